Context: an optimization exercise on an open-source flow, tuned for small area, a short achievable clock period and few clock cycles. The choices shown serve that exercise and are no tape-out recipe.
In this exercise RTL edits were held to simulation tests only and were not proved equivalent to the original.
The runs stand in the order in which they began. Some may have run side by side, so a run need not build on the results above it, and the first need not be the original design.
Some runs may be left out. An edit can pass the tests and still lose a function that they never use.
Power is estimated from default activity; no workload was simulated.

==> flow/design.v <==
module osmsl_qadd (
    input  wire [63:0] b,
    input  wire        is_lat,      
    output reg         t_sign,
    output reg  [10:0] t_exp,
    output reg  [52:0] t_mant,
    output reg         t_zero,
    output reg         fault
);
    localparam [52:0] C_MANT = 53'h16800000000000;
    wire        b_sign = b[63];
    wire [10:0] b_efld = b[62:52];
    wire [51:0] b_frac = b[51:0];
    wire [10:0] a_exp  = (b_efld == 11'd0) ? 11'd1 : b_efld;
    wire [52:0] a_mant = {b_efld != 11'd0, b_frac};
    wire [10:0] c_exp  = is_lat ? 11'd1029 : 11'd1030;
    reg         a_big;
    reg  [10:0] e_big;
    reg  [52:0] m_big, m_small;
    reg  [10:0] diff;
    reg  [5:0]  dsh;
    reg  [111:0] shifted;
    reg  [55:0] aligned;
    reg  [56:0] sum;
    reg  [55:0] norm;
    reg  [11:0] e_norm;
    reg  [5:0]  lz;
    reg         sub;
    reg  [53:0] rounded;
    reg         round_up;
    integer     k;
    always @* begin
        a_big = (a_exp > c_exp) || ((a_exp == c_exp) && (a_mant >= C_MANT));
        if (a_big) begin
            e_big   = a_exp;
            m_big   = a_mant;
            m_small = C_MANT;
            diff    = a_exp - c_exp;
        end else begin
            e_big   = c_exp;
            m_big   = C_MANT;
            m_small = a_mant;
            diff    = c_exp - a_exp;
        end
        sub = b_sign;    
        dsh = (diff > 11'd60) ? 6'd60 : diff[5:0];
        shifted = {m_small, 3'b000, 56'd0} >> dsh;
        aligned = shifted[111:56] | {55'd0, |shifted[55:0]};
        if (sub)
            sum = {1'b0, m_big, 3'b000} - {1'b0, aligned};
        else
            sum = {1'b0, m_big, 3'b000} + {1'b0, aligned};
        lz = 6'd0;
        for (k = 0; k <= 55; k = k + 1)
            if (sum[k]) lz = 6'd55 - k[5:0];
        if (sum[56]) begin
            norm   = {sum[56:2], sum[1] | sum[0]};
            e_norm = {1'b0, e_big} + 12'd1;
        end else begin
            norm   = sum[55:0] << lz;
            e_norm = {1'b0, e_big} - {6'd0, lz};
        end
        round_up = norm[2] & (norm[1] | norm[0] | norm[3]);
        rounded  = {1'b0, norm[55:3]} + {53'd0, round_up};
        if (rounded[53]) begin
            t_mant = rounded[53:1];
            e_norm = e_norm + 12'd1;
        end else begin
            t_mant = rounded[52:0];
        end
        t_zero = (sum == 57'd0);
        t_sign = a_big ? b_sign : 1'b0;
        t_exp  = e_norm[10:0];
        if (t_zero) begin
            t_sign = 1'b0;
            t_exp  = 11'd0;
            t_mant = 53'd0;
        end
        fault = (b_efld == 11'h7FF) || (!t_zero && (e_norm >= 12'd2017));
    end
endmodule
module osmsl_qround (
    input  wire        t_sign,
    input  wire [10:0] t_exp,
    input  wire        t_zero,
    input  wire [61:0] q,
    input  wire        rem_nz,
    input  wire        is_lat,
    output reg  [31:0] r
);
    reg  [52:0] vm;
    reg         g, s;
    reg  [53:0] vr;
    reg  signed [13:0] e;      
    reg  [5:0]  n;
    reg  [52:0] ipart;
    reg         half;
    reg  [31:0] mag;
    always @* begin
        if (q[56]) begin
            vm = q[56:4];
            g  = q[3];
            s  = (|q[2:0]) | rem_nz;
            e  = $signed({3'b000, t_exp}) - 14'sd1050;
        end else begin
            vm = q[55:3];
            g  = q[2];
            s  = (|q[1:0]) | rem_nz;
            e  = $signed({3'b000, t_exp}) - 14'sd1051;
        end
        if (!is_lat)
            e = e - 14'sd1;
        vr = {1'b0, vm} + {53'd0, g & (s | vm[0])};
        if (vr[53]) begin
            vm = vr[53:1];
            e  = e + 14'sd1;
        end else begin
            vm = vr[52:0];
        end
        n     = 6'd0;
        ipart = 53'd0;
        half  = 1'b0;
        mag   = 32'd0;
        if (e >= 14'sd0) begin
            if (e < 14'sd32)
                mag = vm[31:0] << e[4:0];
        end else if (e >= -14'sd53) begin
            n     = -e[5:0];
            ipart = vm >> n;
            half  = vm[n - 6'd1];
            mag   = ipart[31:0] + {31'd0, half};
        end
        if (t_zero)
            r = 32'd0;
        else if (t_sign)
            r = -mag;
        else
            r = mag;
    end
endmodule
module osmsl_dqn (
    input  wire [44:0] a,
    input  wire [3:0]  i,
    input  wire        is_lat,
    output reg  [63:0] f
);
    reg  [5:0]  n;
    reg  [46:0] nv;        
    reg  [46:0] nmag;
    reg  [52:0] m;         
    reg  [5:0]  lz;
    reg  [52:0] mn;
    reg  [11:0] ex;
    integer     k;
    always @* begin
        n    = {i, 1'b0} + {2'b00, i};
        nv   = {1'b0, a, 1'b0} - (47'd1 << n);
        nmag = nv[46] ? -nv : nv;
        m    = {6'd0, nmag} * 53'd45;
        lz   = 6'd0;
        for (k = 0; k <= 52; k = k + 1)
            if (m[k]) lz = 6'd52 - k[5:0];
        mn = m << lz;
        ex = (is_lat ? 12'd1076 : 12'd1077) - {6'd0, n} - {6'd0, lz};
        if (m == 53'd0)
            f = 64'd0;
        else
            f = {nv[46], ex[10:0], mn[51:0]};
    end
endmodule
module osmsl_core (
    input  wire         clk,
    input  wire         rst,           
    input  wire         cmd_valid,
    input  wire [7:0]   cmd,
    input  wire         wr_en,
    input  wire [4:0]   wr_addr,       
    input  wire [63:0]  wr_data,
    output wire         busy,
    output reg  [63:0]  lat,
    output reg  [63:0]  lon,
    output reg  [7:0]   zoom,
    output reg  [44:0]  x,
    output reg  [44:0]  y,
    output reg  [31:0]  c1,
    output reg  [31:0]  c2,
    output reg  [3:0]   nd,
    output reg  [1:0]   np,
    output reg  [3:0]   idx,
    output reg  [3:0]   clen,
    output wire [119:0] cbuf,          
    output reg          stop,
    output reg  [2:0]   err
);
    localparam [7:0] C_QNT  = 8'h10, C_DQN = 8'h11, C_MRT  = 8'h20,
                     C_ENC  = 8'h40, C_LEN = 8'h41, C_EIN  = 8'h42,
                     C_EMIT = 8'h43, C_PADC = 8'h44,
                     C_DEC  = 8'h50, C_DIN = 8'h51, C_ACC  = 8'h52,
                     C_ZADJ = 8'h53;
    localparam [2:0] E_ILLCMD = 3'd1, E_NONFINITE = 3'd2, E_ZOOM = 3'd3,
                     E_SEQ = 3'd4;
    localparam [3:0] S_IDLE = 4'd0, S_QDIV = 4'd1, S_QFIN = 4'd2,
                     S_MRT  = 4'd3, S_LEN  = 4'd4, S_EIN  = 4'd5,
                     S_EMIT = 4'd6, S_PADC = 4'd7,
                     S_ACC  = 4'd8, S_DQN  = 4'd9, S_ZADJ = 4'd10;
    reg [3:0] state;
    reg       in_enc;                
    reg [7:0] buf_q [0:14];
    genvar gk;
    generate
        for (gk = 0; gk < 15; gk = gk + 1) begin : g_cbuf
            assign cbuf[8*gk+7:8*gk] = buf_q[gk];
        end
    endgenerate
    assign busy = (state != S_IDLE);
    wire accept = cmd_valid && (state == S_IDLE);
    wire        tx_sign, ty_sign, tx_zero, ty_zero, fx, fy;
    wire [10:0] tx_exp, ty_exp;
    wire [52:0] tx_mant, ty_mant;
    osmsl_qadd u_add_lon (.b(lon), .is_lat(1'b0), .t_sign(tx_sign), .t_exp(tx_exp),
                          .t_mant(tx_mant), .t_zero(tx_zero), .fault(fx));
    osmsl_qadd u_add_lat (.b(lat), .is_lat(1'b1), .t_sign(ty_sign), .t_exp(ty_exp),
                          .t_mant(ty_mant), .t_zero(ty_zero), .fault(fy));
    reg         qx_sign, qy_sign, qx_zero, qy_zero;
    reg  [10:0] qx_exp, qy_exp;
    reg  [61:0] qx_num, qy_num;      
    reg  [61:0] qx_quo, qy_quo;
    reg  [5:0]  qx_rem, qy_rem;
    reg  [5:0]  qcnt;
    wire [6:0] qx_trial = {qx_rem, qx_num[61]};
    wire [6:0] qy_trial = {qy_rem, qy_num[61]};
    wire       qx_ge    = (qx_trial >= 7'd45);
    wire       qy_ge    = (qy_trial >= 7'd45);
    wire [6:0] qx_next  = qx_ge ? (qx_trial - 7'd45) : qx_trial;
    wire [6:0] qy_next  = qy_ge ? (qy_trial - 7'd45) : qy_trial;
    wire [31:0] rx, ry;
    osmsl_qround u_rnd_lon (.t_sign(qx_sign), .t_exp(qx_exp), .t_zero(qx_zero),
                            .q(qx_quo), .rem_nz(qx_rem != 6'd0), .is_lat(1'b0), .r(rx));
    osmsl_qround u_rnd_lat (.t_sign(qy_sign), .t_exp(qy_exp), .t_zero(qy_zero),
                            .q(qy_quo), .rem_nz(qy_rem != 6'd0), .is_lat(1'b1), .r(ry));
    wire [63:0] dq_lon, dq_lat;
    osmsl_dqn u_dqn_lon (.a(x), .i(idx), .is_lat(1'b0), .f(dq_lon));
    osmsl_dqn u_dqn_lat (.a(y), .i(idx), .is_lat(1'b1), .f(dq_lat));
    function [31:0] interleave;
        input [14:0] a;
        input [14:0] b;
        integer j;
        begin
            interleave = 32'd0;
            for (j = 0; j < 15; j = j + 1) begin
                interleave[2*j+1] = a[j];
                interleave[2*j]   = b[j];
            end
        end
    endfunction
    wire [31:0] mrt_c1 = interleave(x[31:17], y[31:17]);
    wire [31:0] mrt_c2 = interleave(x[16:2],  y[16:2]);
    wire signed [7:0] zs      = zoom;
    wire              zoom_ok = (zs >= -8'sd8) && (zs <= 8'sd22);
    wire [4:0]        zp8     = zoom[4:0] + 5'd8;       
    wire [5:0]        zp10    = {1'b0, zp8} + 6'd2;
    wire [5:0]        len_ndw = zp10 / 6'd3;
    wire [5:0]        len_npw = {1'b0, zp8} % 6'd3;
    wire [3:0]        len_nd  = len_ndw[3:0];
    wire [1:0]        len_np  = len_npw[1:0];
    reg  [5:0] digit;
    reg  [7:0] digit_char;
    always @* begin
        case (idx)
            4'd0: digit = c1[29:24];
            4'd1: digit = c1[23:18];
            4'd2: digit = c1[17:12];
            4'd3: digit = c1[11:6];
            4'd4: digit = c1[5:0];
            4'd5: digit = c2[29:24];
            4'd6: digit = c2[23:18];
            4'd7: digit = c2[17:12];
            4'd8: digit = c2[11:6];
            default: digit = c2[5:0];
        endcase
        if (digit < 6'd26)
            digit_char = 8'h41 + {2'b00, digit};
        else if (digit < 6'd52)
            digit_char = 8'h61 + {2'b00, digit - 6'd26};
        else if (digit < 6'd62)
            digit_char = 8'h30 + {2'b00, digit - 6'd52};
        else if (digit == 6'd62)
            digit_char = 8'h5F;
        else
            digit_char = 8'h7E;
    end
    wire emit_ok = (idx < nd);
    wire [4:0] nd_np = {1'b0, nd} + {3'b000, np};
    wire padc_ok = (idx >= nd) && ({1'b0, idx} < nd_np);
    wire [7:0] acc_char = (idx < 4'd15) ? buf_q[idx] : 8'h00;
    reg  [5:0] acc_d;
    reg        acc_found;
    always @* begin
        acc_found = 1'b1;
        acc_d     = 6'd0;
        if (acc_char >= 8'h41 && acc_char <= 8'h5A)
            acc_d = acc_char[5:0] - 6'h01;           
        else if (acc_char >= 8'h61 && acc_char <= 8'h7A)
            acc_d = acc_char[5:0] - 6'h21 + 6'd26;   
        else if (acc_char >= 8'h30 && acc_char <= 8'h39)
            acc_d = acc_char[5:0] - 6'h30 + 6'd52;   
        else if (acc_char == 8'h5F)
            acc_d = 6'd62;                           
        else if (acc_char == 8'h7E || acc_char == 8'h40)
            acc_d = 6'd63;                           
        else
            acc_found = 1'b0;
    end
    wire [2:0] acc_xb = {acc_d[5], acc_d[3], acc_d[1]};
    wire [2:0] acc_yb = {acc_d[4], acc_d[2], acc_d[0]};
    wire       acc_end = stop || (idx >= clen);
    wire [4:0] idx1    = {1'b0, idx} + 5'd1;
    wire [7:0] pad_c0  = (idx < 4'd15) ? buf_q[idx] : 8'h00;
    wire [7:0] pad_c1  = (idx1 < 5'd15) ? buf_q[idx1[3:0]] : 8'h00;
    wire       pad0    = (idx < clen) && (pad_c0 == 8'h2D);
    wire       pad1    = (idx1 < {1'b0, clen}) && (pad_c1 == 8'h2D);
    wire [7:0] zadj_zoom = pad0 ? (pad1 ? zoom - 8'd1 : zoom - 8'd2) : zoom;
    integer k;
    always @(posedge clk) begin
        if (rst) begin
            state   <= S_IDLE;
            in_enc  <= 1'b0;
            lat     <= 64'd0;
            lon     <= 64'd0;
            zoom    <= 8'd0;
            x       <= 45'd0;
            y       <= 45'd0;
            c1      <= 32'd0;
            c2      <= 32'd0;
            nd      <= 4'd0;
            np      <= 2'd0;
            idx     <= 4'd0;
            clen    <= 4'd0;
            stop    <= 1'b0;
            err     <= 3'd0;
            for (k = 0; k < 15; k = k + 1)
                buf_q[k] <= 8'd0;
            qx_sign <= 1'b0; qy_sign <= 1'b0;
            qx_zero <= 1'b0; qy_zero <= 1'b0;
            qx_exp  <= 11'd0; qy_exp <= 11'd0;
            qx_num  <= 62'd0; qy_num <= 62'd0;
            qx_quo  <= 62'd0; qy_quo <= 62'd0;
            qx_rem  <= 6'd0;  qy_rem <= 6'd0;
            qcnt    <= 6'd0;
        end else begin
            if (wr_en) begin
                case (wr_addr)
                    5'd0: lat  <= wr_data;
                    5'd1: lon  <= wr_data;
                    5'd2: zoom <= wr_data[7:0];
                    5'd3: clen <= wr_data[3:0];
                    default:
                        if (wr_addr[4] && wr_addr[3:0] != 4'd15)
                            buf_q[wr_addr[3:0]] <= wr_data[7:0];
                endcase
            end
            case (state)
                S_IDLE: if (accept && err == 3'd0) begin
                    case (cmd)
                        C_QNT, C_ENC: begin
                            if (fx || fy) begin
                                err <= E_NONFINITE;
                            end else begin
                                in_enc  <= (cmd == C_ENC);
                                qx_sign <= tx_sign;  qy_sign <= ty_sign;
                                qx_zero <= tx_zero;  qy_zero <= ty_zero;
                                qx_exp  <= tx_exp;   qy_exp  <= ty_exp;
                                qx_num  <= {tx_mant, 9'd0};
                                qy_num  <= {ty_mant, 9'd0};
                                qx_quo  <= 62'd0;    qy_quo  <= 62'd0;
                                qx_rem  <= 6'd0;     qy_rem  <= 6'd0;
                                qcnt    <= 6'd0;
                                state   <= S_QDIV;
                            end
                        end
                        C_DQN: begin
                            lon <= dq_lon;
                            lat <= dq_lat;
                        end
                        C_MRT: begin
                            c1 <= mrt_c1;
                            c2 <= mrt_c2;
                        end
                        C_LEN: begin
                            if (!zoom_ok) begin
                                err <= E_ZOOM;
                            end else begin
                                nd <= len_nd;
                                np <= len_np;
                            end
                        end
                        C_EIN: begin
                            idx  <= 4'd0;
                            clen <= 4'd0;
                        end
                        C_EMIT: begin
                            if (!emit_ok) begin
                                err <= E_SEQ;
                            end else begin
                                buf_q[idx] <= digit_char;
                                idx  <= idx + 4'd1;
                                clen <= idx + 4'd1;
                            end
                        end
                        C_PADC: begin
                            if (!padc_ok) begin
                                err <= E_SEQ;
                            end else begin
                                buf_q[idx] <= 8'h2D;
                                idx  <= idx + 4'd1;
                                clen <= idx + 4'd1;
                            end
                        end
                        C_DIN, C_DEC: begin
                            x    <= 45'd0;
                            y    <= 45'd0;
                            zoom <= 8'hF8;
                            idx  <= 4'd0;
                            stop <= 1'b0;
                            if (cmd == C_DEC)
                                state <= S_ACC;
                        end
                        C_ACC: begin
                            if (acc_end || !acc_found) begin
                                stop <= 1'b1;
                            end else begin
                                x    <= {x[41:0], acc_xb};
                                y    <= {y[41:0], acc_yb};
                                zoom <= zoom + 8'd3;
                                idx  <= idx + 4'd1;
                            end
                        end
                        C_ZADJ: zoom <= zadj_zoom;
                        default: err <= E_ILLCMD;
                    endcase
                end
                S_QDIV: begin
                    qx_rem <= qx_next[5:0];
                    qy_rem <= qy_next[5:0];
                    qx_quo <= {qx_quo[60:0], qx_ge};
                    qy_quo <= {qy_quo[60:0], qy_ge};
                    qx_num <= {qx_num[60:0], 1'b0};
                    qy_num <= {qy_num[60:0], 1'b0};
                    qcnt   <= qcnt + 6'd1;
                    if (qcnt == 6'd61)
                        state <= S_QFIN;
                end
                S_QFIN: begin
                    x     <= {13'd0, rx};
                    y     <= {13'd0, ry};
                    state <= in_enc ? S_MRT : S_IDLE;
                end
                S_MRT: begin
                    c1    <= mrt_c1;
                    c2    <= mrt_c2;
                    state <= S_LEN;
                end
                S_LEN: begin
                    if (!zoom_ok) begin
                        err   <= E_ZOOM;
                        state <= S_IDLE;
                    end else begin
                        nd    <= len_nd;
                        np    <= len_np;
                        state <= S_EIN;
                    end
                end
                S_EIN: begin
                    idx  <= 4'd0;
                    clen <= 4'd0;
                    if (nd != 4'd0)
                        state <= S_EMIT;
                    else if (np != 2'd0)
                        state <= S_PADC;
                    else
                        state <= S_IDLE;
                end
                S_EMIT: begin
                    buf_q[idx] <= digit_char;
                    idx  <= idx + 4'd1;
                    clen <= idx + 4'd1;
                    if (idx + 4'd1 < nd)
                        state <= S_EMIT;
                    else if (np != 2'd0)
                        state <= S_PADC;
                    else
                        state <= S_IDLE;
                end
                S_PADC: begin
                    buf_q[idx] <= 8'h2D;
                    idx  <= idx + 4'd1;
                    clen <= idx + 4'd1;
                    if ({1'b0, idx} + 5'd1 < nd_np)
                        state <= S_PADC;
                    else
                        state <= S_IDLE;
                end
                S_ACC: begin
                    if (acc_end || !acc_found) begin
                        stop  <= 1'b1;
                        state <= S_DQN;
                    end else begin
                        x    <= {x[41:0], acc_xb};
                        y    <= {y[41:0], acc_yb};
                        zoom <= zoom + 8'd3;
                        idx  <= idx + 4'd1;
                    end
                end
                S_DQN: begin
                    lon   <= dq_lon;
                    lat   <= dq_lat;
                    state <= S_ZADJ;
                end
                S_ZADJ: begin
                    zoom  <= zadj_zoom;
                    state <= S_IDLE;
                end
                default: state <= S_IDLE;
            endcase
        end
    end
endmodule
==> flow/run.sh <==
#!/bin/bash
# synth_recipe.tcl (not shown) runs the flow's synth.tcl, then flattens the netlist and writes it again
# the make line also repeats each setting of config.mk as NAME=value (left out here)
make -C /OpenROAD-flow-scripts/flow DESIGN_CONFIG=/design/flow/config.mk WORK_HOME=/design/flow/orfs CLKGATE_MAP_FILE= SYNTH_SCRIPT=/design/flow/synth_recipe.tcl finish
==> flow/config.mk <==
export PLATFORM = sky130hd
export DESIGN_NAME = osmsl_core
export DESIGN_NICKNAME = osmsl_core
export VERILOG_FILES = /design/flow/design.v
export SDC_FILE = /design/flow/constraint.sdc
export NUM_CORES = 4
export LEC_CHECK = 0
export CAP_MARGIN = 20
export CORE_MARGIN = 2
export CORE_UTILIZATION = 35
export SLEW_MARGIN = 20
==> flow/constraint.sdc <==
create_clock -name core_clock -period 18.0 [get_ports {clk}]
set_input_delay 3.6000 -clock core_clock [delete_from_list [all_inputs] [get_ports {clk}]]
set_output_delay 3.6000 -clock core_clock [all_outputs]
set_load 0.01 [all_outputs]
==> flow_metrics.py, run 1 <==
metrics = {
    "drt": {
        "detail-route-antenna-nets": 0,
        "wl_um": 638200,
        "wire_per_inst_um": 28.32,
        "drt_first_pass_iters": 9,
        "vias_per_cell": 6.316,
        "drc_errors": 0,
        "initialDrtViolationCount": 18450,
        "via_count": 142336,
    },
    "place": {
        "dp_hpwl_um": 505800,
        "routabilityCongestion": 1.038,
        "port-buffer-count": 505,
    },
    "cells_and_area": {
        "final_layout_size_suffix_gt1_frac": 0.1123,
        "synthToLayoutAreaGrowth_pct": 16.40,
        "finish.net_count": 18839,
        "nFillCells": 36119,
        "final_core_util": 0.4089,
    },
    "setup_path": {
        "critPathBufInv": 13,
        "worst_r2r_path_depth": 69,
        "worst-endpoint-arrival_ns": 17.90,
        "crit-reg2reg-launch": "lat[61]",
        "critPathKind": "reg -> reg",
        "timing.critical_path.slowest_cell_delay_ns": 0.57,
        "endpoint_kind": "flip-flop",
        "crit_family": "compound AO/OA/AOI/OAI gates",
        "crit_path_frequent_cell": "sky130_fd_sc_hd__a21oi_1",
        "timing.critical_path.from_type": "flip-flop",
        "r2r_end": "qy_num[27]",
        "r2r_setup_slack_ns": 0.72,
        "crit_fanout": 41,
        "cp.required_ns": 18.63,
        "worst_path_max_delay_cell": "sky130_fd_sc_hd__a21oi_1",
    },
    "logic_synthesis": {
        "synth_area_per_cell_um2": 6.908,
        "synth_top_cells_by_area": "sky130_fd_sc_hd__dfxtp_1, sky130_fd_sc_hd__ha_1, sky130_fd_sc_hd__a21oi_1",
        "synthDominantAreaCellType": "sky130_fd_sc_hd__dfxtp_1",
        "netlist_top_cells_count": "sky130_fd_sc_hd__nor2_1, sky130_fd_sc_hd__nand2_1, sky130_fd_sc_hd__a21oi_1, sky130_fd_sc_hd__o21ai_0, sky130_fd_sc_hd__clkbuf_1",
        "most_numerous_cell_in_the_yosys_netlist": "sky130_fd_sc_hd__nor2_1",
        "post_synthesis_cell_type_count": 149,
        "synth_seq_area_share": 0.1291,
        "syn-instance-count": 17268,
        "yosys.area.top_type_share": 0.09684,
        "synth_async_sr_flop_share": 0,
        "synth.ff_latch_count": 705,
        "synth-edff-count": 128,
        "synth.cell_area_um2": 119300,
        "yosys_most_used_dff": "sky130_fd_sc_hd__dfxtp_1",
        "synthesis.yosys.warnings": 4,
    },
    "timing": {
        "timing.final.hold_violations": 0,
        "finalCritPeriodShare": 0.9599,
        "max_freq_ghz": 0.05788,
        "fin_hold_ws_ns": 0.4625,
        "worst_slew_margin_rel": 0.1506,
        "fin_skew_ns": 0.1070,
        "worstMarginPinSlew_ns": 1.266,
        "layout_min_cycle_time_ns": 17.28,
        "setup_violations": 0,
        "maxSlewViolCount": 0,
    },
    "grt": {
        "grt_pass1_wl_um": 915900,
        "pin_count_of_the_biggest_net_entering_global_routing": 106,
        "gr-max-usage-layer": "met2",
        "grt_use_met1": 0.4897,
        "total_routing_usage_gr": 0.3482,
        "grt_use_met2": 0.5108,
        "first_global_vias": 130502,
        "met3_usage": 0.07575,
        "grt-ovfl-total": 0,
        "grt_antenna_before_repair": 33,
    },
    "pwr": {
        "pwr_density_cell_nw_per_um2": 83.94,
        "power.static_leakage_nw": 56.52,
        "fin_total_pwr_mw": 11.65,
        "ir_worst_vdd_mv": 0.1992,
    },
    "clock_network": {
        "cts.root.buffer_cell": "sky130_fd_sc_hd__clkbuf_16",
        "tritoncts_clock_tree": "built",
        "clock_sink_count": 705,
        "worst_skew_pair.late_latency_ns": 0.79,
        "cts-htree-levels": 3,
        "post_cts_clock_slew_at_the_launch_and_capture_registers_of_the_worst_setup_and_hold_paths_ns": 0.06,
        "ctsLongestPathBuffers": 3,
        "cts_made_buffers": 87,
    },
    "floorplan": {
        "starting_density_of_the_core": 0.3513,
        "rows": 214,
        "placeableCoreArea_um2": 339500,
        "design.die.area_um2": 345500,
        "die_w_um": 587.8,
        "die_height_um": 587.8,
        "num_io_pins": 510,
    },
    "worst_hold_path": {
        "holdCritPathClass": "reg -> reg",
        "hold-path-cell-count": 2,
        "whs_endpoint": "qx_num[60]",
        "min-delay-start": "qx_num[60]",
    },
    "run_status": {
        "run_status": "timing/DRC/antenna clean",
    },
    "flow_run": {
        "cap_violations": 0,
    },
}
==> area by class of cell <==
type	instances	area, µm²	share of cell area
Clock inverter	47	688.2	0.004957
Inverter	655	2476	0.01783
Multi-Input combinational cell	14737	97470	0.7020
Sequential cell	705	15410	0.1110
Timing Repair inverter	2	10.01	0.00007210
Clock buffer	114	2474	0.01782
Antenna cell	26	65.06	0.0004686
Tap cell	4536	5675	0.04088
Timing Repair Buffer	1715	14570	0.1049
==> flip-flops by register name, summed over array words and instances, names as in the netlist, 45 cells and up, named ones only <==
name,count
qx_num,53
qy_quo,57
lon,64
lat,64
y,45
qx_quo,57
x,45
buf_q,128
qy_num,53
==> power by group <==
part	internal (mW)	total (mW)	leakage, nW	switching (mW)
Sequential	1.65	1.71	5.87	0.0646
Combinational	2.67	7.95	49.1	5.28
Clock	1.14	1.99	1.54	0.851
==> kinds of logic after synthesis <==
| group | share of synthesized area |
|---|---|
| simple gates | 0.2642 |
| flops | 0.1291 |
| mux | 0.07814 |
| xor+xnor | 0.05690 |
| other cells | 0.00006296 |
| buf+inv | 0.06249 |
| fa+ha+maj | 0.1014 |
| compound gates | 0.3077 |
==> per-stage QoR <==
step / cell area (µm²) / setup TNS (ns) / instances / setup slack [ns]
6_report: 138800 / 0 / 22537 / 0.7216
5_1_grt: 138800 / -1.929 / 22514 / -0.1319
4_1_cts: 138000 / 0 / 22479 / 0.02135
3_5_place_dp: 134800 / -1.453 / 22317 / -0.2241
3_3_place_gp: 134700 / -0.03395 / 22315 / -0.03395
2_1_floorplan: 119300 / 0 / 17276 / 0.04394
==> worst register-to-register path: cells and delay by family (launching register included) <==
kind	cells	cell delay, ns
buf+inv	13	2.47
simple gates	20	5.11
flops	1	0.54
xor+xnor	1	0.22
fa+ha+maj	4	0.88
mux	2	0.65
compound gates	29	7.36
==> routing by layer <==
metal / part of all wire / vias to the layer above
met3: 0.10 / 1252
met2: 0.41 / 7574
met4: 0.047 / 24
met1: 0.44 / 68677
met5: 0.00029 / -
li1: - / 64809
==> placed cells by master (no fill, tap or decap), types with 97 or more instances in the layout <==
master / Yosys / layout
sky130_fd_sc_hd__a211oi_1: 322 / 314
sky130_fd_sc_hd__a21o_1: 201 / 201
sky130_fd_sc_hd__a21oi_1: 1550 / 1521
sky130_fd_sc_hd__a22oi_1: 235 / 235
sky130_fd_sc_hd__a31oi_1: 196 / 195
sky130_fd_sc_hd__a32o_1: 134 / 134
sky130_fd_sc_hd__and2_1: 207 / 206
sky130_fd_sc_hd__and3_1: 198 / 198
sky130_fd_sc_hd__buf_4: 44 / 1167
sky130_fd_sc_hd__clkdlybuf4s50_1: 0 / 496
sky130_fd_sc_hd__dfxtp_1: 577 / 570
sky130_fd_sc_hd__edfxtp_1: 128 / 128
sky130_fd_sc_hd__fa_1: 186 / 186
sky130_fd_sc_hd__ha_1: 669 / 667
sky130_fd_sc_hd__inv_1: 639 / 634
sky130_fd_sc_hd__mux2_2: 132 / 132
sky130_fd_sc_hd__mux2i_1: 563 / 552
sky130_fd_sc_hd__nand2_1: 1947 / 1946
sky130_fd_sc_hd__nand2b_1: 167 / 165
sky130_fd_sc_hd__nand3_1: 680 / 674
sky130_fd_sc_hd__nand4_1: 138 / 138
sky130_fd_sc_hd__nor2_1: 1972 / 1948
sky130_fd_sc_hd__nor2b_1: 241 / 240
sky130_fd_sc_hd__nor3_1: 494 / 481
sky130_fd_sc_hd__nor4_1: 119 / 117
sky130_fd_sc_hd__o211ai_1: 219 / 219
sky130_fd_sc_hd__o21a_1: 102 / 99
sky130_fd_sc_hd__o21ai_0: 1083 / 1066
sky130_fd_sc_hd__o21ai_1: 87 / 97
sky130_fd_sc_hd__o21bai_1: 108 / 108
sky130_fd_sc_hd__o22ai_1: 167 / 167
sky130_fd_sc_hd__o31ai_1: 133 / 129
sky130_fd_sc_hd__or3_1: 144 / 141
sky130_fd_sc_hd__xnor2_1: 515 / 494
sky130_fd_sc_hd__xor2_1: 258 / 248
==> timing repair <==
action                                  in CTS  in global routing
hold buffers                                 0                  0
pin swaps                                    0                 23
endpoints found under the setup margin      36                399
cloned                                       1                  1
resized for setup                            7                133
setup buffers                                0                 30
==> worst max path at each step <==
stage          startpoint         end  cells after the start
3_5_place_dp       idx[2]     lat[46]                     78
5_1_grt            idx[1]     lon[62]                     86
2_1_floorplan      idx[1]     lat[58]                     85
6_report          lat[61]  qy_num[27]                     69
3_3_place_gp       idx[2]     lat[46]                     78
4_1_cts            idx[1]     lat[58]                     84
Testbench counts, summed over its fixed seeds: cycles 28,778.
==> run 2: changes to the inputs <==
--- a/flow/design.v
+++ b/flow/design.v
@@ -20,5 +20,4 @@
     reg  [10:0] diff;
-    reg  [5:0]  dsh;
-    reg  [111:0] shifted;
-    reg  [55:0] aligned;
+    reg  [55:0] ms3, mask, aligned;
+    reg         sticky;
     reg  [56:0] sum;
@@ -27,3 +26,2 @@
     reg  [5:0]  lz;
-    reg         sub;
     reg  [53:0] rounded;
@@ -44,7 +42,12 @@
         end
-        sub = b_sign;    
-        dsh = (diff > 11'd60) ? 6'd60 : diff[5:0];
-        shifted = {m_small, 3'b000, 56'd0} >> dsh;
-        aligned = shifted[111:56] | {55'd0, |shifted[55:0]};
-        if (sub)
+        ms3 = {m_small, 3'b000};
+        for (k = 0; k < 56; k = k + 1)
+            mask[k] = (diff > k);
+        sticky = |(ms3 & mask);
+        if (diff > 11'd55)
+            aligned = 56'd0;
+        else
+            aligned = ms3 >> diff[5:0];
+        aligned[0] = aligned[0] | sticky;
+        if (b_sign)      
             sum = {1'b0, m_big, 3'b000} - {1'b0, aligned};
@@ -81,2 +84,253 @@
 endmodule
+module osmsl_qdiv (
+    input  wire [53:0] t,
+    output wire [56:0] q,
+    output wire        rem_nz
+);
+    function [3:0] nmod9;    
+        input [6:0] s;
+        case (s)
+            7'd0: nmod9 = 4'd0;
+            7'd1: nmod9 = 4'd8;
+            7'd2: nmod9 = 4'd7;
+            7'd3: nmod9 = 4'd6;
+            7'd4: nmod9 = 4'd5;
+            7'd5: nmod9 = 4'd4;
+            7'd6: nmod9 = 4'd3;
+            7'd7: nmod9 = 4'd2;
+            7'd8: nmod9 = 4'd1;
+            7'd9: nmod9 = 4'd0;
+            7'd10: nmod9 = 4'd8;
+            7'd11: nmod9 = 4'd7;
+            7'd12: nmod9 = 4'd6;
+            7'd13: nmod9 = 4'd5;
+            7'd14: nmod9 = 4'd4;
+            7'd15: nmod9 = 4'd3;
+            7'd16: nmod9 = 4'd2;
+            7'd17: nmod9 = 4'd1;
+            7'd18: nmod9 = 4'd0;
+            7'd19: nmod9 = 4'd8;
+            7'd20: nmod9 = 4'd7;
+            7'd21: nmod9 = 4'd6;
+            7'd22: nmod9 = 4'd5;
+            7'd23: nmod9 = 4'd4;
+            7'd24: nmod9 = 4'd3;
+            7'd25: nmod9 = 4'd2;
+            7'd26: nmod9 = 4'd1;
+            7'd27: nmod9 = 4'd0;
+            7'd28: nmod9 = 4'd8;
+            7'd29: nmod9 = 4'd7;
+            7'd30: nmod9 = 4'd6;
+            7'd31: nmod9 = 4'd5;
+            7'd32: nmod9 = 4'd4;
+            7'd33: nmod9 = 4'd3;
+            7'd34: nmod9 = 4'd2;
+            7'd35: nmod9 = 4'd1;
+            7'd36: nmod9 = 4'd0;
+            7'd37: nmod9 = 4'd8;
+            7'd38: nmod9 = 4'd7;
+            7'd39: nmod9 = 4'd6;
+            7'd40: nmod9 = 4'd5;
+            7'd41: nmod9 = 4'd4;
+            7'd42: nmod9 = 4'd3;
+            7'd43: nmod9 = 4'd2;
+            7'd44: nmod9 = 4'd1;
+            7'd45: nmod9 = 4'd0;
+            7'd46: nmod9 = 4'd8;
+            7'd47: nmod9 = 4'd7;
+            7'd48: nmod9 = 4'd6;
+            7'd49: nmod9 = 4'd5;
+            7'd50: nmod9 = 4'd4;
+            7'd51: nmod9 = 4'd3;
+            7'd52: nmod9 = 4'd2;
+            7'd53: nmod9 = 4'd1;
+            7'd54: nmod9 = 4'd0;
+            7'd55: nmod9 = 4'd8;
+            7'd56: nmod9 = 4'd7;
+            7'd57: nmod9 = 4'd6;
+            7'd58: nmod9 = 4'd5;
+            7'd59: nmod9 = 4'd4;
+            7'd60: nmod9 = 4'd3;
+            7'd61: nmod9 = 4'd2;
+            7'd62: nmod9 = 4'd1;
+            7'd63: nmod9 = 4'd0;
+            7'd64: nmod9 = 4'd8;
+            7'd65: nmod9 = 4'd7;
+            7'd66: nmod9 = 4'd6;
+            7'd67: nmod9 = 4'd5;
+            7'd68: nmod9 = 4'd4;
+            7'd69: nmod9 = 4'd3;
+            7'd70: nmod9 = 4'd2;
+            7'd71: nmod9 = 4'd1;
+            7'd72: nmod9 = 4'd0;
+            7'd73: nmod9 = 4'd8;
+            7'd74: nmod9 = 4'd7;
+            7'd75: nmod9 = 4'd6;
+            7'd76: nmod9 = 4'd5;
+            7'd77: nmod9 = 4'd4;
+            7'd78: nmod9 = 4'd3;
+            7'd79: nmod9 = 4'd2;
+            7'd80: nmod9 = 4'd1;
+            7'd81: nmod9 = 4'd0;
+            7'd82: nmod9 = 4'd8;
+            7'd83: nmod9 = 4'd7;
+            7'd84: nmod9 = 4'd6;
+            7'd85: nmod9 = 4'd5;
+            7'd86: nmod9 = 4'd4;
+            7'd87: nmod9 = 4'd3;
+            7'd88: nmod9 = 4'd2;
+            7'd89: nmod9 = 4'd1;
+            7'd90: nmod9 = 4'd0;
+            7'd91: nmod9 = 4'd8;
+            7'd92: nmod9 = 4'd7;
+            7'd93: nmod9 = 4'd6;
+            7'd94: nmod9 = 4'd5;
+            7'd95: nmod9 = 4'd4;
+            7'd96: nmod9 = 4'd3;
+            7'd97: nmod9 = 4'd2;
+            7'd98: nmod9 = 4'd1;
+            7'd99: nmod9 = 4'd0;
+            7'd100: nmod9 = 4'd8;
+            7'd101: nmod9 = 4'd7;
+            7'd102: nmod9 = 4'd6;
+            7'd103: nmod9 = 4'd5;
+            7'd104: nmod9 = 4'd4;
+            7'd105: nmod9 = 4'd3;
+            7'd106: nmod9 = 4'd2;
+            7'd107: nmod9 = 4'd1;
+            7'd108: nmod9 = 4'd0;
+            7'd109: nmod9 = 4'd8;
+            7'd110: nmod9 = 4'd7;
+            7'd111: nmod9 = 4'd6;
+            7'd112: nmod9 = 4'd5;
+            7'd113: nmod9 = 4'd4;
+            7'd114: nmod9 = 4'd3;
+            7'd115: nmod9 = 4'd2;
+            7'd116: nmod9 = 4'd1;
+            7'd117: nmod9 = 4'd0;
+            7'd118: nmod9 = 4'd8;
+            7'd119: nmod9 = 4'd7;
+            7'd120: nmod9 = 4'd6;
+            7'd121: nmod9 = 4'd5;
+            7'd122: nmod9 = 4'd4;
+            7'd123: nmod9 = 4'd3;
+            7'd124: nmod9 = 4'd2;
+            7'd125: nmod9 = 4'd1;
+            7'd126: nmod9 = 4'd0;
+            7'd127: nmod9 = 4'd8;
+            default: nmod9 = 4'd0;
+        endcase
+    endfunction
+    function [2:0] dmod5;    
+        input [4:0] s;
+        case (s)
+            5'd0: dmod5 = 3'd0;
+            5'd1: dmod5 = 3'd2;
+            5'd2: dmod5 = 3'd4;
+            5'd3: dmod5 = 3'd1;
+            5'd4: dmod5 = 3'd3;
+            5'd5: dmod5 = 3'd0;
+            5'd6: dmod5 = 3'd2;
+            5'd7: dmod5 = 3'd4;
+            5'd8: dmod5 = 3'd1;
+            5'd9: dmod5 = 3'd3;
+            5'd10: dmod5 = 3'd0;
+            5'd11: dmod5 = 3'd2;
+            5'd12: dmod5 = 3'd4;
+            5'd13: dmod5 = 3'd1;
+            5'd14: dmod5 = 3'd3;
+            5'd15: dmod5 = 3'd0;
+            5'd16: dmod5 = 3'd2;
+            5'd17: dmod5 = 3'd4;
+            5'd18: dmod5 = 3'd1;
+            5'd19: dmod5 = 3'd3;
+            5'd20: dmod5 = 3'd0;
+            5'd21: dmod5 = 3'd2;
+            5'd22: dmod5 = 3'd4;
+            5'd23: dmod5 = 3'd1;
+            5'd24: dmod5 = 3'd3;
+            5'd25: dmod5 = 3'd0;
+            5'd26: dmod5 = 3'd2;
+            5'd27: dmod5 = 3'd4;
+            5'd28: dmod5 = 3'd1;
+            5'd29: dmod5 = 3'd3;
+            5'd30: dmod5 = 3'd0;
+            5'd31: dmod5 = 3'd2;
+            default: dmod5 = 3'd0;
+        endcase
+    endfunction
+    function [11:0] r91;     
+        input [6:0] a;       
+        case (a)
+            7'd0: r91 = 12'd0;
+            7'd1: r91 = 12'd3276;
+            7'd2: r91 = 12'd2457;
+            7'd3: r91 = 12'd1638;
+            7'd4: r91 = 12'd819;
+            7'd8: r91 = 12'd910;
+            7'd9: r91 = 12'd91;
+            7'd10: r91 = 12'd3367;
+            7'd11: r91 = 12'd2548;
+            7'd12: r91 = 12'd1729;
+            7'd16: r91 = 12'd1820;
+            7'd17: r91 = 12'd1001;
+            7'd18: r91 = 12'd182;
+            7'd19: r91 = 12'd3458;
+            7'd20: r91 = 12'd2639;
+            7'd24: r91 = 12'd2730;
+            7'd25: r91 = 12'd1911;
+            7'd26: r91 = 12'd1092;
+            7'd27: r91 = 12'd273;
+            7'd28: r91 = 12'd3549;
+            7'd32: r91 = 12'd3640;
+            7'd33: r91 = 12'd2821;
+            7'd34: r91 = 12'd2002;
+            7'd35: r91 = 12'd1183;
+            7'd36: r91 = 12'd364;
+            7'd40: r91 = 12'd455;
+            7'd41: r91 = 12'd3731;
+            7'd42: r91 = 12'd2912;
+            7'd43: r91 = 12'd2093;
+            7'd44: r91 = 12'd1274;
+            7'd48: r91 = 12'd1365;
+            7'd49: r91 = 12'd546;
+            7'd50: r91 = 12'd3822;
+            7'd51: r91 = 12'd3003;
+            7'd52: r91 = 12'd2184;
+            7'd56: r91 = 12'd2275;
+            7'd57: r91 = 12'd1456;
+            7'd58: r91 = 12'd637;
+            7'd59: r91 = 12'd3913;
+            7'd60: r91 = 12'd3094;
+            7'd64: r91 = 12'd3185;
+            7'd65: r91 = 12'd2366;
+            7'd66: r91 = 12'd1547;
+            7'd67: r91 = 12'd728;
+            7'd68: r91 = 12'd4004;
+            default: r91 = 12'd0;
+        endcase
+    endfunction
+    wire [9:0] s9 = {4'd0, t[5:0]}   + {4'd0, t[11:6]}  + {4'd0, t[17:12]} +
+                    {4'd0, t[23:18]} + {4'd0, t[29:24]} + {4'd0, t[35:30]} +
+                    {4'd0, t[41:36]} + {4'd0, t[47:42]} + {4'd0, t[53:48]};
+    wire [6:0] s9b = {3'd0, s9[9:6]} + {1'b0, s9[5:0]};
+    wire [7:0] s5 = {4'd0, t[3:0]}   + {4'd0, t[7:4]}   + {4'd0, t[11:8]}  +
+                    {4'd0, t[15:12]} + {4'd0, t[19:16]} + {4'd0, t[23:20]} +
+                    {4'd0, t[27:24]} + {4'd0, t[31:28]} + {4'd0, t[35:32]} +
+                    {4'd0, t[39:36]} + {4'd0, t[43:40]} + {4'd0, t[47:44]} +
+                    {4'd0, t[51:48]} + {6'd0, t[53:52]};
+    wire [4:0] s5b = {1'b0, s5[7:4]} + {1'b0, s5[3:0]};
+    wire [3:0] a9 = nmod9(s9b);
+    wire [2:0] a5 = dmod5(s5b);
+    assign rem_nz = (a9 != 4'd0) || (a5 != 3'd0);
+    wire [11:0] m91r = r91({a9, a5});
+    wire [47:0] tl = t[47:0];
+    wire [47:0] p37 = {tl[42:0], 5'd0} + {tl[45:0], 2'd0} + tl;
+    wire [47:0] n91 = p37 - {tl[40:0], 7'd0};
+    wire [56:0] mn  = {n91, 9'd0} + {45'd0, m91r};
+    wire [44:0] u1  = mn[56:12] + mn[44:0];
+    wire [32:0] u2  = u1[44:12] + {u1[20:0], mn[11:0]};
+    wire [8:0]  u3  = u2[32:24] + mn[8:0];
+    assign q = {u3, u2[23:0], u1[11:0], mn[11:0]};
+endmodule
 module osmsl_qround (
@@ -85,3 +339,3 @@
     input  wire        t_zero,
-    input  wire [61:0] q,
+    input  wire [56:0] q,
     input  wire        rem_nz,
@@ -130,3 +384,3 @@
             half  = vm[n - 6'd1];
-            mag   = ipart[31:0] + {31'd0, half};
+            mag   = ipart[31:0];
         end
@@ -134,6 +388,4 @@
             r = 32'd0;
-        else if (t_sign)
-            r = -mag;
         else
-            r = mag;
+            r = (mag ^ {32{t_sign}}) + {31'd0, half ^ t_sign};
     end
@@ -201,8 +453,5 @@
                      E_SEQ = 3'd4;
-    localparam [3:0] S_IDLE = 4'd0, S_QDIV = 4'd1, S_QFIN = 4'd2,
-                     S_MRT  = 4'd3, S_LEN  = 4'd4, S_EIN  = 4'd5,
-                     S_EMIT = 4'd6, S_PADC = 4'd7,
-                     S_ACC  = 4'd8, S_DQN  = 4'd9, S_ZADJ = 4'd10;
-    reg [3:0] state;
-    reg       in_enc;                
+    localparam [1:0] S_IDLE = 2'd0, S_EXEC = 2'd1, S_DEC2 = 2'd2;
+    reg [1:0] state;
+    reg [7:0] creg;                  
     reg [7:0] buf_q [0:14];
@@ -216,29 +465,34 @@
     wire accept = cmd_valid && (state == S_IDLE);
-    wire        tx_sign, ty_sign, tx_zero, ty_zero, fx, fy;
-    wire [10:0] tx_exp, ty_exp;
-    wire [52:0] tx_mant, ty_mant;
-    osmsl_qadd u_add_lon (.b(lon), .is_lat(1'b0), .t_sign(tx_sign), .t_exp(tx_exp),
-                          .t_mant(tx_mant), .t_zero(tx_zero), .fault(fx));
-    osmsl_qadd u_add_lat (.b(lat), .is_lat(1'b1), .t_sign(ty_sign), .t_exp(ty_exp),
-                          .t_mant(ty_mant), .t_zero(ty_zero), .fault(fy));
-    reg         qx_sign, qy_sign, qx_zero, qy_zero;
-    reg  [10:0] qx_exp, qy_exp;
-    reg  [61:0] qx_num, qy_num;      
-    reg  [61:0] qx_quo, qy_quo;
-    reg  [5:0]  qx_rem, qy_rem;
-    reg  [5:0]  qcnt;
-    wire [6:0] qx_trial = {qx_rem, qx_num[61]};
-    wire [6:0] qy_trial = {qy_rem, qy_num[61]};
-    wire       qx_ge    = (qx_trial >= 7'd45);
-    wire       qy_ge    = (qy_trial >= 7'd45);
-    wire [6:0] qx_next  = qx_ge ? (qx_trial - 7'd45) : qx_trial;
-    wire [6:0] qy_next  = qy_ge ? (qy_trial - 7'd45) : qy_trial;
-    wire [31:0] rx, ry;
-    osmsl_qround u_rnd_lon (.t_sign(qx_sign), .t_exp(qx_exp), .t_zero(qx_zero),
-                            .q(qx_quo), .rem_nz(qx_rem != 6'd0), .is_lat(1'b0), .r(rx));
-    osmsl_qround u_rnd_lat (.t_sign(qy_sign), .t_exp(qy_exp), .t_zero(qy_zero),
-                            .q(qy_quo), .rem_nz(qy_rem != 6'd0), .is_lat(1'b1), .r(ry));
-    wire [63:0] dq_lon, dq_lat;
-    osmsl_dqn u_dqn_lon (.a(x), .i(idx), .is_lat(1'b0), .f(dq_lon));
-    osmsl_dqn u_dqn_lat (.a(y), .i(idx), .is_lat(1'b1), .f(dq_lat));
+    function [7:0] enc_char;
+        input [5:0] d;
+        begin
+            if (d < 6'd26)
+                enc_char = 8'h41 + {2'b00, d};
+            else if (d < 6'd52)
+                enc_char = 8'h61 + {2'b00, d - 6'd26};
+            else if (d < 6'd62)
+                enc_char = 8'h30 + {2'b00, d - 6'd52};
+            else if (d == 6'd62)
+                enc_char = 8'h5F;
+            else
+                enc_char = 8'h7E;
+        end
+    endfunction
+    function [6:0] dec_char;
+        input [7:0] c;
+        begin
+            if (c >= 8'h41 && c <= 8'h5A)
+                dec_char = {1'b1, c[5:0] - 6'h01};
+            else if (c >= 8'h61 && c <= 8'h7A)
+                dec_char = {1'b1, c[5:0] - 6'h21 + 6'd26};
+            else if (c >= 8'h30 && c <= 8'h39)
+                dec_char = {1'b1, c[5:0] - 6'h30 + 6'd52};
+            else if (c == 8'h5F)
+                dec_char = {1'b1, 6'd62};
+            else if (c == 8'h7E || c == 8'h40)
+                dec_char = {1'b1, 6'd63};
+            else
+                dec_char = 7'd0;
+        end
+    endfunction
     function [31:0] interleave;
@@ -255,4 +509,58 @@
     endfunction
-    wire [31:0] mrt_c1 = interleave(x[31:17], y[31:17]);
-    wire [31:0] mrt_c2 = interleave(x[16:2],  y[16:2]);
+    reg        dirty_x, dirty_y;      
+    wire       sel_y = !dirty_x && dirty_y;     
+    wire        t_sign, t_zero, t_fault;
+    wire [10:0] t_exp;
+    wire [52:0] t_mant;
+    osmsl_qadd u_add (.b(sel_y ? lat : lon), .is_lat(sel_y), .t_sign(t_sign),
+                      .t_exp(t_exp), .t_mant(t_mant), .t_zero(t_zero), .fault(t_fault));
+    reg         a_tag, a_pend;        
+    reg         a_sign, a_zero, a_fault;
+    reg  [10:0] a_exp;
+    reg  [52:0] a_mant;
+    always @(posedge clk) begin
+        a_tag   <= sel_y;
+        a_sign  <= t_sign;
+        a_zero  <= t_zero;
+        a_fault <= t_fault;
+        a_exp   <= t_exp;
+        a_mant  <= t_mant;
+    end
+    wire [56:0] d_q;
+    wire        d_nz;
+    osmsl_qdiv u_div (.t({1'b0, a_mant}), .q(d_q), .rem_nz(d_nz));
+    reg         b_tag;
+    reg         b_sign, b_zero, b_fault;
+    reg  [10:0] b_exp;
+    reg  [56:0] b_q;
+    reg         b_nz;
+    always @(posedge clk) begin
+        b_tag   <= a_tag;
+        b_sign  <= a_sign;
+        b_zero  <= a_zero;
+        b_fault <= a_fault;
+        b_exp   <= a_exp;
+        b_q     <= d_q;
+        b_nz    <= d_nz;
+    end
+    wire [31:0] r_out;
+    osmsl_qround u_rnd (.t_sign(b_sign), .t_exp(b_exp), .t_zero(b_zero),
+                        .q(b_q), .rem_nz(b_nz), .is_lat(b_tag), .r(r_out));
+    reg  [31:0] hx, hy;
+    reg         hfx, hfy;
+    wire [31:0] rx  = b_tag ? hx  : r_out;      
+    wire [31:0] ry  = b_tag ? r_out : hy;
+    wire        rfx = b_tag ? hfx : b_fault;
+    wire        rfy = b_tag ? b_fault : hfy;
+    wire        q_fault = rfx | rfy;
+    always @(posedge clk) begin
+        hx  <= rx;
+        hy  <= ry;
+        hfx <= rfx;
+        hfy <= rfy;
+    end
+    wire qvalid = !dirty_x && !dirty_y && !a_pend;
+    wire [63:0] dq_lon, dq_lat;
+    osmsl_dqn u_dqn_lon (.a(x), .i(idx), .is_lat(1'b0), .f(dq_lon));
+    osmsl_dqn u_dqn_lat (.a(y), .i(idx), .is_lat(1'b1), .f(dq_lat));
     wire signed [7:0] zs      = zoom;
@@ -265,4 +573,7 @@
     wire [1:0]        len_np  = len_npw[1:0];
+    wire [3:0]        len_tot = len_nd + {2'b00, len_np};
+    wire [31:0] enc_c1 = interleave(rx[31:17], ry[31:17]);
+    wire [31:0] enc_c2 = interleave(rx[16:2],  ry[16:2]);
+    wire [59:0] enc_dig = {enc_c1[29:0], enc_c2[29:0]};    
     reg  [5:0] digit;
-    reg  [7:0] digit_char;
     always @* begin
@@ -280,13 +591,4 @@
         endcase
-        if (digit < 6'd26)
-            digit_char = 8'h41 + {2'b00, digit};
-        else if (digit < 6'd52)
-            digit_char = 8'h61 + {2'b00, digit - 6'd26};
-        else if (digit < 6'd62)
-            digit_char = 8'h30 + {2'b00, digit - 6'd52};
-        else if (digit == 6'd62)
-            digit_char = 8'h5F;
-        else
-            digit_char = 8'h7E;
     end
+    wire [7:0] digit_char = enc_char(digit);
     wire emit_ok = (idx < nd);
@@ -295,23 +597,34 @@
     wire [7:0] acc_char = (idx < 4'd15) ? buf_q[idx] : 8'h00;
-    reg  [5:0] acc_d;
-    reg        acc_found;
+    wire [6:0] acc_dec  = dec_char(acc_char);
+    wire       acc_found = acc_dec[6];
+    wire [5:0] acc_d    = acc_dec[5:0];
+    wire [2:0] acc_xb   = {acc_d[5], acc_d[3], acc_d[1]};
+    wire [2:0] acc_yb   = {acc_d[4], acc_d[2], acc_d[0]};
+    wire       acc_end  = stop || (idx >= clen);
+    reg  [14:0] dm;           
+    reg  [44:0] dxl, dyl;     
+    reg  [3:0]  dn;           
+    reg         dok;
+    reg  [6:0]  dd;
+    integer     i;
     always @* begin
-        acc_found = 1'b1;
-        acc_d     = 6'd0;
-        if (acc_char >= 8'h41 && acc_char <= 8'h5A)
-            acc_d = acc_char[5:0] - 6'h01;           
-        else if (acc_char >= 8'h61 && acc_char <= 8'h7A)
-            acc_d = acc_char[5:0] - 6'h21 + 6'd26;   
-        else if (acc_char >= 8'h30 && acc_char <= 8'h39)
-            acc_d = acc_char[5:0] - 6'h30 + 6'd52;   
-        else if (acc_char == 8'h5F)
-            acc_d = 6'd62;                           
-        else if (acc_char == 8'h7E || acc_char == 8'h40)
-            acc_d = 6'd63;                           
-        else
-            acc_found = 1'b0;
+        dok = 1'b1;
+        dn  = 4'd0;
+        dxl = 45'd0;
+        dyl = 45'd0;
+        for (i = 0; i < 15; i = i + 1) begin
+            dd  = dec_char(buf_q[i]);
+            dok = dok && dd[6] && (i < clen);
+            dm[i] = dok;
+            if (dok) begin
+                dn = i + 1;
+                dxl[44-3*i -: 3] = {dd[5], dd[3], dd[1]};
+                dyl[44-3*i -: 3] = {dd[4], dd[2], dd[0]};
+            end
+        end
     end
-    wire [2:0] acc_xb = {acc_d[5], acc_d[3], acc_d[1]};
-    wire [2:0] acc_yb = {acc_d[4], acc_d[2], acc_d[0]};
-    wire       acc_end = stop || (idx >= clen);
+    wire [3:0]  dsh = 4'd15 - dn;
+    wire [44:0] dx_r = dxl >> ({dsh, 1'b0} + {2'b00, dsh});
+    wire [44:0] dy_r = dyl >> ({dsh, 1'b0} + {2'b00, dsh});
+    wire [7:0]  dzoom = 8'hF8 + {2'b00, dn, 1'b0} + {4'b0000, dn};
     wire [4:0] idx1    = {1'b0, idx} + 5'd1;
@@ -326,3 +639,6 @@
             state   <= S_IDLE;
-            in_enc  <= 1'b0;
+            creg    <= 8'd0;
+            dirty_x <= 1'b1;
+            dirty_y <= 1'b1;
+            a_pend  <= 1'b0;
             lat     <= 64'd0;
@@ -342,14 +658,10 @@
                 buf_q[k] <= 8'd0;
-            qx_sign <= 1'b0; qy_sign <= 1'b0;
-            qx_zero <= 1'b0; qy_zero <= 1'b0;
-            qx_exp  <= 11'd0; qy_exp <= 11'd0;
-            qx_num  <= 62'd0; qy_num <= 62'd0;
-            qx_quo  <= 62'd0; qy_quo <= 62'd0;
-            qx_rem  <= 6'd0;  qy_rem <= 6'd0;
-            qcnt    <= 6'd0;
         end else begin
+            a_pend <= sel_y ? dirty_y : dirty_x;
+            if (sel_y) dirty_y <= 1'b0;
+            else       dirty_x <= 1'b0;
             if (wr_en) begin
                 case (wr_addr)
-                    5'd0: lat  <= wr_data;
-                    5'd1: lon  <= wr_data;
+                    5'd0: begin lat  <= wr_data; dirty_y <= 1'b1; end
+                    5'd1: begin lon  <= wr_data; dirty_x <= 1'b1; end
                     5'd2: zoom <= wr_data[7:0];
@@ -362,18 +674,62 @@
             case (state)
-                S_IDLE: if (accept && err == 3'd0) begin
-                    case (cmd)
-                        C_QNT, C_ENC: begin
-                            if (fx || fy) begin
+                S_IDLE: if (accept) begin
+                    creg <= cmd;
+                    if (err == 3'd0) begin
+                        if (cmd == C_DEC) begin
+                            x     <= dx_r;
+                            y     <= dy_r;
+                            zoom  <= dzoom;
+                            idx   <= dn;
+                            stop  <= 1'b1;
+                            state <= S_DEC2;
+                        end else begin
+                            state <= S_EXEC;
+                        end
+                    end
+                end
+                S_DEC2: begin
+                    lon   <= dq_lon;
+                    lat   <= dq_lat;
+                    dirty_x <= 1'b1;
+                    dirty_y <= 1'b1;
+                    zoom  <= zadj_zoom;
+                    state <= S_IDLE;
+                end
+                default: begin
+                    state <= S_IDLE;
+                    case (creg)
+                        C_QNT: begin
+                            if (!qvalid)
+                                state <= S_EXEC;
+                            else if (q_fault)
                                 err <= E_NONFINITE;
-                            end else begin
-                                in_enc  <= (cmd == C_ENC);
-                                qx_sign <= tx_sign;  qy_sign <= ty_sign;
-                                qx_zero <= tx_zero;  qy_zero <= ty_zero;
-                                qx_exp  <= tx_exp;   qy_exp  <= ty_exp;
-                                qx_num  <= {tx_mant, 9'd0};
-                                qy_num  <= {ty_mant, 9'd0};
-                                qx_quo  <= 62'd0;    qy_quo  <= 62'd0;
-                                qx_rem  <= 6'd0;     qy_rem  <= 6'd0;
-                                qcnt    <= 6'd0;
-                                state   <= S_QDIV;
+                            else begin
+                                x <= {13'd0, rx};
+                                y <= {13'd0, ry};
+                            end
+                        end
+                        C_ENC: begin
+                            if (!qvalid)
+                                state <= S_EXEC;
+                            else if (q_fault)
+                                err <= E_NONFINITE;
+                            else begin
+                                x  <= {13'd0, rx};
+                                y  <= {13'd0, ry};
+                                c1 <= enc_c1;
+                                c2 <= enc_c2;
+                                if (!zoom_ok) begin
+                                    err <= E_ZOOM;
+                                end else begin
+                                    nd   <= len_nd;
+                                    np   <= len_np;
+                                    idx  <= len_tot;
+                                    clen <= len_tot;
+                                    for (k = 0; k < 12; k = k + 1) begin
+                                        if (k < len_nd)
+                                            buf_q[k] <= enc_char(enc_dig[59-6*k -: 6]);
+                                        else if (k < len_tot)
+                                            buf_q[k] <= 8'h2D;
+                                    end
+                                end
                             end
@@ -381,8 +737,10 @@
                         C_DQN: begin
-                            lon <= dq_lon;
-                            lat <= dq_lat;
+                            lon  <= dq_lon;
+                            lat  <= dq_lat;
+                            dirty_x <= 1'b1;
+                            dirty_y <= 1'b1;
                         end
                         C_MRT: begin
-                            c1 <= mrt_c1;
-                            c2 <= mrt_c2;
+                            c1 <= interleave(x[31:17], y[31:17]);
+                            c2 <= interleave(x[16:2],  y[16:2]);
                         end
@@ -418,3 +776,3 @@
                         end
-                        C_DIN, C_DEC: begin
+                        C_DIN: begin
                             x    <= 45'd0;
@@ -424,4 +782,2 @@
                             stop <= 1'b0;
-                            if (cmd == C_DEC)
-                                state <= S_ACC;
                         end
@@ -441,84 +797,2 @@
                 end
-                S_QDIV: begin
-                    qx_rem <= qx_next[5:0];
-                    qy_rem <= qy_next[5:0];
-                    qx_quo <= {qx_quo[60:0], qx_ge};
-                    qy_quo <= {qy_quo[60:0], qy_ge};
-                    qx_num <= {qx_num[60:0], 1'b0};
-                    qy_num <= {qy_num[60:0], 1'b0};
-                    qcnt   <= qcnt + 6'd1;
-                    if (qcnt == 6'd61)
-                        state <= S_QFIN;
-                end
-                S_QFIN: begin
-                    x     <= {13'd0, rx};
-                    y     <= {13'd0, ry};
-                    state <= in_enc ? S_MRT : S_IDLE;
-                end
-                S_MRT: begin
-                    c1    <= mrt_c1;
-                    c2    <= mrt_c2;
-                    state <= S_LEN;
-                end
-                S_LEN: begin
-                    if (!zoom_ok) begin
-                        err   <= E_ZOOM;
-                        state <= S_IDLE;
-                    end else begin
-                        nd    <= len_nd;
-                        np    <= len_np;
-                        state <= S_EIN;
-                    end
-                end
-                S_EIN: begin
-                    idx  <= 4'd0;
-                    clen <= 4'd0;
-                    if (nd != 4'd0)
-                        state <= S_EMIT;
-                    else if (np != 2'd0)
-                        state <= S_PADC;
-                    else
-                        state <= S_IDLE;
-                end
-                S_EMIT: begin
-                    buf_q[idx] <= digit_char;
-                    idx  <= idx + 4'd1;
-                    clen <= idx + 4'd1;
-                    if (idx + 4'd1 < nd)
-                        state <= S_EMIT;
-                    else if (np != 2'd0)
-                        state <= S_PADC;
-                    else
-                        state <= S_IDLE;
-                end
-                S_PADC: begin
-                    buf_q[idx] <= 8'h2D;
-                    idx  <= idx + 4'd1;
-                    clen <= idx + 4'd1;
-                    if ({1'b0, idx} + 5'd1 < nd_np)
-                        state <= S_PADC;
-                    else
-                        state <= S_IDLE;
-                end
-                S_ACC: begin
-                    if (acc_end || !acc_found) begin
-                        stop  <= 1'b1;
-                        state <= S_DQN;
-                    end else begin
-                        x    <= {x[41:0], acc_xb};
-                        y    <= {y[41:0], acc_yb};
-                        zoom <= zoom + 8'd3;
-                        idx  <= idx + 4'd1;
-                    end
-                end
-                S_DQN: begin
-                    lon   <= dq_lon;
-                    lat   <= dq_lat;
-                    state <= S_ZADJ;
-                end
-                S_ZADJ: begin
-                    zoom  <= zadj_zoom;
-                    state <= S_IDLE;
-                end
-                default: state <= S_IDLE;
             endcase
==> flow_metrics.py, run 2 <==
metrics = {
    "cells_and_area": {
        "final_layout_size_suffix_gt1_frac": 0.1075,
        "finalInstanceArea_um2": 135700,
        "final_common_cell": "sky130_fd_sc_hd__nor2_1",
        "number_of_flip_flops_in_the_largest_register": 128,
        "synthToLayoutAreaGrowth_pct": 16.00,
        "finish.net_count": 18009,
        "layout_common_cells": "sky130_fd_sc_hd__nor2_1, sky130_fd_sc_hd__nand2_1, sky130_fd_sc_hd__a21oi_1",
        "registers.top_by_ff_count": "buf_q",
        "registers_with_the_most_flip_flops": "buf_q (128), lat (64), lon (64)",
    },
    "timing": {
        "layout_min_cycle_time_ns": 17.36,
        "maxSlewViolCount": 0,
        "rsz_0062_raised_after_global_routing": "yes",
        "max_freq_ghz": 0.05761,
        "timing.final.hold_violations": 0,
        "finalCritPeriodShare": 0.9644,
        "setup_violations": 0,
        "worst_slew_margin_rel": 0.1171,
        "worstMarginPinSlew_ns": 1.316,
        "fin_skew_ns": 0.1124,
    },
    "clock_network": {
        "cts_made_buffers": 87,
        "ctsLongestPathBuffers": 3,
        "cts-htree-levels": 3,
        "clock_sink_count": 656,
        "tritoncts_clock_tree": "built",
        "cts.root.buffer_cell": "sky130_fd_sc_hd__clkbuf_16",
        "worst_skew_pair.late_latency_ns": 0.81,
        "post_cts_clock_slew_at_the_launch_and_capture_registers_of_the_worst_setup_and_hold_paths_ns": 0.06,
        "cts_hold_buf": 0,
    },
    "logic_synthesis": {
        "synthDominantAreaCellType": "sky130_fd_sc_hd__ha_1",
        "netlist_top_cells_count": "sky130_fd_sc_hd__nor2_1, sky130_fd_sc_hd__nand2_1, sky130_fd_sc_hd__a21oi_1, sky130_fd_sc_hd__ha_1, sky130_fd_sc_hd__inv_1",
        "syn-instance-count": 15983,
        "synthesis.yosys.warnings": 7,
        "synth-edff-count": 128,
        "synth_area_per_cell_um2": 7.321,
        "synth_top_cells_by_area": "sky130_fd_sc_hd__ha_1, sky130_fd_sc_hd__dfxtp_1, sky130_fd_sc_hd__mux2i_1",
        "post_synthesis_cell_type_count": 148,
        "synth.ff_latch_count": 656,
        "synth_seq_area_share": 0.1232,
        "yosys.area.top_type_share": 0.1013,
        "synth_async_sr_flop_share": 0,
        "yosys_most_used_dff": "sky130_fd_sc_hd__dfxtp_1",
        "synth.cell_area_um2": 117000,
        "most_numerous_cell_in_the_yosys_netlist": "sky130_fd_sc_hd__nor2_1",
    },
    "worst_hold_path": {
        "min-delay-start": "a_exp[5]",
        "holdCritPathClass": "reg -> reg",
        "hold-path-cell-count": 0,
        "whs_endpoint": "b_exp[5]",
    },
    "floorplan": {
        "rows": 212,
        "die_w_um": 582.2,
        "die_height_um": 582.2,
        "placeableCoreArea_um2": 333200,
        "design.die.area_um2": 338900,
        "num_io_pins": 510,
        "starting_density_of_the_core": 0.3512,
    },
    "grt": {
        "total_routing_usage_gr": 0.3466,
        "grt_antenna_before_repair": 51,
        "grt_pass1_wl_um": 874400,
        "grt-ovfl-total": 0,
        "first_global_vias": 120454,
        "pin_count_of_the_biggest_net_entering_global_routing": 102,
    },
    "drt": {
        "drc_errors": 0,
        "initialDrtViolationCount": 16223,
        "via_count": 131065,
        "drt_first_pass_iters": 8,
        "wl_um": 616600,
        "vias_per_cell": 6.206,
        "wire_per_inst_um": 29.20,
        "detail-route-antenna-nets": 0,
    },
    "setup_path": {
        "r2r_setup_slack_ns": 0.64,
        "crit_family": "compound AO/OA/AOI/OAI gates",
        "timing.critical_path.slowest_cell_delay_ns": 0.93,
        "worst-endpoint-arrival_ns": 17.87,
        "cp.required_ns": 18.51,
        "worst_path_max_delay_cell": "sky130_fd_sc_hd__o31ai_1",
        "critPathBufInv": 8,
        "timing.critical_path.from_type": "flip-flop",
        "endpoint_kind": "flip-flop",
        "critPathKind": "reg -> reg",
        "crit-reg2reg-launch": "dirty_x",
        "r2r_end": "a_mant[41]",
        "crit_fanout": 39,
        "worst_r2r_path_depth": 51,
    },
    "place": {
        "dp_hpwl_um": 500500,
        "port-buffer-count": 505,
        "place_area_um2": 131200,
        "routabilityCongestion": 1.063,
    },
    "run_status": {
        "run_status": "timing/DRC/antenna clean",
    },
    "flow_run": {
        "cap_violations": 0,
    },
}
-- run 2: kinds of logic after synthesis --
kind of cell / count (synthesis) / share of synthesized area
other: 2 / 0.00006419
adder cells (fa/ha/maj): 1302 / 0.1619
XOR/XNOR: 926 / 0.06962
AND/OR/NAND/NOR: 5616 / 0.2237
flip-flops: 656 / 0.1232
multiplexers: 1103 / 0.1048
buffers and inverters: 1841 / 0.06341
AO/OA/AOI/OAI: 4537 / 0.2533
-- run 2: per-layer routing --
layer,up-vias,part of all wire,track usage
li1,59278,-,-
met1,63051,0.42,0.4638
met2,7174,0.42,0.5226
met3,1540,0.090,0.06147
met4,22,0.069,0.1974
met5,-,0.00028,0
-- run 2: how the worst max path moves through the flow --
stage                     cells after the start  startpoint         end  slack [ns]
after detailed placement                     97   a_mant[1]     b_q[56]       -0.89
after global routing                         99   a_mant[1]     b_q[56]       -0.15
after floorplan                              98   a_mant[1]     b_q[56]        0.06
after global placement                       97   a_mant[1]     b_q[56]       -0.76
final                                        51     dirty_x  a_mant[41]        0.64
after CTS                                    97   a_mant[1]     b_q[56]       0.007
-- run 2: repair_timing --
item                       CTS  global route
resized for setup           30           235
gates cloned                 0             1
setup endpoints to repair    2           152
pin swaps                   14           103
setup buffers                2            19
-- run 2: stage by stage --
stage                       util  setup slack (ns)  hold WS (ns)  instances  setup TNS, ns
after floorplan                -           0.05902        0.3096      15988              0
after global placement    0.3939           -0.7556        0.3104      20900        -0.7556
after detailed placement  0.3939           -0.8863        0.3120      20901        -0.8863
after CTS                 0.4036          0.007342        0.2817      21067              0
after global routing      0.4072           -0.1527        0.2854      21093        -0.1527
final                     0.4074            0.6406        0.2893      21118              0
-- run 2: final cells by class --
type                       count  area, µm²
timing repair buffer        1446      12290
sequential                   656      14430
clock inverter                57      829.5
inverter                     945       3557
clock buffer                 107       2332
antenna                       29      72.57
fill                       34880     197400
tap                         4387       5489
multi-input combinational  13491      96730
Testbench counts for the RTL of run 2, summed over its fixed seeds: cycles 2,872.
Power of run 2 is not shown: default switching activity piles up to over one toggle a cycle in this logic, so the estimate is an artifact.
==> run 3: changes to the inputs <==
--- a/flow/design.v
+++ b/flow/design.v
@@ -6,2 +6,3 @@
     output reg  [52:0] t_mant,
+    output reg         t_inc,
     output reg         t_zero,
@@ -16,6 +17,10 @@
     wire [10:0] c_exp  = is_lat ? 11'd1029 : 11'd1030;
-    reg         a_big;
-    reg  [10:0] e_big;
-    reg  [52:0] m_big, m_small;
-    reg  [10:0] diff;
+    wire        a_big  = (a_exp > c_exp) ||
+                         ((a_exp == c_exp) && (a_mant[52:47] >= 6'b101101));
+    wire [10:0] e_big  = a_big ? a_exp : c_exp;
+    wire [52:0] m_big  = a_big ? a_mant : C_MANT;
+    wire [52:0] m_small = a_big ? C_MANT : a_mant;
+    wire [10:0] d_ac   = a_exp - c_exp;
+    wire [10:0] d_ca   = c_exp - a_exp;
+    wire [10:0] diff   = a_big ? d_ac : d_ca;
     reg  [55:0] ms3, mask, aligned;
@@ -24,20 +29,10 @@
     reg  [55:0] norm;
-    reg  [11:0] e_norm;
+    reg  [11:0] e_far;
+    reg  [53:0] dcl, dnorm;
     reg  [5:0]  lz;
-    reg  [53:0] rounded;
-    reg         round_up;
+    reg         close;
+    reg  [11:0] e_t;
+    reg         ovf;
     integer     k;
     always @* begin
-        a_big = (a_exp > c_exp) || ((a_exp == c_exp) && (a_mant >= C_MANT));
-        if (a_big) begin
-            e_big   = a_exp;
-            m_big   = a_mant;
-            m_small = C_MANT;
-            diff    = a_exp - c_exp;
-        end else begin
-            e_big   = c_exp;
-            m_big   = C_MANT;
-            m_small = a_mant;
-            diff    = c_exp - a_exp;
-        end
         ms3 = {m_small, 3'b000};
@@ -55,23 +50,31 @@
             sum = {1'b0, m_big, 3'b000} + {1'b0, aligned};
-        lz = 6'd0;
-        for (k = 0; k <= 55; k = k + 1)
-            if (sum[k]) lz = 6'd55 - k[5:0];
         if (sum[56]) begin
-            norm   = {sum[56:2], sum[1] | sum[0]};
-            e_norm = {1'b0, e_big} + 12'd1;
+            norm  = {sum[56:2], sum[1] | sum[0]};
+            e_far = {1'b0, e_big} + 12'd1;
+        end else if (sum[55]) begin
+            norm  = sum[55:0];
+            e_far = {1'b0, e_big};
         end else begin
-            norm   = sum[55:0] << lz;
-            e_norm = {1'b0, e_big} - {6'd0, lz};
+            norm  = {sum[54:0], 1'b0};
+            e_far = {1'b0, e_big} - 12'd1;
         end
-        round_up = norm[2] & (norm[1] | norm[0] | norm[3]);
-        rounded  = {1'b0, norm[55:3]} + {53'd0, round_up};
-        if (rounded[53]) begin
-            t_mant = rounded[53:1];
-            e_norm = e_norm + 12'd1;
+        dcl = {m_big, 1'b0} - (diff[0] ? {1'b0, m_small} : {m_small, 1'b0});
+        lz = 6'd0;
+        for (k = 0; k <= 53; k = k + 1)
+            if (dcl[k]) lz = 6'd53 - k[5:0];
+        dnorm = dcl << lz;
+        close = b_sign && (diff[10:1] == 10'd0) && !dcl[53] && !dcl[52];
+        if (close) begin
+            t_mant = dnorm[53:1];
+            t_inc  = 1'b0;
+            e_t    = {1'b0, e_big} - {6'd0, lz};
         end else begin
-            t_mant = rounded[52:0];
+            t_mant = norm[55:3];
+            t_inc  = norm[2] & (norm[1] | norm[0] | norm[3]);
+            e_t    = e_far;
         end
-        t_zero = (sum == 57'd0);
+        ovf = t_inc && (&norm[55:3]);
+        t_zero = close && (dcl == 54'd0);
         t_sign = a_big ? b_sign : 1'b0;
-        t_exp  = e_norm[10:0];
+        t_exp  = e_t[10:0];
         if (t_zero) begin
@@ -81,3 +84,4 @@
         end
-        fault = (b_efld == 11'h7FF) || (!t_zero && (e_norm >= 12'd2017));
+        fault = (b_efld == 11'h7FF) ||
+                (!t_zero && ((e_t >= 12'd2017) || ((e_t == 12'd2016) && ovf)));
     end
@@ -85,3 +89,4 @@
 module osmsl_qdiv (
-    input  wire [53:0] t,
+    input  wire [52:0] t_mant,
+    input  wire        t_inc,
     output wire [56:0] q,
@@ -89,228 +94,183 @@
 );
-    function [3:0] nmod9;    
+    function [11:0] ta9;     
         input [6:0] s;
         case (s)
-            7'd0: nmod9 = 4'd0;
-            7'd1: nmod9 = 4'd8;
-            7'd2: nmod9 = 4'd7;
-            7'd3: nmod9 = 4'd6;
-            7'd4: nmod9 = 4'd5;
-            7'd5: nmod9 = 4'd4;
-            7'd6: nmod9 = 4'd3;
-            7'd7: nmod9 = 4'd2;
-            7'd8: nmod9 = 4'd1;
-            7'd9: nmod9 = 4'd0;
-            7'd10: nmod9 = 4'd8;
-            7'd11: nmod9 = 4'd7;
-            7'd12: nmod9 = 4'd6;
-            7'd13: nmod9 = 4'd5;
-            7'd14: nmod9 = 4'd4;
-            7'd15: nmod9 = 4'd3;
-            7'd16: nmod9 = 4'd2;
-            7'd17: nmod9 = 4'd1;
-            7'd18: nmod9 = 4'd0;
-            7'd19: nmod9 = 4'd8;
-            7'd20: nmod9 = 4'd7;
-            7'd21: nmod9 = 4'd6;
-            7'd22: nmod9 = 4'd5;
-            7'd23: nmod9 = 4'd4;
-            7'd24: nmod9 = 4'd3;
-            7'd25: nmod9 = 4'd2;
-            7'd26: nmod9 = 4'd1;
-            7'd27: nmod9 = 4'd0;
-            7'd28: nmod9 = 4'd8;
-            7'd29: nmod9 = 4'd7;
-            7'd30: nmod9 = 4'd6;
-            7'd31: nmod9 = 4'd5;
-            7'd32: nmod9 = 4'd4;
-            7'd33: nmod9 = 4'd3;
-            7'd34: nmod9 = 4'd2;
-            7'd35: nmod9 = 4'd1;
-            7'd36: nmod9 = 4'd0;
-            7'd37: nmod9 = 4'd8;
-            7'd38: nmod9 = 4'd7;
-            7'd39: nmod9 = 4'd6;
-            7'd40: nmod9 = 4'd5;
-            7'd41: nmod9 = 4'd4;
-            7'd42: nmod9 = 4'd3;
-            7'd43: nmod9 = 4'd2;
-            7'd44: nmod9 = 4'd1;
-            7'd45: nmod9 = 4'd0;
-            7'd46: nmod9 = 4'd8;
-            7'd47: nmod9 = 4'd7;
-            7'd48: nmod9 = 4'd6;
-            7'd49: nmod9 = 4'd5;
-            7'd50: nmod9 = 4'd4;
-            7'd51: nmod9 = 4'd3;
-            7'd52: nmod9 = 4'd2;
-            7'd53: nmod9 = 4'd1;
-            7'd54: nmod9 = 4'd0;
-            7'd55: nmod9 = 4'd8;
-            7'd56: nmod9 = 4'd7;
-            7'd57: nmod9 = 4'd6;
-            7'd58: nmod9 = 4'd5;
-            7'd59: nmod9 = 4'd4;
-            7'd60: nmod9 = 4'd3;
-            7'd61: nmod9 = 4'd2;
-            7'd62: nmod9 = 4'd1;
-            7'd63: nmod9 = 4'd0;
-            7'd64: nmod9 = 4'd8;
-            7'd65: nmod9 = 4'd7;
-            7'd66: nmod9 = 4'd6;
-            7'd67: nmod9 = 4'd5;
-            7'd68: nmod9 = 4'd4;
-            7'd69: nmod9 = 4'd3;
-            7'd70: nmod9 = 4'd2;
-            7'd71: nmod9 = 4'd1;
-            7'd72: nmod9 = 4'd0;
-            7'd73: nmod9 = 4'd8;
-            7'd74: nmod9 = 4'd7;
-            7'd75: nmod9 = 4'd6;
-            7'd76: nmod9 = 4'd5;
-            7'd77: nmod9 = 4'd4;
-            7'd78: nmod9 = 4'd3;
-            7'd79: nmod9 = 4'd2;
-            7'd80: nmod9 = 4'd1;
-            7'd81: nmod9 = 4'd0;
-            7'd82: nmod9 = 4'd8;
-            7'd83: nmod9 = 4'd7;
-            7'd84: nmod9 = 4'd6;
-            7'd85: nmod9 = 4'd5;
-            7'd86: nmod9 = 4'd4;
-            7'd87: nmod9 = 4'd3;
-            7'd88: nmod9 = 4'd2;
-            7'd89: nmod9 = 4'd1;
-            7'd90: nmod9 = 4'd0;
-            7'd91: nmod9 = 4'd8;
-            7'd92: nmod9 = 4'd7;
-            7'd93: nmod9 = 4'd6;
-            7'd94: nmod9 = 4'd5;
-            7'd95: nmod9 = 4'd4;
-            7'd96: nmod9 = 4'd3;
-            7'd97: nmod9 = 4'd2;
-            7'd98: nmod9 = 4'd1;
-            7'd99: nmod9 = 4'd0;
-            7'd100: nmod9 = 4'd8;
-            7'd101: nmod9 = 4'd7;
-            7'd102: nmod9 = 4'd6;
-            7'd103: nmod9 = 4'd5;
-            7'd104: nmod9 = 4'd4;
-            7'd105: nmod9 = 4'd3;
-            7'd106: nmod9 = 4'd2;
-            7'd107: nmod9 = 4'd1;
-            7'd108: nmod9 = 4'd0;
-            7'd109: nmod9 = 4'd8;
-            7'd110: nmod9 = 4'd7;
-            7'd111: nmod9 = 4'd6;
-            7'd112: nmod9 = 4'd5;
-            7'd113: nmod9 = 4'd4;
-            7'd114: nmod9 = 4'd3;
-            7'd115: nmod9 = 4'd2;
-            7'd116: nmod9 = 4'd1;
-            7'd117: nmod9 = 4'd0;
-            7'd118: nmod9 = 4'd8;
-            7'd119: nmod9 = 4'd7;
-            7'd120: nmod9 = 4'd6;
-            7'd121: nmod9 = 4'd5;
-            7'd122: nmod9 = 4'd4;
-            7'd123: nmod9 = 4'd3;
-            7'd124: nmod9 = 4'd2;
-            7'd125: nmod9 = 4'd1;
-            7'd126: nmod9 = 4'd0;
-            7'd127: nmod9 = 4'd8;
-            default: nmod9 = 4'd0;
+            7'd0: ta9 = 12'd0;
+            7'd1: ta9 = 12'd3185;
+            7'd2: ta9 = 12'd2275;
+            7'd3: ta9 = 12'd1365;
+            7'd4: ta9 = 12'd455;
+            7'd5: ta9 = 12'd3640;
+            7'd6: ta9 = 12'd2730;
+            7'd7: ta9 = 12'd1820;
+            7'd8: ta9 = 12'd910;
+            7'd9: ta9 = 12'd0;
+            7'd10: ta9 = 12'd3185;
+            7'd11: ta9 = 12'd2275;
+            7'd12: ta9 = 12'd1365;
+            7'd13: ta9 = 12'd455;
+            7'd14: ta9 = 12'd3640;
+            7'd15: ta9 = 12'd2730;
+            7'd16: ta9 = 12'd1820;
+            7'd17: ta9 = 12'd910;
+            7'd18: ta9 = 12'd0;
+            7'd19: ta9 = 12'd3185;
+            7'd20: ta9 = 12'd2275;
+            7'd21: ta9 = 12'd1365;
+            7'd22: ta9 = 12'd455;
+            7'd23: ta9 = 12'd3640;
+            7'd24: ta9 = 12'd2730;
+            7'd25: ta9 = 12'd1820;
+            7'd26: ta9 = 12'd910;
+            7'd27: ta9 = 12'd0;
+            7'd28: ta9 = 12'd3185;
+            7'd29: ta9 = 12'd2275;
+            7'd30: ta9 = 12'd1365;
+            7'd31: ta9 = 12'd455;
+            7'd32: ta9 = 12'd3640;
+            7'd33: ta9 = 12'd2730;
+            7'd34: ta9 = 12'd1820;
+            7'd35: ta9 = 12'd910;
+            7'd36: ta9 = 12'd0;
+            7'd37: ta9 = 12'd3185;
+            7'd38: ta9 = 12'd2275;
+            7'd39: ta9 = 12'd1365;
+            7'd40: ta9 = 12'd455;
+            7'd41: ta9 = 12'd3640;
+            7'd42: ta9 = 12'd2730;
+            7'd43: ta9 = 12'd1820;
+            7'd44: ta9 = 12'd910;
+            7'd45: ta9 = 12'd0;
+            7'd46: ta9 = 12'd3185;
+            7'd47: ta9 = 12'd2275;
+            7'd48: ta9 = 12'd1365;
+            7'd49: ta9 = 12'd455;
+            7'd50: ta9 = 12'd3640;
+            7'd51: ta9 = 12'd2730;
+            7'd52: ta9 = 12'd1820;
+            7'd53: ta9 = 12'd910;
+            7'd54: ta9 = 12'd0;
+            7'd55: ta9 = 12'd3185;
+            7'd56: ta9 = 12'd2275;
+            7'd57: ta9 = 12'd1365;
+            7'd58: ta9 = 12'd455;
+            7'd59: ta9 = 12'd3640;
+            7'd60: ta9 = 12'd2730;
+            7'd61: ta9 = 12'd1820;
+            7'd62: ta9 = 12'd910;
+            7'd63: ta9 = 12'd0;
+            7'd64: ta9 = 12'd3185;
+            7'd65: ta9 = 12'd2275;
+            7'd66: ta9 = 12'd1365;
+            7'd67: ta9 = 12'd455;
+            7'd68: ta9 = 12'd3640;
+            7'd69: ta9 = 12'd2730;
+            7'd70: ta9 = 12'd1820;
+            7'd71: ta9 = 12'd910;
+            7'd72: ta9 = 12'd0;
+            7'd73: ta9 = 12'd3185;
+            7'd74: ta9 = 12'd2275;
+            7'd75: ta9 = 12'd1365;
+            7'd76: ta9 = 12'd455;
+            7'd77: ta9 = 12'd3640;
+            7'd78: ta9 = 12'd2730;
+            7'd79: ta9 = 12'd1820;
+            7'd80: ta9 = 12'd910;
+            7'd81: ta9 = 12'd0;
+            7'd82: ta9 = 12'd3185;
+            7'd83: ta9 = 12'd2275;
+            7'd84: ta9 = 12'd1365;
+            7'd85: ta9 = 12'd455;
+            7'd86: ta9 = 12'd3640;
+            7'd87: ta9 = 12'd2730;
+            7'd88: ta9 = 12'd1820;
+            7'd89: ta9 = 12'd910;
+            7'd90: ta9 = 12'd0;
+            7'd91: ta9 = 12'd3185;
+            7'd92: ta9 = 12'd2275;
+            7'd93: ta9 = 12'd1365;
+            7'd94: ta9 = 12'd455;
+            7'd95: ta9 = 12'd3640;
+            7'd96: ta9 = 12'd2730;
+            7'd97: ta9 = 12'd1820;
+            7'd98: ta9 = 12'd910;
+            7'd99: ta9 = 12'd0;
+            7'd100: ta9 = 12'd3185;
+            7'd101: ta9 = 12'd2275;
+            7'd102: ta9 = 12'd1365;
+            7'd103: ta9 = 12'd455;
+            7'd104: ta9 = 12'd3640;
+            7'd105: ta9 = 12'd2730;
+            7'd106: ta9 = 12'd1820;
+            7'd107: ta9 = 12'd910;
+            7'd108: ta9 = 12'd0;
+            7'd109: ta9 = 12'd3185;
+            7'd110: ta9 = 12'd2275;
+            7'd111: ta9 = 12'd1365;
+            7'd112: ta9 = 12'd455;
+            7'd113: ta9 = 12'd3640;
+            7'd114: ta9 = 12'd2730;
+            7'd115: ta9 = 12'd1820;
+            7'd116: ta9 = 12'd910;
+            7'd117: ta9 = 12'd0;
+            7'd118: ta9 = 12'd3185;
+            7'd119: ta9 = 12'd2275;
+            7'd120: ta9 = 12'd1365;
+            7'd121: ta9 = 12'd455;
+            7'd122: ta9 = 12'd3640;
+            7'd123: ta9 = 12'd2730;
+            7'd124: ta9 = 12'd1820;
+            7'd125: ta9 = 12'd910;
+            7'd126: ta9 = 12'd0;
+            7'd127: ta9 = 12'd3185;
+            default: ta9 = 12'd0;
         endcase
     endfunction
-    function [2:0] dmod5;    
+    function [11:0] ta5;     
         input [4:0] s;
         case (s)
-            5'd0: dmod5 = 3'd0;
-            5'd1: dmod5 = 3'd2;
-            5'd2: dmod5 = 3'd4;
-            5'd3: dmod5 = 3'd1;
-            5'd4: dmod5 = 3'd3;
-            5'd5: dmod5 = 3'd0;
-            5'd6: dmod5 = 3'd2;
-            5'd7: dmod5 = 3'd4;
-            5'd8: dmod5 = 3'd1;
-            5'd9: dmod5 = 3'd3;
-            5'd10: dmod5 = 3'd0;
-            5'd11: dmod5 = 3'd2;
-            5'd12: dmod5 = 3'd4;
-            5'd13: dmod5 = 3'd1;
-            5'd14: dmod5 = 3'd3;
-            5'd15: dmod5 = 3'd0;
-            5'd16: dmod5 = 3'd2;
-            5'd17: dmod5 = 3'd4;
-            5'd18: dmod5 = 3'd1;
-            5'd19: dmod5 = 3'd3;
-            5'd20: dmod5 = 3'd0;
-            5'd21: dmod5 = 3'd2;
-            5'd22: dmod5 = 3'd4;
-            5'd23: dmod5 = 3'd1;
-            5'd24: dmod5 = 3'd3;
-            5'd25: dmod5 = 3'd0;
-            5'd26: dmod5 = 3'd2;
-            5'd27: dmod5 = 3'd4;
-            5'd28: dmod5 = 3'd1;
-            5'd29: dmod5 = 3'd3;
-            5'd30: dmod5 = 3'd0;
-            5'd31: dmod5 = 3'd2;
-            default: dmod5 = 3'd0;
+            5'd0: ta5 = 12'd0;
+            5'd1: ta5 = 12'd2457;
+            5'd2: ta5 = 12'd819;
+            5'd3: ta5 = 12'd3276;
+            5'd4: ta5 = 12'd1638;
+            5'd5: ta5 = 12'd0;
+            5'd6: ta5 = 12'd2457;
+            5'd7: ta5 = 12'd819;
+            5'd8: ta5 = 12'd3276;
+            5'd9: ta5 = 12'd1638;
+            5'd10: ta5 = 12'd0;
+            5'd11: ta5 = 12'd2457;
+            5'd12: ta5 = 12'd819;
+            5'd13: ta5 = 12'd3276;
+            5'd14: ta5 = 12'd1638;
+            5'd15: ta5 = 12'd0;
+            5'd16: ta5 = 12'd2457;
+            5'd17: ta5 = 12'd819;
+            5'd18: ta5 = 12'd3276;
+            5'd19: ta5 = 12'd1638;
+            5'd20: ta5 = 12'd0;
+            5'd21: ta5 = 12'd2457;
+            5'd22: ta5 = 12'd819;
+            5'd23: ta5 = 12'd3276;
+            5'd24: ta5 = 12'd1638;
+            5'd25: ta5 = 12'd0;
+            5'd26: ta5 = 12'd2457;
+            5'd27: ta5 = 12'd819;
+            5'd28: ta5 = 12'd3276;
+            5'd29: ta5 = 12'd1638;
+            5'd30: ta5 = 12'd0;
+            5'd31: ta5 = 12'd2457;
+            default: ta5 = 12'd0;
         endcase
     endfunction
-    function [11:0] r91;     
-        input [6:0] a;       
-        case (a)
-            7'd0: r91 = 12'd0;
-            7'd1: r91 = 12'd3276;
-            7'd2: r91 = 12'd2457;
-            7'd3: r91 = 12'd1638;
-            7'd4: r91 = 12'd819;
-            7'd8: r91 = 12'd910;
-            7'd9: r91 = 12'd91;
-            7'd10: r91 = 12'd3367;
-            7'd11: r91 = 12'd2548;
-            7'd12: r91 = 12'd1729;
-            7'd16: r91 = 12'd1820;
-            7'd17: r91 = 12'd1001;
-            7'd18: r91 = 12'd182;
-            7'd19: r91 = 12'd3458;
-            7'd20: r91 = 12'd2639;
-            7'd24: r91 = 12'd2730;
-            7'd25: r91 = 12'd1911;
-            7'd26: r91 = 12'd1092;
-            7'd27: r91 = 12'd273;
-            7'd28: r91 = 12'd3549;
-            7'd32: r91 = 12'd3640;
-            7'd33: r91 = 12'd2821;
-            7'd34: r91 = 12'd2002;
-            7'd35: r91 = 12'd1183;
-            7'd36: r91 = 12'd364;
-            7'd40: r91 = 12'd455;
-            7'd41: r91 = 12'd3731;
-            7'd42: r91 = 12'd2912;
-            7'd43: r91 = 12'd2093;
-            7'd44: r91 = 12'd1274;
-            7'd48: r91 = 12'd1365;
-            7'd49: r91 = 12'd546;
-            7'd50: r91 = 12'd3822;
-            7'd51: r91 = 12'd3003;
-            7'd52: r91 = 12'd2184;
-            7'd56: r91 = 12'd2275;
-            7'd57: r91 = 12'd1456;
-            7'd58: r91 = 12'd637;
-            7'd59: r91 = 12'd3913;
-            7'd60: r91 = 12'd3094;
-            7'd64: r91 = 12'd3185;
-            7'd65: r91 = 12'd2366;
-            7'd66: r91 = 12'd1547;
-            7'd67: r91 = 12'd728;
-            7'd68: r91 = 12'd4004;
-            default: r91 = 12'd0;
-        endcase
+    function [56:0] rep12;
+        input [11:0] v;
+        rep12 = {v[8:0], v, v, v, v};
     endfunction
+    wire [52:0] t = t_mant;
     wire [9:0] s9 = {4'd0, t[5:0]}   + {4'd0, t[11:6]}  + {4'd0, t[17:12]} +
                     {4'd0, t[23:18]} + {4'd0, t[29:24]} + {4'd0, t[35:30]} +
-                    {4'd0, t[41:36]} + {4'd0, t[47:42]} + {4'd0, t[53:48]};
+                    {4'd0, t[41:36]} + {4'd0, t[47:42]} + {5'd0, t[52:48]} +
+                    {9'd0, t_inc};
     wire [6:0] s9b = {3'd0, s9[9:6]} + {1'b0, s9[5:0]};
@@ -320,16 +280,34 @@
                     {4'd0, t[39:36]} + {4'd0, t[43:40]} + {4'd0, t[47:44]} +
-                    {4'd0, t[51:48]} + {6'd0, t[53:52]};
+                    {4'd0, t[51:48]} + {7'd0, t[52]} + {7'd0, t_inc};
     wire [4:0] s5b = {1'b0, s5[7:4]} + {1'b0, s5[3:0]};
-    wire [3:0] a9 = nmod9(s9b);
-    wire [2:0] a5 = dmod5(s5b);
-    assign rem_nz = (a9 != 4'd0) || (a5 != 3'd0);
-    wire [11:0] m91r = r91({a9, a5});
-    wire [47:0] tl = t[47:0];
-    wire [47:0] p37 = {tl[42:0], 5'd0} + {tl[45:0], 2'd0} + tl;
-    wire [47:0] n91 = p37 - {tl[40:0], 7'd0};
-    wire [56:0] mn  = {n91, 9'd0} + {45'd0, m91r};
-    wire [44:0] u1  = mn[56:12] + mn[44:0];
-    wire [32:0] u2  = u1[44:12] + {u1[20:0], mn[11:0]};
-    wire [8:0]  u3  = u2[32:24] + mn[8:0];
-    assign q = {u3, u2[23:0], u1[11:0], mn[11:0]};
+    wire [11:0] a9r = ta9(s9b);
+    wire [11:0] a5r = ta5(s5b);
+    assign rem_nz = (a9r != 12'd0) || (a5r != 12'd0);
+    wire [12:0] a95 = {1'b0, a9r} + {1'b0, a5r} + 13'd1;
+    wire        wrap = a95[12];                  
+    function [113:0] csa;                        
+        input [56:0] x1, x2, x3;
+        csa = {((x1 & x2) | (x1 & x3) | (x2 & x3)) << 1, x1 ^ x2 ^ x3};
+    endfunction
+    wire [56:0] tw = {4'd0, t};
+    wire [56:0] nt16 = ~(tw << 16), nt28 = ~(tw << 28), nt40 = ~(tw << 40), nt52 = ~(tw << 52);
+    wire [56:0] kc = t_inc ? 57'd140912628340836868 : 57'd4;
+    wire [113:0] l1a = csa(tw << 14, tw << 11, tw << 9);
+    wire [113:0] l1b = csa(tw << 26, tw << 23, tw << 21);
+    wire [113:0] l1c = csa(tw << 38, tw << 35, tw << 33);
+    wire [113:0] l1d = csa(tw << 50, tw << 47, tw << 45);
+    wire [113:0] l1e = csa(nt16, nt28, nt40);
+    wire [113:0] l2a = csa(l1a[56:0], l1a[113:57], l1b[56:0]);
+    wire [113:0] l2b = csa(l1b[113:57], l1c[56:0], l1c[113:57]);
+    wire [113:0] l2c = csa(l1d[56:0], l1d[113:57], l1e[56:0]);
+    wire [113:0] l2d = csa(l1e[113:57], nt52, kc);
+    wire [113:0] l3a = csa(l2a[56:0], l2a[113:57], l2b[56:0]);
+    wire [113:0] l3b = csa(l2b[113:57], l2c[56:0], l2c[113:57]);
+    wire [113:0] l4a = csa(l3a[56:0], l3a[113:57], l3b[56:0]);
+    wire [113:0] l4b = csa(l3b[113:57], l2d[56:0], l2d[113:57]);
+    wire [113:0] l5a = csa(l4a[56:0], l4a[113:57], l4b[56:0]);
+    wire [113:0] l6a = csa(l5a[56:0], l5a[113:57], l4b[113:57]);
+    wire [113:0] l7a = csa(l6a[56:0], l6a[113:57], rep12(a9r));
+    wire [113:0] l8a = csa(l7a[56:0], l7a[113:57], rep12(a5r));
+    assign q = l8a[56:0] + l8a[113:57] + {56'd0, wrap};
 endmodule
@@ -345,9 +323,11 @@
     reg  [52:0] vm;
-    reg         g, s;
-    reg  [53:0] vr;
+    reg         g, s, rnd;
     reg  signed [13:0] e;      
+    reg  [53:0] vmx;           
+    reg  [54:0] a1;            
     reg  [5:0]  n;
-    reg  [52:0] ipart;
-    reg         half;
-    reg  [31:0] mag;
+    reg  [53:0] sh;
+    reg  [31:0] base;
+    reg         inc, half, cy;
+    integer     k;
     always @* begin
@@ -366,21 +346,22 @@
             e = e - 14'sd1;
-        vr = {1'b0, vm} + {53'd0, g & (s | vm[0])};
-        if (vr[53]) begin
-            vm = vr[53:1];
-            e  = e + 14'sd1;
-        end else begin
-            vm = vr[52:0];
-        end
-        n     = 6'd0;
-        ipart = 53'd0;
-        half  = 1'b0;
-        mag   = 32'd0;
+        rnd = g & (s | vm[0]);
+        vmx = {1'b0, vm};
+        a1[0] = 1'b1;
+        for (k = 1; k <= 54; k = k + 1)
+            a1[k] = a1[k-1] & vmx[k-1];
+        n    = -e[5:0];
+        base = 32'd0;
+        inc  = 1'b0;
+        half = 1'b0;
+        cy   = 1'b0;
+        sh   = 54'd0;
         if (e >= 14'sd0) begin
             if (e < 14'sd32)
-                mag = vm[31:0] << e[4:0];
-        end else if (e >= -14'sd53) begin
-            n     = -e[5:0];
-            ipart = vm >> n;
-            half  = vm[n - 6'd1];
-            mag   = ipart[31:0];
+                base = (vm[31:0] + {31'd0, rnd}) << e[4:0];
+        end else if (e >= -14'sd54) begin
+            sh   = vmx >> n;
+            base = sh[31:0];
+            half = vmx[n - 6'd1] ^ (rnd & a1[n - 6'd1]);
+            cy   = rnd & a1[n];
+            inc  = half | cy;
         end
@@ -389,8 +370,23 @@
         else
-            r = (mag ^ {32{t_sign}}) + {31'd0, half ^ t_sign};
+            r = (base ^ {32{t_sign}}) + {31'd0, (e >= 14'sd0) ? t_sign : (inc ^ t_sign)};
     end
 endmodule
-module osmsl_dqn (
+module osmsl_dqmag (
     input  wire [44:0] a,
     input  wire [3:0]  i,
+    output wire [45:0] mag,
+    output wire        neg
+);
+    wire [5:0]  n   = {i, 1'b0} + {2'b00, i};
+    wire [46:0] pw  = 47'd1 << n;                  
+    wire [46:0] a2  = {1'b0, a, 1'b0};             
+    wire [46:0] hi  = ~(pw - 47'd1);
+    assign neg = ~|(a2 & hi);
+    wire [46:0] s   = (neg ? ~a2 : a2) + (neg ? pw : ~pw) + 47'd1;
+    assign mag = s[45:0];
+endmodule
+module osmsl_dqn (
+    input  wire [45:0] mag,
+    input  wire        neg,
+    input  wire [5:0]  eoff,
     input  wire        is_lat,
@@ -398,5 +394,2 @@
 );
-    reg  [5:0]  n;
-    reg  [46:0] nv;        
-    reg  [46:0] nmag;
     reg  [52:0] m;         
@@ -407,7 +400,4 @@
     always @* begin
-        n    = {i, 1'b0} + {2'b00, i};
-        nv   = {1'b0, a, 1'b0} - (47'd1 << n);
-        nmag = nv[46] ? -nv : nv;
-        m    = {6'd0, nmag} * 53'd45;
-        lz   = 6'd0;
+        m  = {7'd0, mag} * 53'd45;
+        lz = 6'd0;
         for (k = 0; k <= 52; k = k + 1)
@@ -415,7 +405,7 @@
         mn = m << lz;
-        ex = (is_lat ? 12'd1076 : 12'd1077) - {6'd0, n} - {6'd0, lz};
-        if (m == 53'd0)
+        ex = (is_lat ? 12'd1076 : 12'd1077) - {6'd0, eoff} - {6'd0, lz};
+        if (mag == 46'd0)
             f = 64'd0;
         else
-            f = {nv[46], ex[10:0], mn[51:0]};
+            f = {neg, ex[10:0], mn[51:0]};
     end
@@ -453,3 +443,3 @@
                      E_SEQ = 3'd4;
-    localparam [1:0] S_IDLE = 2'd0, S_EXEC = 2'd1, S_DEC2 = 2'd2;
+    localparam [1:0] S_IDLE = 2'd0, S_EXEC = 2'd1, S_DEC2 = 2'd2, S_DQN2 = 2'd3;
     reg [1:0] state;
@@ -510,4 +500,12 @@
     reg        dirty_x, dirty_y;      
-    wire       sel_y = !dirty_x && dirty_y;     
-    wire        t_sign, t_zero, t_fault;
+    reg        sel_y;                 
+    wire       upd_ll = (state == S_DEC2) || (state == S_DQN2);    
+    wire       dx_n   = rst || (wr_en && wr_addr == 5'd1) || upd_ll || (dirty_x && sel_y);
+    wire       dy_n   = rst || (wr_en && wr_addr == 5'd0) || upd_ll || (dirty_y && !sel_y);
+    always @(posedge clk) begin
+        dirty_x <= dx_n;
+        dirty_y <= dy_n;
+        sel_y   <= !dx_n && dy_n;
+    end
+    wire        t_sign, t_zero, t_fault, t_inc;
     wire [10:0] t_exp;
@@ -515,3 +513,4 @@
     osmsl_qadd u_add (.b(sel_y ? lat : lon), .is_lat(sel_y), .t_sign(t_sign),
-                      .t_exp(t_exp), .t_mant(t_mant), .t_zero(t_zero), .fault(t_fault));
+                      .t_exp(t_exp), .t_mant(t_mant), .t_inc(t_inc), .t_zero(t_zero),
+                      .fault(t_fault));
     reg         a_tag, a_pend;        
@@ -520,2 +519,3 @@
     reg  [52:0] a_mant;
+    reg         a_inc;
     always @(posedge clk) begin
@@ -527,2 +527,3 @@
         a_mant  <= t_mant;
+        a_inc   <= t_inc;
     end
@@ -530,3 +531,3 @@
     wire        d_nz;
-    osmsl_qdiv u_div (.t({1'b0, a_mant}), .q(d_q), .rem_nz(d_nz));
+    osmsl_qdiv u_div (.t_mant(a_mant), .t_inc(a_inc), .q(d_q), .rem_nz(d_nz));
     reg         b_tag;
@@ -562,5 +563,12 @@
     wire qvalid = !dirty_x && !dirty_y && !a_pend;
+    reg  [45:0] mgx, mgy;
+    reg         ngx, ngy;
+    reg  [5:0]  meoff;
+    wire [45:0] gmx, gmy;
+    wire        gnx, gny;
+    osmsl_dqmag u_mag_lon (.a(x), .i(idx), .mag(gmx), .neg(gnx));
+    osmsl_dqmag u_mag_lat (.a(y), .i(idx), .mag(gmy), .neg(gny));
     wire [63:0] dq_lon, dq_lat;
-    osmsl_dqn u_dqn_lon (.a(x), .i(idx), .is_lat(1'b0), .f(dq_lon));
-    osmsl_dqn u_dqn_lat (.a(y), .i(idx), .is_lat(1'b1), .f(dq_lat));
+    osmsl_dqn u_dqn_lon (.mag(mgx), .neg(ngx), .eoff(meoff), .is_lat(1'b0), .f(dq_lon));
+    osmsl_dqn u_dqn_lat (.mag(mgy), .neg(ngy), .eoff(meoff), .is_lat(1'b1), .f(dq_lat));
     wire signed [7:0] zs      = zoom;
@@ -604,4 +612,7 @@
     reg  [14:0] dm;           
+    reg  [15:0] dsel;         
     reg  [44:0] dxl, dyl;     
+    reg  [44:0] dx_r, dy_r;   
     reg  [3:0]  dn;           
+    reg  [7:0]  dzoom;        
     reg         dok;
@@ -611,3 +622,2 @@
         dok = 1'b1;
-        dn  = 4'd0;
         dxl = 45'd0;
@@ -619,3 +629,2 @@
             if (dok) begin
-                dn = i + 1;
                 dxl[44-3*i -: 3] = {dd[5], dd[3], dd[1]};
@@ -624,7 +633,23 @@
         end
+        dsel[0]  = !dm[0];
+        for (i = 1; i < 15; i = i + 1)
+            dsel[i] = dm[i-1] && !dm[i];
+        dsel[15] = dm[14];
+        dx_r  = 45'd0;
+        dy_r  = 45'd0;
+        dn    = 4'd0;
+        dzoom = 8'd0;
+        for (i = 0; i < 16; i = i + 1) begin
+            if (dsel[i]) begin
+                dx_r  = dx_r | (dxl >> (45 - 3*i));
+                dy_r  = dy_r | (dyl >> (45 - 3*i));
+                dn    = dn | i;
+                dzoom = dzoom | ((8'hF8 + 3*i) & 8'hFF);
+            end
+        end
     end
-    wire [3:0]  dsh = 4'd15 - dn;
-    wire [44:0] dx_r = dxl >> ({dsh, 1'b0} + {2'b00, dsh});
-    wire [44:0] dy_r = dyl >> ({dsh, 1'b0} + {2'b00, dsh});
-    wire [7:0]  dzoom = 8'hF8 + {2'b00, dn, 1'b0} + {4'b0000, dn};
+    wire [44:0] dx_neg = 45'h100000000000 - {1'b0, dxl[43:0]};
+    wire [44:0] dy_neg = 45'h100000000000 - {1'b0, dyl[43:0]};
+    wire [45:0] dmx = dxl[44] ? {1'b0, dxl[43:0], 1'b0} : {dx_neg, 1'b0};
+    wire [45:0] dmy = dyl[44] ? {1'b0, dyl[43:0], 1'b0} : {dy_neg, 1'b0};
     wire [4:0] idx1    = {1'b0, idx} + 5'd1;
@@ -640,4 +665,2 @@
             creg    <= 8'd0;
-            dirty_x <= 1'b1;
-            dirty_y <= 1'b1;
             a_pend  <= 1'b0;
@@ -660,8 +683,6 @@
             a_pend <= sel_y ? dirty_y : dirty_x;
-            if (sel_y) dirty_y <= 1'b0;
-            else       dirty_x <= 1'b0;
             if (wr_en) begin
                 case (wr_addr)
-                    5'd0: begin lat  <= wr_data; dirty_y <= 1'b1; end
-                    5'd1: begin lon  <= wr_data; dirty_x <= 1'b1; end
+                    5'd0: lat  <= wr_data;
+                    5'd1: lon  <= wr_data;
                     5'd2: zoom <= wr_data[7:0];
@@ -683,2 +704,7 @@
                             stop  <= 1'b1;
+                            mgx   <= dmx;
+                            mgy   <= dmy;
+                            ngx   <= !dxl[44];
+                            ngy   <= !dyl[44];
+                            meoff <= 6'd45;
                             state <= S_DEC2;
@@ -689,8 +715,7 @@
                 end
-                S_DEC2: begin
+                S_DEC2, S_DQN2: begin
                     lon   <= dq_lon;
                     lat   <= dq_lat;
-                    dirty_x <= 1'b1;
-                    dirty_y <= 1'b1;
-                    zoom  <= zadj_zoom;
+                    if (state == S_DEC2)
+                        zoom <= zadj_zoom;
                     state <= S_IDLE;
@@ -737,6 +762,8 @@
                         C_DQN: begin
-                            lon  <= dq_lon;
-                            lat  <= dq_lat;
-                            dirty_x <= 1'b1;
-                            dirty_y <= 1'b1;
+                            mgx   <= gmx;
+                            mgy   <= gmy;
+                            ngx   <= gnx;
+                            ngy   <= gny;
+                            meoff <= {idx, 1'b0} + {2'b00, idx};
+                            state <= S_DQN2;
                         end
--- a/flow/config.mk
+++ b/flow/config.mk
@@ -10,2 +10,3 @@
 export CORE_UTILIZATION = 35
+export SETUP_SLACK_MARGIN = 5
 export SLEW_MARGIN = 20
==> flow_metrics.py, run 3 <==
metrics = {
    "timing": {
        "max_freq_ghz": 0.07069,
        "worst_slew_margin_rel": 0.07331,
        "layout_min_cycle_time_ns": 14.15,
        "fin_skew_ns": 0.1040,
        "worstMarginPinSlew_ns": 1.390,
        "setup_violations": 0,
        "timing.final.hold_violations": 0,
        "maxSlewViolCount": 0,
        "totalNegativeSetupSlack_ns": 0,
        "rsz_0062_raised_after_global_routing": "yes",
        "finalCritPeriodShare": 0.7859,
    },
    "grt": {
        "total_routing_usage_gr": 0.4006,
        "met3_usage": 0.1304,
        "first_global_vias": 138427,
        "grt_use_met1": 0.5185,
        "grt_use_met2": 0.5725,
        "grt_pass1_wl_um": 1095000,
        "grt_antenna_before_repair": 103,
        "gr-max-usage-layer": "met2",
        "pin_count_of_the_biggest_net_entering_global_routing": 85,
        "grt-ovfl-total": 0,
    },
    "cells_and_area": {
        "synthToLayoutAreaGrowth_pct": 15.07,
        "final_layout_size_suffix_gt1_frac": 0.1059,
        "finish.net_count": 19857,
        "registers.top_by_ff_count": "buf_q",
        "final_common_cell": "sky130_fd_sc_hd__nor2_1",
        "number_of_flip_flops_in_the_largest_register": 128,
        "nFillCells": 38753,
        "layout_common_cells": "sky130_fd_sc_hd__nor2_1, sky130_fd_sc_hd__nand2_1, sky130_fd_sc_hd__a21oi_1",
        "registers_with_the_most_flip_flops": "buf_q (128), lat (64), lon (64)",
    },
    "floorplan": {
        "starting_density_of_the_core": 0.3521,
        "num_io_pins": 510,
        "die_w_um": 616.6,
        "design.die.area_um2": 380200,
        "placeableCoreArea_um2": 373000,
        "die_height_um": 616.6,
        "rows": 224,
    },
    "setup_path": {
        "worst-endpoint-arrival_ns": 14.83,
        "crit_fanout": 4,
        "worst_path_max_delay_cell": "sky130_fd_sc_hd__fa_1",
        "crit_path_frequent_cell": "sky130_fd_sc_hd__a21oi_2",
        "critPathBufInv": 4,
        "timing.critical_path.slowest_cell_delay_ns": 0.59,
        "timing.critical_path.from_type": "flip-flop",
        "endpoint_kind": "flip-flop",
        "cp.required_ns": 18.68,
        "r2r_setup_slack_ns": 3.85,
        "crit_family": "compound AO/OA/AOI/OAI gates",
        "critPathKind": "reg -> reg",
    },
    "logic_synthesis": {
        "synthDominantAreaCellType": "sky130_fd_sc_hd__fa_1",
        "synth_xor_area_frac": 0.05674,
        "synth.cell_area_um2": 131300,
        "syn-instance-count": 17829,
        "synthesis.yosys.warnings": 7,
        "synth.ff_latch_count": 757,
        "synth_adder_area_share": 0.1906,
        "synth_async_sr_flop_share": 0,
        "synth_simple_gate_area_share": 0.2045,
        "post_synthesis_cell_type_count": 119,
        "synth_top_cells_by_area": "sky130_fd_sc_hd__fa_1, sky130_fd_sc_hd__ha_1, sky130_fd_sc_hd__dfxtp_1",
        "combinational_family_with_the_most_area_after_synthesis": "compound AO/OA/AOI/OAI gates",
        "netlist_top_cells_count": "sky130_fd_sc_hd__nor2_1, sky130_fd_sc_hd__nand2_1, sky130_fd_sc_hd__a21oi_1, sky130_fd_sc_hd__inv_1, sky130_fd_sc_hd__o21ai_0",
        "synth_compound_area_frac": 0.2582,
        "most_numerous_cell_in_the_yosys_netlist": "sky130_fd_sc_hd__nor2_1",
        "synth_seq_area_share": 0.1327,
        "synth_area_per_cell_um2": 7.366,
        "synth-edff-count": 227,
        "yosys.area.top_type_share": 0.1004,
        "yosys_most_used_dff": "sky130_fd_sc_hd__dfxtp_1",
        "post_synth_mux_area_share": 0.08656,
    },
    "clock_network": {
        "cts.root.buffer_cell": "sky130_fd_sc_hd__clkbuf_16",
        "post_cts_clock_slew_at_the_launch_and_capture_registers_of_the_worst_setup_and_hold_paths_ns": 0.06,
        "cts-htree-levels": 3,
        "clock_sink_count": 757,
        "cts_made_buffers": 96,
        "cts_hold_buf": 0,
        "tritoncts_clock_tree": "built",
        "ctsLongestPathBuffers": 3,
        "worst_skew_pair.late_latency_ns": 0.84,
    },
    "place": {
        "port-buffer-count": 505,
        "routabilityCongestion": 1.104,
        "dp_hpwl_um": 642400,
    },
    "run_status": {
        "run_status": "timing/DRC/antenna clean",
    },
    "worst_hold_path": {
        "holdCritPathClass": "reg -> reg",
    },
    "drt": {
        "detail-route-antenna-nets": 0,
        "wire_per_inst_um": 34.36,
        "vias_per_cell": 6.504,
        "via_count": 151405,
        "drt_first_pass_iters": 10,
        "drc_errors": 0,
        "wl_um": 799900,
        "initialDrtViolationCount": 24187,
    },
    "flow_run": {
        "cap_violations": 0,
    },
}
[run 3: worst paths after layout]
path / start / cells after the start / endpoint
hold reg to reg: a_sign / 0 / b_sign
setup reg to reg: a_mant[0] / 74 / b_q[46]
hold / removal: a_sign / 0 / b_sign
setup / recovery: a_mant[0] / 74 / b_q[46]
[run 3: cell families (layout without fill, tap and decap cells)]
kind of cell    Yosys count  count (layout)
compound gates         5229            5232
xor+xnor                846             846
fa+ha+maj              1609            1609
buf+inv                2447            2874
flops                   757             757
mux                    1005            1005
other cells               2              50
simple gates           5934            5935
[run 3: metal layers]
metal | vias to the layer above | wire length [µm]
met5 | - | 682
met4 | 84 | 61470
met3 | 2272 | 104700
met2 | 10624 | 321300
met1 | 73548 | 311700
li1 | 64877 | -
[run 3: stage by stage]
stage,hold slack [ns],std cells,instance area (µm²),utilization,worst slack [ns]
finish,0.3253,23280,151100,0.4051,3.854
detailed placement,0.3149,22769,143900,0.3856,2.286
floorplan,0.3096,17833,131700,-,4.516
global route,0.3311,23241,151000,0.4049,3.281
global placement,0.3147,22766,143800,0.3855,2.072
CTS,0.3271,23119,149100,0.3998,4.107
[run 3: timing repair]
item                                    CTS  global route
endpoints found under the setup margin  117           116
setup buffers                           169           111
pin swaps                                77           128
resized for setup                       140           199
hold endpoints to repair                  0             0
cloned                                    3             5
[run 3: area by class of cell]
class / count / area [µm²] / area share
Timing Repair Buffer: 1391 / 12040 / 0.07966
Sequential cell: 757 / 17490 / 0.1157
Clock inverter: 50 / 598.1 / 0.003957
Antenna cell: 44 / 110.1 / 0.0007285
Inverter: 1305 / 4942 / 0.03270
Multi-Input combinational cell: 14633 / 107000 / 0.7078
Tap cell: 4972 / 6221 / 0.04116
Clock buffer: 128 / 2766 / 0.01830
Testbench counts for the RTL of run 3, summed over its fixed seeds: cycles 2,872.
Power of run 3 is left out for the same reason.
==> run 4: changes to the inputs <==
--- a/flow/design.v
+++ b/flow/design.v
@@ -8,3 +8,3 @@
     output reg         t_zero,
-    output reg         fault
+    output reg         t_nan        
 );
@@ -34,3 +34,2 @@
     reg  [11:0] e_t;
-    reg         ovf;
     integer     k;
@@ -75,3 +74,2 @@
         end
-        ovf = t_inc && (&norm[55:3]);
         t_zero = close && (dcl == 54'd0);
@@ -84,4 +82,3 @@
         end
-        fault = (b_efld == 11'h7FF) ||
-                (!t_zero && ((e_t >= 12'd2017) || ((e_t == 12'd2016) && ovf)));
+        t_nan = (b_efld == 11'h7FF);
     end
@@ -285,4 +282,198 @@
     assign rem_nz = (a9r != 12'd0) || (a5r != 12'd0);
-    wire [12:0] a95 = {1'b0, a9r} + {1'b0, a5r} + 13'd1;
-    wire        wrap = a95[12];                  
+    wire [3:0]  r9 = nmod9(s9b);
+    wire [2:0]  r5 = dmod5(s5b);
+    reg         wrap;
+    always @* begin
+        case ({r9, r5})
+            7'd9: wrap = 1'b1;
+            7'd17: wrap = 1'b1;
+            7'd18: wrap = 1'b1;
+            7'd25: wrap = 1'b1;
+            7'd26: wrap = 1'b1;
+            7'd27: wrap = 1'b1;
+            7'd33: wrap = 1'b1;
+            7'd34: wrap = 1'b1;
+            7'd35: wrap = 1'b1;
+            7'd36: wrap = 1'b1;
+            7'd49: wrap = 1'b1;
+            7'd57: wrap = 1'b1;
+            7'd58: wrap = 1'b1;
+            7'd65: wrap = 1'b1;
+            7'd66: wrap = 1'b1;
+            7'd67: wrap = 1'b1;
+            default: wrap = 1'b0;
+        endcase
+    end
+    function [3:0] nmod9;    
+        input [6:0] s;
+        case (s)
+            7'd0: nmod9 = 4'd0;
+            7'd1: nmod9 = 4'd8;
+            7'd2: nmod9 = 4'd7;
+            7'd3: nmod9 = 4'd6;
+            7'd4: nmod9 = 4'd5;
+            7'd5: nmod9 = 4'd4;
+            7'd6: nmod9 = 4'd3;
+            7'd7: nmod9 = 4'd2;
+            7'd8: nmod9 = 4'd1;
+            7'd9: nmod9 = 4'd0;
+            7'd10: nmod9 = 4'd8;
+            7'd11: nmod9 = 4'd7;
+            7'd12: nmod9 = 4'd6;
+            7'd13: nmod9 = 4'd5;
+            7'd14: nmod9 = 4'd4;
+            7'd15: nmod9 = 4'd3;
+            7'd16: nmod9 = 4'd2;
+            7'd17: nmod9 = 4'd1;
+            7'd18: nmod9 = 4'd0;
+            7'd19: nmod9 = 4'd8;
+            7'd20: nmod9 = 4'd7;
+            7'd21: nmod9 = 4'd6;
+            7'd22: nmod9 = 4'd5;
+            7'd23: nmod9 = 4'd4;
+            7'd24: nmod9 = 4'd3;
+            7'd25: nmod9 = 4'd2;
+            7'd26: nmod9 = 4'd1;
+            7'd27: nmod9 = 4'd0;
+            7'd28: nmod9 = 4'd8;
+            7'd29: nmod9 = 4'd7;
+            7'd30: nmod9 = 4'd6;
+            7'd31: nmod9 = 4'd5;
+            7'd32: nmod9 = 4'd4;
+            7'd33: nmod9 = 4'd3;
+            7'd34: nmod9 = 4'd2;
+            7'd35: nmod9 = 4'd1;
+            7'd36: nmod9 = 4'd0;
+            7'd37: nmod9 = 4'd8;
+            7'd38: nmod9 = 4'd7;
+            7'd39: nmod9 = 4'd6;
+            7'd40: nmod9 = 4'd5;
+            7'd41: nmod9 = 4'd4;
+            7'd42: nmod9 = 4'd3;
+            7'd43: nmod9 = 4'd2;
+            7'd44: nmod9 = 4'd1;
+            7'd45: nmod9 = 4'd0;
+            7'd46: nmod9 = 4'd8;
+            7'd47: nmod9 = 4'd7;
+            7'd48: nmod9 = 4'd6;
+            7'd49: nmod9 = 4'd5;
+            7'd50: nmod9 = 4'd4;
+            7'd51: nmod9 = 4'd3;
+            7'd52: nmod9 = 4'd2;
+            7'd53: nmod9 = 4'd1;
+            7'd54: nmod9 = 4'd0;
+            7'd55: nmod9 = 4'd8;
+            7'd56: nmod9 = 4'd7;
+            7'd57: nmod9 = 4'd6;
+            7'd58: nmod9 = 4'd5;
+            7'd59: nmod9 = 4'd4;
+            7'd60: nmod9 = 4'd3;
+            7'd61: nmod9 = 4'd2;
+            7'd62: nmod9 = 4'd1;
+            7'd63: nmod9 = 4'd0;
+            7'd64: nmod9 = 4'd8;
+            7'd65: nmod9 = 4'd7;
+            7'd66: nmod9 = 4'd6;
+            7'd67: nmod9 = 4'd5;
+            7'd68: nmod9 = 4'd4;
+            7'd69: nmod9 = 4'd3;
+            7'd70: nmod9 = 4'd2;
+            7'd71: nmod9 = 4'd1;
+            7'd72: nmod9 = 4'd0;
+            7'd73: nmod9 = 4'd8;
+            7'd74: nmod9 = 4'd7;
+            7'd75: nmod9 = 4'd6;
+            7'd76: nmod9 = 4'd5;
+            7'd77: nmod9 = 4'd4;
+            7'd78: nmod9 = 4'd3;
+            7'd79: nmod9 = 4'd2;
+            7'd80: nmod9 = 4'd1;
+            7'd81: nmod9 = 4'd0;
+            7'd82: nmod9 = 4'd8;
+            7'd83: nmod9 = 4'd7;
+            7'd84: nmod9 = 4'd6;
+            7'd85: nmod9 = 4'd5;
+            7'd86: nmod9 = 4'd4;
+            7'd87: nmod9 = 4'd3;
+            7'd88: nmod9 = 4'd2;
+            7'd89: nmod9 = 4'd1;
+            7'd90: nmod9 = 4'd0;
+            7'd91: nmod9 = 4'd8;
+            7'd92: nmod9 = 4'd7;
+            7'd93: nmod9 = 4'd6;
+            7'd94: nmod9 = 4'd5;
+            7'd95: nmod9 = 4'd4;
+            7'd96: nmod9 = 4'd3;
+            7'd97: nmod9 = 4'd2;
+            7'd98: nmod9 = 4'd1;
+            7'd99: nmod9 = 4'd0;
+            7'd100: nmod9 = 4'd8;
+            7'd101: nmod9 = 4'd7;
+            7'd102: nmod9 = 4'd6;
+            7'd103: nmod9 = 4'd5;
+            7'd104: nmod9 = 4'd4;
+            7'd105: nmod9 = 4'd3;
+            7'd106: nmod9 = 4'd2;
+            7'd107: nmod9 = 4'd1;
+            7'd108: nmod9 = 4'd0;
+            7'd109: nmod9 = 4'd8;
+            7'd110: nmod9 = 4'd7;
+            7'd111: nmod9 = 4'd6;
+            7'd112: nmod9 = 4'd5;
+            7'd113: nmod9 = 4'd4;
+            7'd114: nmod9 = 4'd3;
+            7'd115: nmod9 = 4'd2;
+            7'd116: nmod9 = 4'd1;
+            7'd117: nmod9 = 4'd0;
+            7'd118: nmod9 = 4'd8;
+            7'd119: nmod9 = 4'd7;
+            7'd120: nmod9 = 4'd6;
+            7'd121: nmod9 = 4'd5;
+            7'd122: nmod9 = 4'd4;
+            7'd123: nmod9 = 4'd3;
+            7'd124: nmod9 = 4'd2;
+            7'd125: nmod9 = 4'd1;
+            7'd126: nmod9 = 4'd0;
+            7'd127: nmod9 = 4'd8;
+            default: nmod9 = 4'd0;
+        endcase
+    endfunction
+    function [2:0] dmod5;    
+        input [4:0] s;
+        case (s)
+            5'd0: dmod5 = 3'd0;
+            5'd1: dmod5 = 3'd2;
+            5'd2: dmod5 = 3'd4;
+            5'd3: dmod5 = 3'd1;
+            5'd4: dmod5 = 3'd3;
+            5'd5: dmod5 = 3'd0;
+            5'd6: dmod5 = 3'd2;
+            5'd7: dmod5 = 3'd4;
+            5'd8: dmod5 = 3'd1;
+            5'd9: dmod5 = 3'd3;
+            5'd10: dmod5 = 3'd0;
+            5'd11: dmod5 = 3'd2;
+            5'd12: dmod5 = 3'd4;
+            5'd13: dmod5 = 3'd1;
+            5'd14: dmod5 = 3'd3;
+            5'd15: dmod5 = 3'd0;
+            5'd16: dmod5 = 3'd2;
+            5'd17: dmod5 = 3'd4;
+            5'd18: dmod5 = 3'd1;
+            5'd19: dmod5 = 3'd3;
+            5'd20: dmod5 = 3'd0;
+            5'd21: dmod5 = 3'd2;
+            5'd22: dmod5 = 3'd4;
+            5'd23: dmod5 = 3'd1;
+            5'd24: dmod5 = 3'd3;
+            5'd25: dmod5 = 3'd0;
+            5'd26: dmod5 = 3'd2;
+            5'd27: dmod5 = 3'd4;
+            5'd28: dmod5 = 3'd1;
+            5'd29: dmod5 = 3'd3;
+            5'd30: dmod5 = 3'd0;
+            5'd31: dmod5 = 3'd2;
+            default: dmod5 = 3'd0;
+        endcase
+    endfunction
     function [113:0] csa;                        
@@ -376,2 +567,3 @@
     input  wire [3:0]  i,
+    input  wire        negq,        
     output wire [45:0] mag,
@@ -384,3 +576,3 @@
     assign neg = ~|(a2 & hi);
-    wire [46:0] s   = (neg ? ~a2 : a2) + (neg ? pw : ~pw) + 47'd1;
+    wire [46:0] s   = (negq ? ~a2 : a2) + (negq ? pw : ~pw) + 47'd1;
     assign mag = s[45:0];
@@ -443,4 +635,5 @@
                      E_SEQ = 3'd4;
-    localparam [1:0] S_IDLE = 2'd0, S_EXEC = 2'd1, S_DEC2 = 2'd2, S_DQN2 = 2'd3;
-    reg [1:0] state;
+    localparam [2:0] S_IDLE = 3'd0, S_EXEC = 3'd1, S_DEC2 = 3'd2, S_DQN2 = 3'd3,
+                     S_DQN1 = 3'd4;
+    reg [2:0] state;
     reg [7:0] creg;                  
@@ -509,3 +702,3 @@
     end
-    wire        t_sign, t_zero, t_fault, t_inc;
+    wire        t_sign, t_zero, t_nan, t_inc;
     wire [10:0] t_exp;
@@ -514,5 +707,5 @@
                       .t_exp(t_exp), .t_mant(t_mant), .t_inc(t_inc), .t_zero(t_zero),
-                      .fault(t_fault));
+                      .t_nan(t_nan));
     reg         a_tag, a_pend;        
-    reg         a_sign, a_zero, a_fault;
+    reg         a_sign, a_zero, a_nan;
     reg  [10:0] a_exp;
@@ -524,3 +717,3 @@
         a_zero  <= t_zero;
-        a_fault <= t_fault;
+        a_nan   <= t_nan;
         a_exp   <= t_exp;
@@ -532,2 +725,5 @@
     osmsl_qdiv u_div (.t_mant(a_mant), .t_inc(a_inc), .q(d_q), .rem_nz(d_nz));
+    wire        a_fault = a_nan ||
+                          (!a_zero && ((a_exp >= 11'd2017) ||
+                                       ((a_exp == 11'd2016) && a_inc && (&a_mant))));
     reg         b_tag;
@@ -568,4 +764,4 @@
     wire        gnx, gny;
-    osmsl_dqmag u_mag_lon (.a(x), .i(idx), .mag(gmx), .neg(gnx));
-    osmsl_dqmag u_mag_lat (.a(y), .i(idx), .mag(gmy), .neg(gny));
+    osmsl_dqmag u_mag_lon (.a(x), .i(idx), .negq(ngx), .mag(gmx), .neg(gnx));
+    osmsl_dqmag u_mag_lat (.a(y), .i(idx), .negq(ngy), .mag(gmy), .neg(gny));
     wire [63:0] dq_lon, dq_lat;
@@ -715,2 +911,7 @@
                 end
+                S_DQN1: begin
+                    mgx   <= gmx;
+                    mgy   <= gmy;
+                    state <= S_DQN2;
+                end
                 S_DEC2, S_DQN2: begin
@@ -762,4 +963,2 @@
                         C_DQN: begin
-                            mgx   <= gmx;
-                            mgy   <= gmy;
                             ngx   <= gnx;
@@ -767,3 +966,3 @@
                             meoff <= {idx, 1'b0} + {2'b00, idx};
-                            state <= S_DQN2;
+                            state <= S_DQN1;
                         end
--- a/flow/config.mk
+++ b/flow/config.mk
@@ -9,3 +9,3 @@
 export CORE_MARGIN = 2
-export CORE_UTILIZATION = 35
+export CORE_UTILIZATION = 40
 export SETUP_SLACK_MARGIN = 5
==> flow_metrics.py, run 4 <==
metrics = {
    "run_status": {
        "run_status": "timing/DRC/antenna clean",
    },
    "timing": {
        "fin_skew_ns": 0.1520,
        "maxSlewViolCount": 0,
        "setup_violations": 0,
        "max_freq_ghz": 0.07910,
        "timing.final.hold_violations": 0,
        "layout_min_cycle_time_ns": 12.64,
        "worst_slew_margin_rel": 0.05137,
        "worstMarginPinSlew_ns": 1.413,
        "totalNegativeSetupSlack_ns": 0,
        "finalCritPeriodShare": 0.7024,
        "rsz_0062_raised_after_global_routing": "yes",
    },
    "drt": {
        "via_count": 151399,
        "initialDrtViolationCount": 23225,
        "drt_first_pass_iters": 14,
        "drc_errors": 0,
        "wire_per_inst_um": 35.55,
        "detail-route-antenna-nets": 0,
        "vias_per_cell": 6.792,
        "wl_um": 792400,
    },
    "clock_network": {
        "tritoncts_clock_tree": "built",
        "post_cts_clock_slew_at_the_launch_and_capture_registers_of_the_worst_setup_and_hold_paths_ns": 0.07,
        "ctsLongestPathBuffers": 4,
        "cts.root.buffer_cell": "sky130_fd_sc_hd__clkbuf_16",
        "cts-htree-levels": 3,
        "cts_made_buffers": 106,
        "worst_skew_pair.late_latency_ns": 0.93,
        "clock_sink_count": 759,
    },
    "setup_path": {
        "worst-endpoint-arrival_ns": 13.18,
        "timing.critical_path.from_type": "flip-flop",
        "worst_path_max_delay_cell": "sky130_fd_sc_hd__dfxtp_1",
        "crit-reg2reg-launch": "b_exp[0]",
        "endpoint_kind": "flip-flop",
        "worst_r2r_path_depth": 40,
        "timing.critical_path.slowest_cell_delay_ns": 0.74,
        "r2r_end": "buf_q[3][4]",
        "critPathKind": "reg -> reg",
        "crit_fanout": 41,
        "r2r_setup_slack_ns": 5.36,
        "cp.required_ns": 18.53,
    },
    "worst_hold_path": {
        "min-delay-start": "a_tag",
        "hold-path-cell-count": 0,
        "whs_endpoint": "b_tag",
        "holdCritPathClass": "reg -> reg",
    },
    "floorplan": {
        "starting_density_of_the_core": 0.4021,
        "die_height_um": 580.7,
        "die_w_um": 580.7,
        "design.die.area_um2": 337200,
        "rows": 211,
        "placeableCoreArea_um2": 330800,
        "num_io_pins": 510,
    },
    "logic_synthesis": {
        "most_numerous_cell_in_the_yosys_netlist": "sky130_fd_sc_hd__nor2_1",
        "synthDominantAreaCellType": "sky130_fd_sc_hd__fa_1",
        "syn-instance-count": 17675,
        "netlist_top_cells_count": "sky130_fd_sc_hd__nor2_1, sky130_fd_sc_hd__nand2_1, sky130_fd_sc_hd__a21oi_1, sky130_fd_sc_hd__inv_1, sky130_fd_sc_hd__o21ai_0",
        "synth-edff-count": 228,
        "yosys_most_used_dff": "sky130_fd_sc_hd__dfxtp_1",
        "synth_async_sr_flop_share": 0,
        "yosys.area.top_type_share": 0.09932,
        "post_synthesis_cell_type_count": 123,
        "synth.ff_latch_count": 759,
        "synth_top_cells_by_area": "sky130_fd_sc_hd__fa_1, sky130_fd_sc_hd__ha_1, sky130_fd_sc_hd__dfxtp_1",
        "synth_area_per_cell_um2": 7.526,
        "synthesis.yosys.warnings": 7,
        "synth.cell_area_um2": 133000,
        "synth_seq_area_share": 0.1314,
    },
    "place": {
        "port-buffer-count": 505,
        "routabilityCongestion": 1.130,
        "dp_hpwl_um": 625600,
    },
    "grt": {
        "first_global_vias": 137894,
        "total_routing_usage_gr": 0.4492,
        "grt_pass1_wl_um": 1093000,
        "grt-ovfl-total": 0,
        "grt_antenna_before_repair": 101,
        "pin_count_of_the_biggest_net_entering_global_routing": 146,
    },
    "flow_run": {
        "cap_violations": 0,
    },
    "cells_and_area": {
        "number_of_flip_flops_in_the_largest_register": 128,
        "registers.top_by_ff_count": "buf_q",
        "finish.net_count": 19539,
        "final_layout_size_suffix_gt1_frac": 0.08003,
        "synthToLayoutAreaGrowth_pct": 11.70,
        "layout_common_cells": "sky130_fd_sc_hd__nor2_1, sky130_fd_sc_hd__nand2_1, sky130_fd_sc_hd__a21oi_1",
        "registers_with_the_most_flip_flops": "buf_q (128), lat (64), lon (64)",
        "final_common_cell": "sky130_fd_sc_hd__nor2_1",
    },
}
run 4: cell count changes after synthesis, moves of 69 or more:
cell / change
sky130_fd_sc_hd__ha_1: +79
sky130_fd_sc_hd__clkbuf_1: -92
sky130_fd_sc_hd__xor2_1: +69
sky130_fd_sc_hd__nand2_1: -230
sky130_fd_sc_hd__nor3_1: -107
sky130_fd_sc_hd__nor2_1: -233
sky130_fd_sc_hd__a21oi_1: -73
run 4: metrics by stage:
step / area, µm² / util / setup slack (ns) / std cells / hold slack [ns]
2_1_floorplan: 133100 / - / 5.030 / 17679 / 0.3096
3_5_place_dp: 144100 / 0.4356 / 3.421 / 22017 / 0.3120
5_1_grt: 148500 / 0.4488 / 4.936 / 22240 / 0.3147
4_1_cts: 147800 / 0.4469 / 4.938 / 22213 / 0.3145
6_report: 148600 / 0.4492 / 5.358 / 22291 / 0.3095
3_3_place_gp: 144100 / 0.4355 / 3.437 / 22015 / 0.3126
run 4: kinds of logic after synthesis:
| logic type | synth area share |
|---|---|
| muxes | 0.08014 |
| adders and majority gates | 0.1945 |
| DFF | 0.1314 |
| buffers and inverters | 0.06852 |
| and+or+nand+nor | 0.1954 |
| xor gates and xnor gates | 0.06162 |
| AOI/OAI and AO/OA | 0.2684 |
| other | 0.00005645 |
run 4: worst max-delay path, delay by kind of cell, from the launching register on:
family / cells / cell delay, ns
flip-flops: 1 / 0.74
adder cells (fa/ha/maj): 5 / 1.42
AND/OR/NAND/NOR: 9 / 1.75
AO/OA/AOI/OAI: 15 / 5.04
XOR/XNOR: 3 / 0.95
buffers and inverters: 8 / 2.39
run 4: layer usage:
metal	global-route usage	vias up	share of wire
met5	0.001134	-	0.00080
met4	0.2963	66	0.082
met3	0.1675	2509	0.13
met2	0.6114	10957	0.39
met1	0.5863	73301	0.40
li1	-	64566	-
run 4: area by class of cell:
type	count	area (µm²)
Inverter	1273	4797
Timing Repair Buffer	1101	9614
Multi-Input combinational cell	14545	107500
Antenna cell	56	140.1
Fill cell	34086	182200
Clock inverter	54	629.4
Tap cell	4366	5463
Sequential cell	759	17500
Clock buffer	137	2972
run 4: worst max-delay path by stage:
| stage | cells past startpoint | slack, ns | to | start |
|---|---|---|---|---|
| 5_1_grt | 53 | 4.94 | b_q[53] | a_mant[6] |
| 3_5_place_dp | 49 | 3.42 | b_q[53] | a_mant[7] |
| 6_report | 40 | 5.36 | buf_q[3][4] | b_exp[0] |
| 3_3_place_gp | 46 | 3.44 | b_q[53] | a_mant[0] |
| 2_1_floorplan | 56 | 5.03 | a_exp[8] | sel_y |
| 4_1_cts | 53 | 4.94 | b_q[53] | a_mant[0] |
run 4: what timing repair did:
item / CTS / global route
pin swaps: 0 / 9
hold endpoints to repair: 0 / 0
gates resized for setup: 24 / 75
gates cloned: 0 / 2
endpoints found under the setup margin: 55 / 80
setup buffers: 5 / 11
hold buffers: 0 / 0
Testbench counts for the RTL of run 4, summed over its fixed seeds: cycles 2,872.
Power of run 4 is left out for the same reason.
==> run 5: changes to the inputs <==
--- a/flow/config.mk
+++ b/flow/config.mk
@@ -7,2 +7,3 @@
 export LEC_CHECK = 0
+export ABC_AREA = 1
 export CAP_MARGIN = 20
==> flow_metrics.py, run 5 <==
metrics = {
    "run_status": {
        "run_status": "timing/DRC/antenna clean",
    },
    "clock_network": {
        "cts_hold_buf": 0,
        "cts-htree-levels": 3,
        "clock_sink_count": 759,
        "ctsLongestPathBuffers": 4,
        "post_cts_clock_slew_at_the_launch_and_capture_registers_of_the_worst_setup_and_hold_paths_ns": 0.07,
        "cts_made_buffers": 105,
        "worst_skew_pair.late_latency_ns": 0.93,
        "cts.root.buffer_cell": "sky130_fd_sc_hd__clkbuf_16",
        "tritoncts_clock_tree": "built",
    },
    "flow_run": {
        "cap_violations": 0,
    },
    "place": {
        "routabilityCongestion": 1.122,
        "dp_hpwl_um": 590600,
        "dpl.cell_count": 23790,
        "port-buffer-count": 505,
    },
    "drt": {
        "wl_um": 729700,
        "wire_per_inst_um": 30.31,
        "vias_per_cell": 6.115,
        "drt_first_pass_iters": 8,
        "detail-route-antenna-nets": 0,
        "drc_errors": 0,
        "initialDrtViolationCount": 21815,
        "via_count": 147220,
    },
    "grt": {
        "grt_antenna_before_repair": 64,
        "total_routing_usage_gr": 0.4341,
        "pin_count_of_the_biggest_net_entering_global_routing": 118,
        "grt-ovfl-total": 0,
        "first_global_vias": 134590,
        "grt_pass1_wl_um": 1013000,
    },
    "cells_and_area": {
        "registers.top_by_ff_count": "buf_q",
        "number_of_flip_flops_in_the_largest_register": 128,
        "layout_common_cells": "sky130_fd_sc_hd__nand2_1, sky130_fd_sc_hd__inv_1, sky130_fd_sc_hd__o21ai_0",
        "finish.net_count": 21565,
        "registers_with_the_most_flip_flops": "buf_q (128), lat (64), lon (64)",
        "final_common_cell": "sky130_fd_sc_hd__nand2_1",
        "final-instance-count-excl-fill": 24077,
        "final_layout_size_suffix_gt1_frac": 0.05812,
        "nFillCells": 33900,
        "synthToLayoutAreaGrowth_pct": 11.32,
    },
    "logic_synthesis": {
        "post_synthesis_cell_type_count": 108,
        "yosys.area.top_type_share": 0.1177,
        "syn-instance-count": 19616,
        "synthDominantAreaCellType": "sky130_fd_sc_hd__nand2_1",
        "synth_area_per_cell_um2": 6.481,
        "most_numerous_cell_in_the_yosys_netlist": "sky130_fd_sc_hd__nand2_1",
        "synth.cell_area_um2": 127100,
        "yosys_most_used_dff": "sky130_fd_sc_hd__dfxtp_1",
        "synth-edff-count": 228,
        "synthesis.yosys.warnings": 7,
        "netlist_top_cells_count": "sky130_fd_sc_hd__nand2_1, sky130_fd_sc_hd__inv_1, sky130_fd_sc_hd__o21ai_0, sky130_fd_sc_hd__nor2_1, sky130_fd_sc_hd__a21oi_1",
        "synth_seq_area_share": 0.1375,
        "synth.ff_latch_count": 759,
        "synth_top_cells_by_area": "sky130_fd_sc_hd__nand2_1, sky130_fd_sc_hd__fa_1, sky130_fd_sc_hd__ha_1",
        "synth_async_sr_flop_share": 0,
    },
    "timing": {
        "worst_slew_margin_rel": 0.1333,
        "layout_min_cycle_time_ns": 12.48,
        "fin_skew_ns": 0.1441,
        "finalCritPeriodShare": 0.6933,
        "setup_violations": 0,
        "max_freq_ghz": 0.08014,
        "timing.final.hold_violations": 0,
        "rsz_0062_raised_after_global_routing": "no",
        "worstMarginPinSlew_ns": 1.298,
        "maxSlewViolCount": 0,
        "totalNegativeSetupSlack_ns": 0,
    },
    "setup_path": {
        "worst-endpoint-arrival_ns": 13.19,
        "r2r_setup_slack_ns": 5.52,
        "timing.critical_path.slowest_cell_delay_ns": 0.54,
        "crit_end": "b_q[55]",
        "critPathLaunch": "a_mant[1]",
        "cp.required_ns": 18.71,
        "crit_path_frequent_cell": "sky130_fd_sc_hd__nand2_1",
        "timing.critical_path.from_type": "flip-flop",
        "critPathKind": "reg -> reg",
        "worst_r2r_path_depth": 72,
        "worst_path_max_delay_cell": "sky130_fd_sc_hd__fa_1",
        "crit-reg2reg-launch": "a_mant[1]",
        "r2r_end": "b_q[55]",
        "endpoint_kind": "flip-flop",
        "crit_fanout": 16,
    },
    "floorplan": {
        "die_w_um": 567.8,
        "starting_density_of_the_core": 0.4030,
        "rows": 206,
        "num_io_pins": 510,
        "die_height_um": 567.8,
        "placeableCoreArea_um2": 315500,
        "design.die.area_um2": 322300,
    },
    "worst_hold_path": {
        "holdCritPathClass": "reg -> reg",
    },
}
==> run 5: per-stage QoR <==
stage	instance area, µm²	hold slack [ns]	utilization	setup slack (ns)
finish	141500	0.3463	0.4486	5.521
global route	141500	0.3541	0.4484	4.817
CTS	140300	0.3440	0.4447	4.985
detailed placement	136600	0.3245	0.4329	3.374
global placement	136600	0.3144	0.4329	3.386
floorplan	127100	0.3096	-	5.023
==> run 5: final cells by class <==
class                      instances  area (µm²)  share of cell area
clock buffer                     130        2834             0.02003
sequential                       759       17520              0.1238
tap                             4160        5205             0.03678
timing repair inverter             1       7.507          0.00005305
clock inverter                    55       536.8            0.003793
inverter                        3056       11550             0.08159
timing repair buffer             909        8258             0.05835
multi-input combinational      14980       95540              0.6752
antenna                           27       67.56           0.0004774
==> run 5: worst min path at each step <==
stage	slack, ns	end	depth (start not counted)	start
finish	0.35	b_exp[7]	0	a_exp[7]
CTS	0.34	b_exp[7]	0	a_exp[7]
floorplan	0.31	b_sign	0	a_sign
global route	0.35	b_tag	0	a_tag
detailed placement	0.32	b_tag	0	a_tag
global placement	0.31	b_sign	0	a_sign
==> run 5: cells by family (layout without fill, tap and decap cells) <==
logic type | count (synthesis) | count (layout) | share of synthesized area
and+or+nand+nor | 7411 | 7414 | 0.2465
AOI/OAI and AO/OA | 5019 | 5021 | 0.2322
buffers and inverters | 3886 | 4151 | 0.1189
adders and majority gates | 1672 | 1672 | 0.2035
xor gates and xnor gates | 811 | 811 | 0.05688
DFF | 759 | 759 | 0.1375
muxes | 56 | 56 | 0.004419
other | 2 | 33 | 0.00005907
==> run 5: worst max-delay path, delay by kind of cell, from the launching register on <==
kind,cells,cell delay (ns)
compound gates,20,2.73
simple gates,28,2.97
fa+ha+maj,11,4.79
flops,1,0.32
buf+inv,10,1.07
xor+xnor,3,0.49
==> run 5: what timing repair did <==
item	4_1_cts	5_1_grt
setup buffers	18	44
resized for setup	71	174
endpoints found under the setup margin	90	127
endpoints found under the hold margin	0	0
gates cloned	2	6
pin swaps	4	56
==> run 5: layer usage <==
layer  up-vias  track usage  share of wire
met5         -     0.007140        0.00097
li1      65896            -              -
met2      9412       0.5908           0.38
met1     70106       0.5857           0.41
met4        46       0.2621          0.074
met3      1760       0.1445           0.13
Power of run 5 is left out for the same reason.

[static timing again, ports no longer ideal]
Ports are ideal in the flow. The routed layouts listed here were re-timed in OpenROAD.
Step 1, drivers: a clkbuf_16 drives clk and a buf_2 each remaining input, both assumed.
Step 2 adds t to the input delays and takes it off the output delays; t is the mean of the earliest and latest rising clock arrival at the registers after step 1. Input paths then give back, and output paths get back, about the clock's delay inside the block.
a / b / c = ideal / step 1 / step 2; a / b = the first two.
run	t, ns	slack for setup (ns)	pins driven straight from the clock port
run 1	0.844	0.722 / 0.722 / 0.722	1
run 2	0.871	0.641 / 0.641 / 0.641	1
run 3	0.887	3.854 / 3.854 / 3.854	1
run 4	0.975	5.358 / 5.358 / 5.358	1
run 5	0.964	5.521 / 5.521 / 5.521	1
After both steps every run listed still meets setup and hold.
